Background: an optimization exercise with open tools, aiming at small area. Do not read the settings as production practice.
At most, simulation tests tie the RTL to the original design; equivalence was not proved.
The runs stand in the order in which they began. Some may have run side by side, so a run need not build on the results above it, and the first need not be the original design.
The series may have gaps, and a smaller design here may also do less where the tests do not look.
The RTL of runs 1 and 3 was laid out without a check of its function.
No activity file was given, so power comes from the tool's default toggle rates.

[flow/design.v]
module uart_boot_engine (
    input  wire        clk,
    input  wire        rst,             
    input  wire        begin_i,         
    input  wire [31:0] img_size_i,      
    input  wire        img_bad_i,       
    input  wire        cancel_i,        
    output wire        img_req_o,
    output wire [19:0] img_addr_o,
    input  wire        img_ack_i,
    input  wire [7:0]  img_data_i,
    output wire        tx_valid_o,
    output wire [7:0]  tx_data_o,
    input  wire        tx_ready_i,
    input  wire        tx_err_i,        
    output wire        rx_ready_o,
    input  wire        rx_valid_i,
    input  wire [7:0]  rx_data_i,
    input  wire        rx_timeout_i,
    input  wire        rx_err_i,
    output reg         close_o,
    output reg         progress_valid_o,
    output reg  [31:0] progress_o,
    output reg         result_valid_o,
    output wire [2:0]  state_o,
    output wire [2:0]  cause_o
);
    localparam [31:0] CRC_POLY   = 32'h04C11DB7;
    localparam [31:0] CRC_INIT   = 32'hFFFFFFFF;
    localparam [31:0] CRC_XOROUT = 32'hFFFFFFFF;
    localparam [15:0] MAX_CHUNK    = 16'd512;
    localparam [7:0]  MAX_ATTEMPTS = 8'd3;
    localparam [31:0] MAX_IMAGE    = 32'h000F_FFFF;
    localparam [7:0] SOF = 8'hAA;
    localparam [7:0] EOF = 8'hBB;
    localparam [2:0] ST_IDLE     = 3'd0;
    localparam [2:0] ST_STARTING = 3'd1;
    localparam [2:0] ST_HEADER   = 3'd2;
    localparam [2:0] ST_DATA     = 3'd3;
    localparam [2:0] ST_END      = 3'd4;
    localparam [2:0] ST_COMPLETE = 3'd5;
    localparam [2:0] ST_FAILED   = 3'd6;
    localparam [2:0] C_NONE      = 3'd0;
    localparam [2:0] C_TRANSPORT = 3'd1;
    localparam [2:0] C_TIMEOUT   = 3'd2;
    localparam [2:0] C_REJECTED  = 3'd3;
    localparam [2:0] C_MALFORMED = 3'd4;
    localparam [2:0] C_FILE      = 3'd5;
    localparam [2:0] C_CANCELLED = 3'd6;
    localparam [2:0] K_IDLE     = 3'd0;
    localparam [2:0] K_IMGCRC   = 3'd1;   
    localparam [2:0] K_STEP     = 3'd2;   
    localparam [2:0] K_TX       = 3'd3;   
    localparam [2:0] K_RX       = 3'd4;   
    localparam [2:0] K_CLASSIFY = 3'd5;   
    localparam [2:0] K_DONE     = 3'd6;   
    function [7:0] reflect8(input [7:0] v);
        integer i;
        begin
            for (i = 0; i < 8; i = i + 1) reflect8[i] = v[7-i];
        end
    endfunction
    function [31:0] reflect32(input [31:0] v);
        integer i;
        begin
            for (i = 0; i < 32; i = i + 1) reflect32[i] = v[31-i];
        end
    endfunction
    function [31:0] crc_update(input [31:0] c, input [7:0] b);
        integer i;
        reg [31:0] r;
        begin
            r = c ^ {reflect8(b), 24'd0};
            for (i = 0; i < 8; i = i + 1)
                r = r[31] ? ((r << 1) ^ CRC_POLY) : (r << 1);
            crc_update = r;
        end
    endfunction
    function [31:0] crc_final(input [31:0] c);
        crc_final = reflect32(c) ^ CRC_XOROUT;
    endfunction
    reg [2:0]  ctl;
    reg [2:0]  st;
    reg [2:0]  cause;
    reg [7:0]  attempt;
    reg        tx_any;
    reg        own;
    reg        cancelling;      
    reg [31:0] img_size;
    reg [31:0] img_crc;
    reg [31:0] bytes_sent;
    reg [15:0] chunk_len;
    reg [31:0] crc_img;         
    reg [31:0] crc_tx;          
    reg [19:0] addr;            
    reg [15:0] tx_idx;          
    reg [7:0]  pay_byte;        
    reg        pay_have;
    reg [7:0]  rsp [0:9];       
    reg [3:0]  rx_cnt;
    reg  [7:0]  f_type;
    reg  [15:0] f_len;
    reg  [7:0]  f_code;         
    always @(*) begin
        f_type = 8'h00;
        f_len  = 16'd1;
        f_code = 8'h00;
        if (cancelling) begin
            f_code = 8'h02;
        end else begin
            case (st)
                ST_STARTING: f_code = 8'h00;
                ST_END:      f_code = 8'h01;
                ST_HEADER: begin
                    f_type = 8'h02;
                    f_len  = 16'd16;
                end
                ST_DATA: begin
                    f_type = 8'h01;
                    f_len  = chunk_len;
                end
                default: ;
            endcase
        end
    end
    wire        is_data   = (f_type == 8'h01);
    wire [15:0] pay_end   = 16'd4 + f_len;          
    wire [15:0] last_idx  = 16'd8 + f_len;          
    wire        in_pay    = (tx_idx >= 16'd4) && (tx_idx < pay_end);
    wire [3:0]  pay_idx   = tx_idx[3:0] - 4'd4;     
    wire [1:0]  sum_idx   = tx_idx[1:0] - pay_end[1:0];
    wire [31:0] tx_sum    = crc_final(crc_tx);
    reg [7:0] hdr_byte;
    always @(*) begin
        case (pay_idx)
            4'd0: hdr_byte = img_size[7:0];
            4'd1: hdr_byte = img_size[15:8];
            4'd2: hdr_byte = img_size[23:16];
            4'd3: hdr_byte = img_size[31:24];
            4'd4: hdr_byte = img_crc[7:0];
            4'd5: hdr_byte = img_crc[15:8];
            4'd6: hdr_byte = img_crc[23:16];
            4'd7: hdr_byte = img_crc[31:24];
            default: hdr_byte = 8'h00;
        endcase
    end
    reg [7:0] tx_byte;
    always @(*) begin
        if (tx_idx == 16'd0)
            tx_byte = SOF;
        else if (tx_idx == 16'd1)
            tx_byte = f_type;
        else if (tx_idx == 16'd2)
            tx_byte = f_len[7:0];
        else if (tx_idx == 16'd3)
            tx_byte = f_len[15:8];
        else if (in_pay) begin
            if (is_data)
                tx_byte = pay_byte;
            else if (f_type == 8'h02)
                tx_byte = hdr_byte;
            else
                tx_byte = f_code;
        end else if (tx_idx == last_idx)
            tx_byte = EOF;
        else begin
            case (sum_idx)
                2'd0: tx_byte = tx_sum[7:0];
                2'd1: tx_byte = tx_sum[15:8];
                2'd2: tx_byte = tx_sum[23:16];
                default: tx_byte = tx_sum[31:24];
            endcase
        end
    end
    wire tx_wait_img = is_data && in_pay && !pay_have;
    assign tx_valid_o = (ctl == K_TX) && !tx_wait_img;
    assign tx_data_o  = tx_byte;
    wire   tx_fire    = tx_valid_o && tx_ready_i;
    wire   tx_last    = (tx_idx == last_idx);
    assign img_req_o  = (ctl == K_IMGCRC && {12'd0, addr} != img_size) ||
                        (ctl == K_TX && tx_wait_img);
    assign img_addr_o = addr;
    wire   img_fire   = img_req_o && img_ack_i;
    assign rx_ready_o = (ctl == K_RX) && !cancel_i;
    assign state_o = st;
    assign cause_o = cause;
    wire [15:0] r_len    = {rsp[3], rsp[2]};
    wire [31:0] r_stored = {rsp[8], rsp[7], rsp[6], rsp[5]};
    wire [31:0] r_calc   = crc_final(crc_update(crc_update(crc_update(
                               crc_update(CRC_INIT, rsp[1]), rsp[2]), rsp[3]), rsp[4]));
    wire r_valid = (rsp[0] == SOF) && (r_len == 16'd1) && (rsp[9] == EOF) &&
                   (r_calc == r_stored) && (rsp[1] <= 8'h03);
    wire r_resp  = r_valid && (rsp[1] == 8'h03);
    wire r_ack   = r_resp && (rsp[4] == 8'h00);
    wire r_nack  = r_resp && (rsp[4] == 8'h01);
    wire [31:0] remain_hdr  = img_size;
    wire [31:0] sent_next   = bytes_sent + {16'd0, chunk_len};
    wire [31:0] remain_data = img_size - sent_next;
    integer k;
    always @(posedge clk) begin
        close_o          <= 1'b0;
        progress_valid_o <= 1'b0;
        result_valid_o   <= 1'b0;
        if (rst) begin
            ctl        <= K_IDLE;
            st         <= ST_IDLE;
            cause      <= C_NONE;
            attempt    <= 8'd0;
            tx_any     <= 1'b0;
            own        <= 1'b0;
            cancelling <= 1'b0;
            img_size   <= 32'd0;
            img_crc    <= 32'd0;
            bytes_sent <= 32'd0;
            chunk_len  <= 16'd0;
            crc_img    <= CRC_INIT;
            crc_tx     <= CRC_INIT;
            addr       <= 20'd0;
            tx_idx     <= 16'd0;
            pay_byte   <= 8'd0;
            pay_have   <= 1'b0;
            rx_cnt     <= 4'd0;
            progress_o <= 32'd0;
            for (k = 0; k < 10; k = k + 1) rsp[k] <= 8'd0;
        end else begin
            case (ctl)
                K_IDLE: begin
                    if (cancel_i) begin
                        cause          <= C_CANCELLED;
                        st             <= ST_FAILED;
                        result_valid_o <= 1'b1;
                        ctl            <= K_DONE;
                    end else if (begin_i) begin
                        if (img_bad_i || img_size_i > MAX_IMAGE) begin
                            cause          <= C_FILE;
                            st             <= ST_FAILED;
                            result_valid_o <= 1'b1;
                            ctl            <= K_DONE;
                        end else begin
                            img_size   <= img_size_i;
                            bytes_sent <= 32'd0;
                            chunk_len  <= 16'd0;
                            attempt    <= 8'd0;
                            tx_any     <= 1'b0;
                            own        <= 1'b1;
                            cause      <= C_NONE;
                            st         <= ST_STARTING;
                            crc_img    <= CRC_INIT;
                            addr       <= 20'd0;
                            ctl        <= K_IMGCRC;
                        end
                    end
                end
                K_IMGCRC: begin
                    if ({12'd0, addr} == img_size) begin
                        img_crc <= crc_final(crc_img);
                        ctl     <= K_STEP;
                    end else if (img_fire) begin
                        crc_img <= crc_update(crc_img, img_data_i);
                        addr    <= addr + 20'd1;
                    end
                end
                K_STEP: begin
                    crc_tx   <= CRC_INIT;
                    tx_idx   <= 16'd0;
                    pay_have <= 1'b0;
                    if (cancel_i) begin
                        if (tx_any) begin
                            cancelling <= 1'b1;
                            ctl        <= K_TX;
                        end else begin
                            close_o        <= own;
                            own            <= 1'b0;
                            cause          <= C_CANCELLED;
                            st             <= ST_FAILED;
                            result_valid_o <= 1'b1;
                            ctl            <= K_DONE;
                        end
                    end else begin
                        attempt <= attempt + 8'd1;
                        tx_any  <= 1'b1;
                        addr    <= bytes_sent[19:0];
                        ctl     <= K_TX;
                    end
                end
                K_TX: begin
                    if (img_fire) begin
                        pay_byte <= img_data_i;
                        pay_have <= 1'b1;
                    end
                    if (tx_fire) begin
                        tx_idx <= tx_idx + 16'd1;
                        if (tx_idx >= 16'd1 && tx_idx < pay_end)
                            crc_tx <= crc_update(crc_tx, tx_byte);
                        if (is_data && in_pay) begin
                            pay_have <= 1'b0;
                            addr     <= addr + 20'd1;
                        end
                        if (tx_last) begin
                            if (cancelling) begin
                                cancelling     <= 1'b0;
                                close_o        <= own;
                                own            <= 1'b0;
                                cause          <= C_CANCELLED;
                                st             <= ST_FAILED;
                                result_valid_o <= 1'b1;
                                ctl            <= K_DONE;
                            end else if (tx_err_i) begin
                                own            <= 1'b0;
                                cause          <= C_TRANSPORT;
                                st             <= ST_FAILED;
                                result_valid_o <= 1'b1;
                                ctl            <= K_DONE;
                            end else begin
                                rx_cnt <= 4'd0;
                                ctl    <= K_RX;
                            end
                        end
                    end
                end
                K_RX: begin
                    if (cancel_i) begin
                        crc_tx     <= CRC_INIT;
                        tx_idx     <= 16'd0;
                        pay_have   <= 1'b0;
                        cancelling <= 1'b1;
                        ctl        <= K_TX;
                    end else if (rx_err_i) begin
                        own            <= 1'b0;
                        cause          <= C_TRANSPORT;
                        st             <= ST_FAILED;
                        result_valid_o <= 1'b1;
                        ctl            <= K_DONE;
                    end else if (rx_timeout_i) begin
                        if (attempt < MAX_ATTEMPTS) begin
                            ctl <= K_STEP;
                        end else begin
                            own            <= 1'b0;
                            cause          <= C_TIMEOUT;
                            st             <= ST_FAILED;
                            result_valid_o <= 1'b1;
                            ctl            <= K_DONE;
                        end
                    end else if (rx_valid_i) begin
                        rsp[rx_cnt] <= rx_data_i;
                        rx_cnt      <= rx_cnt + 4'd1;
                        if (rx_cnt == 4'd9)
                            ctl <= K_CLASSIFY;
                    end
                end
                K_CLASSIFY: begin
                    if (r_ack) begin
                        attempt <= 8'd0;
                        ctl     <= K_STEP;
                        case (st)
                            ST_STARTING: st <= ST_HEADER;
                            ST_HEADER: begin
                                if (img_size == 32'd0) begin
                                    st <= ST_END;
                                end else begin
                                    chunk_len <= (remain_hdr > {16'd0, MAX_CHUNK}) ?
                                                 MAX_CHUNK : remain_hdr[15:0];
                                    st        <= ST_DATA;
                                end
                            end
                            ST_DATA: begin
                                bytes_sent       <= sent_next;
                                progress_o       <= sent_next;
                                progress_valid_o <= 1'b1;
                                if (sent_next == img_size) begin
                                    st <= ST_END;
                                end else begin
                                    chunk_len <= (remain_data > {16'd0, MAX_CHUNK}) ?
                                                 MAX_CHUNK : remain_data[15:0];
                                end
                            end
                            default: begin
                                own            <= 1'b0;
                                st             <= ST_COMPLETE;
                                result_valid_o <= 1'b1;
                                ctl            <= K_DONE;
                            end
                        endcase
                    end else if (attempt < MAX_ATTEMPTS) begin
                        ctl <= K_STEP;
                    end else begin
                        own            <= 1'b0;
                        cause          <= r_nack ? C_REJECTED : C_MALFORMED;
                        st             <= ST_FAILED;
                        result_valid_o <= 1'b1;
                        ctl            <= K_DONE;
                    end
                end
                default: ;   
            endcase
        end
    end
endmodule
[flow/run.sh]
#!/bin/bash
# synth_recipe.tcl (not shown) runs the flow's synth.tcl, then flattens the netlist and writes it again
# the make line also repeats each setting of config.mk as NAME=value (left out here)
make -C /OpenROAD-flow-scripts/flow DESIGN_CONFIG=/design/flow/config.mk WORK_HOME=/design/flow/orfs CLKGATE_MAP_FILE= SYNTH_SCRIPT=/design/flow/synth_recipe.tcl finish
[flow/config.mk]
export PLATFORM = sky130hd
export DESIGN_NAME = uart_boot_engine
export DESIGN_NICKNAME = uart_boot_engine
export VERILOG_FILES = /design/flow/design.v
export SDC_FILE = /design/flow/constraint.sdc
export NUM_CORES = 4
export LEC_CHECK = 0
export CAP_MARGIN = 20
export CORE_MARGIN = 2
export CORE_UTILIZATION = 40
export PLACE_DENSITY = 0.6
export SLEW_MARGIN = 20
[flow/constraint.sdc]
create_clock -name core_clock -period 12.0 [get_ports {clk}]
set_input_delay 2.4000 -clock core_clock [delete_from_list [all_inputs] [get_ports {clk}]]
set_output_delay 2.4000 -clock core_clock [all_outputs]
set_load 0.01 [all_outputs]
==> impl_results.md, run 1 <==
* Status: complete, no violations
* Req. time, crit path at 9.60 ns
* # hold bufs at CTS at 0
* Crit end category: primary output
* RSZ-0062 raised after global routing: false
* First-pass GRT wire length at 129,000 um
* CTS Buf Count at 43
* IO buf count at 130
* Register share of total power at 24.5%
* PD cells at 226 mW/mm^2
* Place WS at 3.46 ns
* Num rows at 92
* CTS tree: built
* Static leakage at 10.7 nW
* Arrival time worst endpoint at 6.79 ns
* # IOs at 131
* R2R depth at 22
* Antenna violations before repair at 0
* Htree depth at 2
* Skew-Pair Late Insertion Delay at 0.59 ns
* Root buf cell: clkbuf_16
* Area grow syn2layout at 12.9%
* Detailed-route via count at 21,900
* Final Cell Area at 0.0286 mm^2
* GRT Util Overall at 24.9%
* Crit path launch type: flop
* Die X at 256 um
* Final Hold Violating Endpoints at 0
* Global route overflow at 0
* Crit Path Category: reg -> out
* Ant diodes at 0
* Initial DRC count at 1,814
* Hpwl dp at 63,100 um
* Post-CTS setup buffers at 0
* Die ar. at 0.0654 mm^2
* Period utilization at 76.6%
* Final WL at 83,600 um
* Syn avg cell area at 8.82 um^2
* Most frequent cells in the layout: 373 x nor2_1, 280 x dfxtp_1, 258 x xnor2_1
* DR vias/cell at 5.79
* Finished Layout Cells at 3,781
* Max IR drop VDD at 0.126 mV
* Hold path cells at 2
* Min-delay worst type: reg -> reg
* Max-cap violations at 0
* NetSw at 0.00276 W
* CTS sink count at 360
* Nets at 3,033
* Clock power share at 19.7%
* Core ar. at 0.0629 mm^2
* Wire per inst at 22.1 um
* Post-synthesis cell area at 0.0253 mm^2
* Final Setup Violations at 0
* Placed Cells at 3,704
* Resized cells post-CTS at 0
* Final setup skew at 0.0344 ns
* Int Pwr at 0.00372 W
* Power share of the combinational group at 55.9%
* EDFF count, synth at 80
* Commonest non-fill, non-tap cell in the layout: nor2_1
* Initial core utilization at 40.3%
* Rel. slew slack at 26.4%
* Flops & latches, synth at 360
* Sequential area share after synthesis at 31.6%
* Post-synthesis cell type count at 103
* DRT Pass-1 Iters at 6
* Vias in the first global route at 21,200
* Most used DFF post-synth: dfxtp_1
* Fraction of registers with async set/reset at 0%
* Ys Warns at 1
* Setup TNS at 0 ns
* Worst Setup Slack, final at 2.81 ns
* Tightest Pin Transition at 1.10 ns
* Routability Congestion at 0.961
* Switching share of power at 42.6%
* Crit-path max FO at 15
* Fraction of layout cells with a size suffix above 1 at 6.10%
* Cell area after placement at 0.0272 mm^2
* Max Fclk at 0.109 GHz
* Largest net degree at the start of global routing at 70
* DRT antenna net count at 0
* # fillers at 6,124
* Max-slew violations at 0
* Detailed-route DRC error count at 0
* Gate Count Post-Synth at 2,873
* Die height at 256 um
* Max Root-Sink Buffers at 3
* Clk slew on worst S/H paths at 0.06 ns
* Fin crit period at 9.19 ns
-- area by class of cell --
type	count	area, um^2	share of cell area [%]
Multi-Input combinational cell	2288	16500	57.7
Timing Repair Buffer	152	1470	5.13
Tap cell	846	1060	3.70
Inverter	58	218	0.761
Clock buffer	60	1230	4.30
Sequential cell	360	8010	28.0
Clock inverter	17	136	0.477
-- path summary, 6_finish.rpt --
path / from / to / slack (ns)
setup / recovery: st[0] / tx_data_o[2] / 2.81
hold / removal: bytes_sent[31] / bytes_sent[31] / 0.47
setup reg to reg: st[0] / crc_tx[15] / 4.72
hold reg to reg: bytes_sent[31] / bytes_sent[31] / 0.47
-- stage by stage --
step | hold WS [ns] | power [W] | util [%]
after global placement | 0.453 | 0.00511 | 43.3
after floorplan | 0.411 | 0.00428 | -
after global routing | 0.501 | 0.00683 | 45.5
after CTS | 0.468 | 0.00645 | 45.5
after detailed placement | 0.460 | 0.00516 | 43.3
final | 0.472 | 0.00648 | 45.5
-- per-layer routing --
layer | part of all wire (%) | track usage (%) | vias up
li1 | - | - | 10300
met3 | 5.7 | 3.24 | 146
met5 | 0 | 0 | -
met1 | 44 | 33.6 | 10700
met4 | 2.9 | 7.29 | 0
met2 | 47 | 41.7 | 733
-- sequential cells by signal, summed over array words and instances (netlist names), 4 cells and up --
register	flops
crc_tx	32
tx_idx	16
attempt	8
bytes_sent	32
img_size	32
img_crc	32
addr	20
chunk_len	16
progress_o	32
rsp	80
rx_cnt	4
crc_img	32
pay_byte	8
-- critical path, stage by stage, from the launching register on --
cell and delay (ns):
dfxtp_1 0.51, and3b_1 0.60, nand2_1 0.41, nor2_1 0.25, ha_1 0.23, and3b_1 0.27, and4_1 0.24, nand4_1 0.19
nor2_1 0.18, xnor2_1 0.13, nand2_1 0.08, ha_1 0.31, nand4_1 0.08, or4_1 0.50, a31o_2 0.27, and2_1 0.32
or4_1 0.56, a211oi_1 0.44, clkdlybuf4s50_1 0.63
-- synthesized netlist by cell type, types with 10 or more instances --
library cell,instances,share of area [%]
and2_1,39,0.96
a311oi_1,11,0.38
clkbuf_1,128,1.9
nor3_1,56,1.1
a211oi_1,44,1.3
o21ai_0,81,1.6
xnor2_1,258,8.9
a22o_1,26,0.90
ha_1,68,3.4
inv_1,57,0.84
nand2_1,227,3.4
edfxtp_1,80,9.5
nor2b_1,16,0.39
o21bai_1,18,0.53
o21ai_1,30,0.59
o22ai_1,19,0.47
nand4_1,37,0.91
nor4_1,35,0.86
xnor3_1,66,5.9
and3_1,29,0.72
nand2b_1,43,1.1
or4_1,13,0.38
a211o_1,19,0.66
nor2_1,375,5.6
buf_2,27,0.53
nand3_1,74,1.5
o211ai_1,20,0.59
o21a_1,11,0.33
mux2i_1,23,0.91
a21o_1,22,0.65
a21oi_1,193,3.8
o31ai_1,16,0.47
a22oi_1,30,0.89
or3_1,13,0.32
dfxtp_1,280,22
or2_2,16,0.39
a221oi_1,10,0.35
xor2_1,143,4.9
a31oi_1,16,0.39
-- kinds of logic (layout without fill, tap and decap cells) --
kind of cell    after synthesis  after routing  share of synthesized area, %
simple gates               1019           1019                          19.3
buf+inv                     225            287                          3.55
xor+xnor                    500            500                          22.6
flops                       360            360                          31.6
compound gates              657            657                          17.3
mux                          34             34                          1.75
fa+ha+maj                    78             78                          3.87
-- power by group through the flow --
stage               clock network (W)  logic [W]  registers [W]
finish                        0.00127    0.00362        0.00158
detailed placement                  0    0.00356        0.00160
global route                  0.00135    0.00389        0.00159
floorplan                           0    0.00282        0.00146
global placement                    0    0.00351        0.00160
CTS                           0.00130    0.00358        0.00157
==> run 2: changes to the inputs <==
==> flow/design.v (replaced) <==
module uart_boot_engine (
    input  wire        clk,
    input  wire        rst,             
    input  wire        begin_i,         
    input  wire [31:0] img_size_i,      
    input  wire        img_bad_i,       
    input  wire        cancel_i,        
    output wire        img_req_o,
    output wire [19:0] img_addr_o,
    input  wire        img_ack_i,
    input  wire [7:0]  img_data_i,
    output wire        tx_valid_o,
    output wire [7:0]  tx_data_o,
    input  wire        tx_ready_i,
    input  wire        tx_err_i,        
    output wire        rx_ready_o,
    input  wire        rx_valid_i,
    input  wire [7:0]  rx_data_i,
    input  wire        rx_timeout_i,
    input  wire        rx_err_i,
    output reg         close_o,
    output reg         progress_valid_o,
    output wire [31:0] progress_o,
    output reg         result_valid_o,
    output wire [2:0]  state_o,
    output wire [2:0]  cause_o
);
    localparam [2:0] K_IDLE = 3'd0;
    localparam [2:0] K_PASS = 3'd1;   
    localparam [2:0] K_LOAD = 3'd2;   
    localparam [2:0] K_TX   = 3'd3;   
    localparam [2:0] K_RX   = 3'd4;   
    localparam [2:0] K_CLS  = 3'd5;   
    localparam [2:0] K_NXT  = 3'd6;   
    localparam [2:0] K_DONE = 3'd7;
    localparam [4:0] P_SOF = 5'd0;
    localparam [4:0] P_PAY = 5'd4;
    localparam [4:0] P_CRC = 5'd20;
    localparam [4:0] P_EOF = 5'd24;
    function [31:0] t4(input [3:0] x);
        integer i;
        reg [31:0] r;
        begin
            r = {28'd0, x};
            for (i = 0; i < 4; i = i + 1)
                r = r[0] ? ((r >> 1) ^ 32'hEDB88320) : (r >> 1);
            t4 = r;
        end
    endfunction
    reg [2:0]  ctl;
    reg [2:0]  st;
    reg [2:0]  cause;
    reg [1:0]  attempt;
    reg        cancelling;
    reg [19:0] size;
    reg [19:0] addr;
    reg [31:0] crc;             
    reg [31:0] park;            
    reg [2:0]  ph;              
    reg [4:0]  pc;
    reg        nh;              
    reg [3:0]  rcnt;
    reg        ok_a, ok_n;
    reg [7:0]  pbuf;            
    wire eq_hi  = (addr[19:9] == size[19:9]);
    wire eq_f   = eq_hi && (addr[8:0] == size[8:0]);
    wire off_end = &addr[8:0];
    wire k_cmd  = cancelling || !(st == 3'd2 || st == 3'd3);
    wire k_hdr  = !cancelling && st == 3'd2;
    wire k_data = !cancelling && st == 3'd3;
    wire [7:0] park_b = ~park[7:0];
    wire [7:0] crc_b  = ~crc[7:0];
    reg  [7:0] fb;
    always @(*) begin
        fb = 8'h00;
        case (pc)
            5'd0: fb = 8'hAA;
            5'd1: fb = k_hdr ? 8'h02 : k_data ? 8'h01 : 8'h00;
            5'd2: fb = k_hdr ? 8'h10 : k_data ? (eq_hi ? size[7:0] : 8'h00) : 8'h01;
            5'd3: fb = k_data ? (eq_hi ? {7'd0, size[8]} : 8'h02) : 8'h00;
            5'd4: fb = k_data ? pbuf : k_hdr ? size[7:0] :
                       cancelling ? 8'h02 : (st == 3'd4) ? 8'h01 : 8'h00;
            5'd5: fb = size[15:8];
            5'd6: fb = {4'd0, size[19:16]};
            5'd8, 5'd9, 5'd10, 5'd11: fb = park_b;
            5'd20, 5'd21, 5'd22, 5'd23: fb = crc_b;
            5'd24: fb = 8'hBB;
            default: fb = 8'h00;
        endcase
    end
    wire p_park  = (pc[4:2] == 3'd2);            
    wire p_crc   = (pc[4:2] == 3'd5);            
    wire p_one   = (pc == P_SOF) || (pc == P_EOF);
    wire p_dpay  = (pc == P_PAY) && k_data;
    wire tx_go   = (pc == P_SOF) ? (cancelling || !cancel_i) :
                   p_park ? (ph == {pc[1:0], 1'b0}) : 1'b1;
    assign tx_valid_o = (ctl == K_TX) && (p_dpay ? nh : (!nh && tx_go));
    assign tx_data_o  = fb;
    wire   tx_fire    = tx_valid_o && tx_ready_i;
    assign img_req_o  = ((ctl == K_PASS) || ((ctl == K_TX) && p_dpay && !nh)) && !eq_f;
    assign img_addr_o = addr;
    wire   img_fire   = img_req_o && img_ack_i;
    assign rx_ready_o = (ctl == K_RX) && !cancel_i;
    assign state_o    = st;
    assign cause_o    = cause;
    assign progress_o = {12'd0, addr};
    reg        c_init, c_step, c_shift;
    reg [3:0]  c_d;
    wire [3:0]  c_x   = c_shift ? 4'd0 : (crc[3:0] ^ c_d);
    wire [31:0] c_nxt = (crc >> 4) ^ t4(c_x);
    wire [7:0] byte_in = ((ctl == K_PASS) || (p_dpay && !nh)) ? img_data_i : fb;
    always @(*) begin
        c_init  = 1'b0;
        c_step  = 1'b0;
        c_shift = 1'b0;
        c_d     = nh ? byte_in[7:4] : byte_in[3:0];
        if (p_park && ctl == K_TX) c_d = park_b[3:0];
        case (ctl)
            K_PASS: c_step = img_fire;
            K_LOAD: begin c_step = 1'b1; c_shift = 1'b1; end
            K_TX: begin
                if (pc == P_SOF) c_init = tx_fire;
                else if (p_crc) begin
                    c_shift = 1'b1;
                    c_step  = nh || tx_fire;
                end else if (pc != P_EOF) begin
                    if (p_dpay) c_step = nh ? tx_fire : img_fire;
                    else        c_step = nh || tx_fire;
                end
            end
            default: ;
        endcase
    end
    reg [7:0] exp_a, exp_n;
    always @(*) begin
        case (rcnt)
            4'd0: exp_a = 8'hAA;
            4'd1: exp_a = 8'h03;
            4'd2: exp_a = 8'h01;
            4'd3: exp_a = 8'h00;
            4'd4: exp_a = 8'h00;
            4'd5: exp_a = 8'hC5;
            4'd6: exp_a = 8'h1A;
            4'd7: exp_a = 8'h33;
            4'd8: exp_a = 8'h32;
            default: exp_a = 8'hBB;
        endcase
        case (rcnt)
            4'd4: exp_n = 8'h01;
            4'd5: exp_n = 8'h53;
            4'd6: exp_n = 8'h2A;
            4'd7: exp_n = 8'h34;
            4'd8: exp_n = 8'h45;
            default: exp_n = exp_a;
        endcase
    end
    always @(posedge clk) begin
        close_o          <= 1'b0;
        progress_valid_o <= 1'b0;
        result_valid_o   <= 1'b0;
        ph   <= ph + 3'd1;
        park <= {(ctl == K_LOAD) ? crc[3:0] : park[3:0], park[31:4]};
        if (c_init)
            crc <= 32'hFFFFFFFF;
        else if (c_step)
            crc <= c_nxt;
        if (rst) begin
            ctl        <= K_IDLE;
            st         <= 3'd0;
            cause      <= 3'd0;
            cancelling <= 1'b0;
            ph         <= 3'd0;
        end else begin
            case (ctl)
                K_IDLE: begin
                    if (cancel_i) begin
                        cause          <= 3'd6;
                        st             <= 3'd6;
                        result_valid_o <= 1'b1;
                        ctl            <= K_DONE;
                    end else if (begin_i) begin
                        if (img_bad_i || img_size_i[31:20] != 12'd0) begin
                            cause          <= 3'd5;
                            st             <= 3'd6;
                            result_valid_o <= 1'b1;
                            ctl            <= K_DONE;
                        end else begin
                            size    <= img_size_i[19:0];
                            addr    <= 20'd0;
                            attempt <= 2'd0;
                            st      <= 3'd1;
                            nh      <= 1'b0;
                            pc      <= P_SOF;
                            crc     <= 32'hFFFFFFFF;
                            ctl     <= K_PASS;
                        end
                    end
                end
                K_PASS: begin
                    if (eq_f) begin
                        if (ph == 3'd7) begin
                            addr <= 20'd0;
                            ctl  <= K_LOAD;
                        end
                    end else if (img_fire) begin
                        nh <= !nh;
                        if (nh) addr <= addr + 20'd1;
                    end
                end
                K_LOAD: begin
                    if (ph == 3'd7) ctl <= K_TX;
                end
                K_TX: begin
                    if (pc == P_SOF) begin
                        if (!cancelling && cancel_i) begin
                            if (st == 3'd1 && attempt == 2'd0) begin
                                close_o        <= 1'b1;
                                cause          <= 3'd6;
                                st             <= 3'd6;
                                result_valid_o <= 1'b1;
                                ctl            <= K_DONE;
                            end else
                                cancelling <= 1'b1;
                        end else if (tx_fire) begin
                            addr[8:0] <= k_data ? 9'd0 : addr[8:0];
                            pc <= 5'd1;
                        end
                    end else if (pc == P_EOF) begin
                        if (tx_fire) begin
                            pc <= P_SOF;
                            if (cancelling) begin
                                close_o        <= 1'b1;
                                cause          <= 3'd6;
                                st             <= 3'd6;
                                result_valid_o <= 1'b1;
                                ctl            <= K_DONE;
                            end else if (tx_err_i) begin
                                cause          <= 3'd1;
                                st             <= 3'd6;
                                result_valid_o <= 1'b1;
                                ctl            <= K_DONE;
                            end else begin
                                attempt <= attempt + 2'd1;
                                rcnt    <= 4'd0;
                                ok_a    <= 1'b1;
                                ok_n    <= 1'b1;
                                ctl     <= K_RX;
                            end
                        end
                    end else if (p_dpay) begin
                        if (!nh) begin
                            if (eq_f) pc <= P_CRC;
                            else if (img_fire) begin
                                pbuf <= img_data_i;
                                nh   <= 1'b1;
                            end
                        end else if (tx_fire) begin
                            nh <= 1'b0;
                            if (off_end) pc <= P_CRC;
                            else addr <= addr + 20'd1;
                        end
                    end else begin
                        if (nh) begin
                            nh <= 1'b0;
                            pc <= (pc == P_PAY && k_cmd) ? P_CRC : pc + 5'd1;
                        end else if (tx_fire)
                            nh <= 1'b1;
                    end
                end
                K_RX: begin
                    if (cancel_i) begin
                        cancelling <= 1'b1;
                        ctl        <= K_TX;
                    end else if (rx_err_i) begin
                        cause          <= 3'd1;
                        st             <= 3'd6;
                        result_valid_o <= 1'b1;
                        ctl            <= K_DONE;
                    end else if (rx_timeout_i) begin
                        if (attempt != 2'd3)
                            ctl <= K_TX;
                        else begin
                            cause          <= 3'd2;
                            st             <= 3'd6;
                            result_valid_o <= 1'b1;
                            ctl            <= K_DONE;
                        end
                    end else if (rx_valid_i) begin
                        ok_a <= ok_a && (rx_data_i == exp_a);
                        ok_n <= ok_n && (rx_data_i == exp_n);
                        rcnt <= rcnt + 4'd1;
                        if (rcnt == 4'd9) ctl <= K_CLS;
                    end
                end
                K_CLS: begin
                    if (ok_a) begin
                        attempt <= 2'd0;
                        case (st)
                            3'd1: begin
                                st  <= 3'd2;
                                ctl <= K_TX;
                            end
                            3'd2: begin
                                addr <= 20'd0;
                                ctl  <= K_NXT;
                            end
                            3'd3: begin
                                if (!eq_f) addr <= addr + 20'd1;
                                progress_valid_o <= 1'b1;
                                ctl              <= K_NXT;
                            end
                            default: begin
                                st             <= 3'd5;
                                result_valid_o <= 1'b1;
                                ctl            <= K_DONE;
                            end
                        endcase
                    end else if (attempt != 2'd3) begin
                        ctl <= K_TX;
                    end else begin
                        cause          <= ok_n ? 3'd3 : 3'd4;
                        st             <= 3'd6;
                        result_valid_o <= 1'b1;
                        ctl            <= K_DONE;
                    end
                end
                K_NXT: begin
                    st  <= eq_f ? 3'd4 : 3'd3;
                    ctl <= K_TX;
                end
                default: ;
            endcase
        end
    end
endmodule
==> impl_results.md, run 2 <==
* Flops & latches, synth at 149
* Static leakage at 3.84 nW
* Global route overflow at 0
* Synth cell count leaders: 99 x nor2_1, 87 x dfxtp_1, 62 x edfxtp_1
* Crit Path Category: in -> out
* Die height at 150 um
* Antenna violations before repair at 0
* Area share of the largest cell type after synthesis at 21.9%
* Largest registers: crc x32, park x32
* Leading area contributor after synthesis: edfxtp_1
* Final Hold Violating Endpoints at 0
* CTS sink count at 149
* Top-count cell post-synth: nor2_1
* Skew-Pair Late Insertion Delay at 0.43 ns
* Detailed-route DRC error count at 0
* Tightest Pin Transition at 0.959 ns
* Die ar. at 0.0225 mm^2
* Power share of the combinational group at 45.2%
* Max-slew violations at 0
* Fin crit period at 6.89 ns
* Most frequent cells in the layout: 118 x clkdlybuf4s50_1, 99 x nor2_1, 87 x dfxtp_1
* Detailed-route via count at 7,199
* Crit path launch type: primary input
* Cell area after placement at 0.00972 mm^2
* Max Root-Sink Buffers at 2
* Crit end category: primary output
* EDFF count, synth at 62
* Sequential area share after synthesis at 42.3%
* Final total power at 0.00266 W
* Post-synthesis cell type count at 81
* Nets at 1,078
* # hold bufs at CTS at 0
* Clock power share at 21.9%
* Min-delay worst type: reg -> reg
* Routability Congestion at 0.933
* Met1 Resource Use GR at 29.2%
* PD cells at 256 mW/mm^2
* Final Setup Violations at 0
* Final WL at 23,600 um
* Area grow syn2layout at 22.0%
* IO buf count at 118
* Wire per inst at 18.3 um
* Final Cell Area at 0.0104 mm^2
* Num rows at 53
* Gate Count Post-Synth at 925
* Max-cap violations at 0
* Root buf cell: clkbuf_16
* Switching share of power at 39.1%
* Busiest grt layer: met2
* Top cells by area, synth: edfxtp_1 22%, dfxtp_1 20%, nor2_1 4.4%
* Max Fclk at 0.145 GHz
* # IOs at 131
* Initial core utilization at 40.6%
* Rel. slew slack at 35.6%
* Syn avg cell area at 9.21 um^2
* DRT Pass-1 Iters at 5
* Ys Warns at 1
* Final setup skew at 0.0112 ns
* Crit-path max FO at 14
* Initial DRC count at 535
* Post-synthesis cell area at 0.00852 mm^2
* Fraction of layout cells with a size suffix above 1 at 7.50%
* Htree depth at 4
* CTS tree: built
* DR vias/cell at 5.59
* Largest net degree at the start of global routing at 45
* GRT Util Overall at 21.3%
* Die X at 150 um
* Max IR drop VDD at 0.109 mV
* Resized cells post-CTS at 0
* Period utilization at 57.4%
* Post-CTS setup buffers at 0
* Core ar. at 0.0210 mm^2
* Clk slew on worst S/H paths at 0.06 ns
* Fraction of registers with async set/reset at 0%
* CTS Buf Count at 17
* Grt met3 use at 3.96%
* Register share of total power at 32.9%
* Final Util at 49.6%
* Status: complete, no violations
* GR Layer Usage met2 at 33.2%
* Req. time, crit path at 9.60 ns
* Commonest non-fill, non-tap cell in the layout: clkdlybuf4s50_1
* Ant diodes at 0
* Hpwl dp at 17,200 um
* Arrival time worst endpoint at 4.49 ns
* DRT antenna net count at 0
* NetSw at 0.00104 W
* Most used DFF post-synth: dfxtp_1
* Setup TNS at 0 ns
* First-pass GRT wire length at 37,000 um
* Int Pwr at 0.00162 W
* RSZ-0062 raised after global routing: false
* Vias in the first global route at 6,731
==> run 2: layer usage <==
layer | vias up | part of all wire (%)
met5 | - | 0
met4 | 0 | 2.6
met3 | 35 | 6.4
met2 | 247 | 45
met1 | 3443 | 46
li1 | 3474 | -
==> run 2: area by class of cell <==
type                       instances  area [um^2]
clock buffer                      25          559
clock inverter                     7         98.8
fill                            1994        10600
inverter                          21         78.8
multi-input combinational        685         4470
sequential                       149         3600
tap                              275          344
timing repair buffer             126         1240
==> run 2: critical path, cell delays in order <==
cell             delay (ns)
clkdlybuf4s50_1        0.64
nor3b_1                0.28
o21bai_1               0.24
nor3_1                 0.31
clkdlybuf4s50_1        0.62
==> run 2: power by group through the flow <==
stage                     clock network (W)  registers, W  logic, W
after global routing               0.000614      0.000898   0.00133
after detailed placement                  0      0.000883   0.00119
after global placement                    0      0.000878   0.00118
after floorplan                           0      0.000825  0.000888
after CTS                          0.000594      0.000874   0.00120
final                              0.000583      0.000874   0.00120
==> run 2: path summary, 6_finish.rpt <==
check	startpoint	endpoint	slack, ns	cells past startpoint
setup / recovery	cancel_i	tx_valid_o	5.11	5
hold / removal	park[13]	park[9]	0.32	0
setup reg to reg	ctl[2]	crc[23]	7.78	10
hold reg to reg	park[13]	park[9]	0.32	0
==> run 2: stage by stage <==
stage	std cells	setup WS, ns	hold WS [ns]
6_report	1288	5.11	0.324
5_1_grt	1288	4.88	0.332
4_1_cts	1288	5.07	0.326
3_3_place_gp	1256	5.16	0.310
2_1_floorplan	936	6.48	0.310
3_5_place_dp	1256	5.09	0.312
==> run 2: cells by family (layout without fill, tap and decap cells) <==
| family | Yosys count | after routing | share of synthesized area [%] |
|---|---|---|---|
| AO/OA/AOI/OAI | 208 | 208 | 15.6 |
| XOR/XNOR | 80 | 80 | 8.71 |
| adder cells (fa/ha/maj) | 19 | 19 | 2.79 |
| buffers and inverters | 102 | 179 | 6.10 |
| flip-flops | 149 | 149 | 42.3 |
| multiplexers | 24 | 24 | 3.01 |
| other | 1 | 12 | 0.0440 |
| AND/OR/NAND/NOR | 342 | 342 | 21.5 |
==> run 3: changes to the inputs <==
--- a/flow/design.v
+++ b/flow/design.v
@@ -20,5 +20,5 @@
     input  wire        rx_err_i,
     output reg         close_o,
-    output reg         progress_valid_o,
+    output wire        progress_valid_o,
     output wire [31:0] progress_o,
     output reg         result_valid_o,
@@ -60,5 +60,4 @@
     reg [4:0]  pc;
     reg        nh;              
-    reg [3:0]  rcnt;
     reg        ok_a, ok_n;
     reg [7:0]  pbuf;            
@@ -105,4 +104,5 @@
     assign cause_o    = cause;
     assign progress_o = {12'd0, addr};
+    assign progress_valid_o = (ctl == K_NXT) && (st == 3'd3);
     reg        c_init, c_step, c_shift;
     reg [3:0]  c_d;
@@ -134,5 +134,5 @@
     reg [7:0] exp_a, exp_n;
     always @(*) begin
-        case (rcnt)
+        case (pc[3:0])
             4'd0: exp_a = 8'hAA;
             4'd1: exp_a = 8'h03;
@@ -146,5 +146,5 @@
             default: exp_a = 8'hBB;
         endcase
-        case (rcnt)
+        case (pc[3:0])
             4'd4: exp_n = 8'h01;
             4'd5: exp_n = 8'h53;
@@ -157,5 +157,4 @@
     always @(posedge clk) begin
         close_o          <= 1'b0;
-        progress_valid_o <= 1'b0;
         result_valid_o   <= 1'b0;
         ph   <= ph + 3'd1;
@@ -242,5 +241,4 @@
                             end else begin
                                 attempt <= attempt + 2'd1;
-                                rcnt    <= 4'd0;
                                 ok_a    <= 1'b1;
                                 ok_n    <= 1'b1;
@@ -271,4 +269,5 @@
                     if (cancel_i) begin
                         cancelling <= 1'b1;
+                        pc         <= P_SOF;
                         ctl        <= K_TX;
                     end else if (rx_err_i) begin
@@ -278,4 +277,5 @@
                         ctl            <= K_DONE;
                     end else if (rx_timeout_i) begin
+                        pc <= P_SOF;
                         if (attempt != 2'd3)
                             ctl <= K_TX;
@@ -289,9 +289,10 @@
                         ok_a <= ok_a && (rx_data_i == exp_a);
                         ok_n <= ok_n && (rx_data_i == exp_n);
-                        rcnt <= rcnt + 4'd1;
-                        if (rcnt == 4'd9) ctl <= K_CLS;
+                        pc   <= pc + 5'd1;
+                        if (pc[3:0] == 4'd9) ctl <= K_CLS;
                     end
                 end
                 K_CLS: begin
+                    pc <= P_SOF;
                     if (ok_a) begin
                         attempt <= 2'd0;
@@ -307,6 +308,5 @@
                             3'd3: begin
                                 if (!eq_f) addr <= addr + 20'd1;
-                                progress_valid_o <= 1'b1;
-                                ctl              <= K_NXT;
+                                ctl <= K_NXT;
                             end
                             default: begin
--- a/flow/config.mk
+++ b/flow/config.mk
@@ -6,4 +6,5 @@
 export NUM_CORES = 4
 export LEC_CHECK = 0
+export ABC_AREA = 1
 export CAP_MARGIN = 20
 export CORE_MARGIN = 2
==> impl_results.md, run 3 <==
* Status: complete, no violations
* Largest registers: crc x32, park x32
* Buf+Inv Stages, Crit Path at 4
* Arrival time worst endpoint at 4.26 ns
* CP max stage delay at 0.54 ns
* Finished Layout Cells at 1,558
* Final total power at 0.00251 W
* Nets at 1,344
* Max-cap violations at 0
* Skew-Pair Late Insertion Delay at 0.43 ns
* Multiplexer share of the synthesized area at 0%
* Syn avg cell area at 7.36 um^2
* Die height at 151 um
* Post-synthesis cell type count at 59
* Most used DFF post-synth: dfxtp_1
* Final setup skew at 0.00761 ns
* Placed Cells at 1,526
* Leading area contributor after synthesis: edfxtp_1
* Root buf cell: clkbuf_16
* Area grow syn2layout at 22.2%
* # fillers at 2,030
* Post-synthesis compound-gate area fraction at 11.0%
* Vias in the first global route at 7,391
* Initial DRC count at 647
* Global route overflow at 0
* CTS sink count at 144
* Gate Count Post-Synth at 1,167
* Tightest Pin Transition at 1.00 ns
* Detailed-route via count at 8,060
* Simple-gate area share of the yosys netlist at 33.0%
* First-pass GRT wire length at 41,000 um
* DRT antenna net count at 0
* EDFF count, synth at 58
* # hold bufs at CTS at 0
* Hpwl dp at 20,200 um
* Flops & latches, synth at 144
* Max Fclk at 0.150 GHz
* GRT Util Overall at 23.5%
* CTS tree: built
* Largest family of logic cells by synthesized area: simple AND/OR/NAND/NOR gates
* Detailed-route DRC error count at 0
* Static leakage at 4.63 nW
* Antenna violations before repair at 0
* Initial core utilization at 40.9%
* Sequential area share after synthesis at 40.3%
* M1 WL at 12,300 um
* Final Util at 49.9%
* Fraction of layout cells with a size suffix above 1 at 8.50%
* Crit end category: primary output
* Die ar. at 0.0227 mm^2
* DRT Pass-1 Iters at 5
* # IOs at 131
* Commonest non-fill, non-tap cell in the layout: nand2_1
* Min-delay worst type: reg -> reg
* Worst Setup Slack, final at 5.34 ns
* Post-synthesis cell area at 0.00859 mm^2
* Die X at 151 um
* Crit-path cells: clkdlybuf4s50_1 -> inv_1 -> nor2_1 -> inv_1 -> nor2_1 -> a21oi_1 -> nand2_1 -> nor2_4 -> clkdlybuf4s50_1
* Period utilization at 55.5%
* Top cells by area, synth: edfxtp_1 20%, dfxtp_1 20%, nand2_1 12%
* Htree depth at 4
* Clk slew on worst S/H paths at 0.07 ns
* Met2 WL post-DR at 11,900 um
* Max-slew violations at 0
* Xor and xnor area share after synthesis at 2.45%
* Fin crit period at 6.66 ns
* DR vias/cell at 5.17
* RSZ-0062 raised after global routing: false
* Max IR drop VDD at 0.147 mV
* Core ar. at 0.0210 mm^2
* Area share of the largest cell type after synthesis at 20.3%
* Setup TNS at 0 ns
* Resized cells post-CTS at 0
* Top Layer Used: met4
* Max Root-Sink Buffers at 2
* Synth cell count leaders: 280 x nand2_1, 144 x inv_1, 117 x nand3_1, 117 x nor2_1, 86 x dfxtp_1
* Metal3 WL at 1430 um
* IO buf count at 118
* Crit path launch type: primary input
* Crit-path max FO at 7
* Ys Warns at 1
* CTS Buf Count at 17
* Top-count cell post-synth: nand2_1
* Crit path max-delay family: buffers and inverters
* Fraction of registers with async set/reset at 0%
* Place WS at 5.38 ns
* Adder-cell share of the synthesized area at 2.19%
* Final Hold Violating Endpoints at 0
* Num rows at 53
* Final WL at 26,100 um
* Final Setup Violations at 0
* Post-CTS setup buffers at 0
* Most frequent cells in the layout: 280 x nand2_1, 144 x inv_1, 118 x clkdlybuf4s50_1
* Crit Path Category: in -> out
* Largest net degree at the start of global routing at 47
* Wire per inst at 16.8 um
* Ant diodes at 0
* Req. time, crit path at 9.60 ns
* Slowest CP cell: clkdlybuf4s50_1
* PD cells at 239 mW/mm^2
* Routability Congestion at 0.965
* Rel. slew slack at 32.7%
[run 3: cell count changes in the layout (fill, tap and decap cells not counted), sizes merged, moves of 10 or more]
cell	delta
nand2	+233
and3	-12
a21oi	-14
mux2	-10
a31oi	-11
mux2i	-14
or3	-16
nand3	+91
xor2	-29
nor3	-18
xnor2	-24
nor2	+31
inv	+146
[run 3: power breakdown]
part	internal, W	switching [W]	leakage (nW)
Combinational	0.000428	0.000734	3.08
Clock	0.000285	0.000257	0.299
Sequential	0.000688	0.000117	1.25
[run 3: kinds of logic (layout without fill, tap and decap cells)]
family	Yosys count	in the layout
compound gates	153	153
buf+inv	215	320
fa+ha+maj	15	15
flops	144	144
other cells	1	12
xor+xnor	24	24
simple gates	615	615
[run 3: layer usage]
| metal | vias to the layer above | track usage [%] |
|---|---|---|
| met5 | - | 0 |
| met4 | 0 | 6.56 |
| met3 | 33 | 3.85 |
| met2 | 243 | 37.4 |
| met1 | 3754 | 32.9 |
| li1 | 4030 | - |
[run 3: final timing paths]
kind | end | cells after the start | slack [ns] | startpoint
worst max-delay path | tx_valid_o | 9 | 5.34 | cancel_i
worst max register to register | crc[7] | 18 | 7.93 | pc[0]
worst min-delay path | park[9] | 0 | 0.33 | park[13]
worst min register to register | park[9] | 0 | 0.33 | park[13]
[run 3: through the flow]
stage | hold slack, ns | instance area (um^2)
after detailed placement | 0.312 | 9880
final | 0.326 | 10500
after floorplan | 0.310 | 8630
after global routing | 0.337 | 10500
after global placement | 0.310 | 9870
after CTS | 0.324 | 10500
[run 3: area by class of cell]
type	instances	area, um^2	area share (%)
repair buffers	122	1210	11.5
well taps	275	344	3.28
flip-flops and latches	144	3460	33.0
clock inverters	15	189	1.80
clock buffers	17	425	4.05
inverters	166	631	6.01
multi-input cells	819	4230	40.3
==> run 4: changes to the inputs <==
--- a/flow/design.v
+++ b/flow/design.v
@@ -60,5 +60,5 @@
     reg [4:0]  pc;
     reg        nh;              
-    reg        ok_a, ok_n;
+    reg        ok, is_n;          
     reg [7:0]  pbuf;            
     wire eq_hi  = (addr[19:9] == size[19:9]);
@@ -132,27 +132,19 @@
         endcase
     end
-    reg [7:0] exp_a, exp_n;
+    reg [7:0] exp_b;
     always @(*) begin
         case (pc[3:0])
-            4'd0: exp_a = 8'hAA;
-            4'd1: exp_a = 8'h03;
-            4'd2: exp_a = 8'h01;
-            4'd3: exp_a = 8'h00;
-            4'd4: exp_a = 8'h00;
-            4'd5: exp_a = 8'hC5;
-            4'd6: exp_a = 8'h1A;
-            4'd7: exp_a = 8'h33;
-            4'd8: exp_a = 8'h32;
-            default: exp_a = 8'hBB;
-        endcase
-        case (pc[3:0])
-            4'd4: exp_n = 8'h01;
-            4'd5: exp_n = 8'h53;
-            4'd6: exp_n = 8'h2A;
-            4'd7: exp_n = 8'h34;
-            4'd8: exp_n = 8'h45;
-            default: exp_n = exp_a;
+            4'd0: exp_b = 8'hAA;
+            4'd1: exp_b = 8'h03;
+            4'd2: exp_b = 8'h01;
+            4'd5: exp_b = is_n ? 8'h53 : 8'hC5;
+            4'd6: exp_b = is_n ? 8'h2A : 8'h1A;
+            4'd7: exp_b = is_n ? 8'h34 : 8'h33;
+            4'd8: exp_b = is_n ? 8'h45 : 8'h32;
+            4'd9: exp_b = 8'hBB;
+            default: exp_b = 8'h00;
         endcase
     end
+    wire rx_match = (rx_data_i[7:1] == exp_b[7:1]) && (pc[3:0] == 4'd4 || rx_data_i[0] == exp_b[0]);
     always @(posedge clk) begin
         close_o          <= 1'b0;
@@ -241,6 +233,6 @@
                             end else begin
                                 attempt <= attempt + 2'd1;
-                                ok_a    <= 1'b1;
-                                ok_n    <= 1'b1;
+                                ok      <= 1'b1;
+                                is_n    <= 1'b0;
                                 ctl     <= K_RX;
                             end
@@ -287,6 +279,6 @@
                         end
                     end else if (rx_valid_i) begin
-                        ok_a <= ok_a && (rx_data_i == exp_a);
-                        ok_n <= ok_n && (rx_data_i == exp_n);
+                        ok <= ok && rx_match;
+                        if (pc[3:0] == 4'd4) is_n <= rx_data_i[0];
                         pc   <= pc + 5'd1;
                         if (pc[3:0] == 4'd9) ctl <= K_CLS;
@@ -295,5 +287,5 @@
                 K_CLS: begin
                     pc <= P_SOF;
-                    if (ok_a) begin
+                    if (ok && !is_n) begin
                         attempt <= 2'd0;
                         case (st)
@@ -319,5 +311,5 @@
                         ctl <= K_TX;
                     end else begin
-                        cause          <= ok_n ? 3'd3 : 3'd4;
+                        cause          <= (ok && is_n) ? 3'd3 : 3'd4;
                         st             <= 3'd6;
                         result_valid_o <= 1'b1;
--- a/flow/config.mk
+++ b/flow/config.mk
@@ -6,8 +6,8 @@
 export NUM_CORES = 4
 export LEC_CHECK = 0
-export ABC_AREA = 1
 export CAP_MARGIN = 20
 export CORE_MARGIN = 2
-export CORE_UTILIZATION = 40
-export PLACE_DENSITY = 0.6
+export CORE_UTILIZATION = 70
+export CTS_BUF_LIST = sky130_fd_sc_hd__clkbuf_8
+export PLACE_DENSITY = 0.75
 export SLEW_MARGIN = 20
==> impl_results.md, run 4 <==
* Nets at 1,030
* Final setup skew at 0.0116 ns
* Final total power at 0.00238 W
* Met1 Resource Use GR at 51.0%
* Sequential area share after synthesis at 41.4%
* Period utilization at 55.2%
* Initial core utilization at 70.8%
* Most used DFF post-synth: dfxtp_1
* Post-synthesis cell area at 0.00802 mm^2
* Die X at 111 um
* Area grow syn2layout at 17.4%
* Ys Warns at 1
* Tightest Pin Transition at 1.08 ns
* Flops & latches, synth at 137
* Clk slew on worst S/H paths at 0.09 ns
* Final Util at 83.2%
* Global route overflow at 0
* Root buf cell: clkbuf_8
* Syn avg cell area at 9.01 um^2
* Final Hold Violating Endpoints at 0
* Area share of the largest cell type after synthesis at 21.7%
* GRT Util Overall at 40.3%
* Most frequent cells in the layout: 118 x clkdlybuf4s50_1, 82 x nor2_1, 80 x nand2_1
* EDFF count, synth at 58
* Gate Count Post-Synth at 890
* DRT antenna net count at 0
* Resized cells post-CTS at 0
* Detailed-route DRC error count at 0
* Final Setup Violations at 0
* Core ar. at 0.0113 mm^2
* Max Fclk at 0.151 GHz
* Crit path max-delay family: buffers and inverters
* Slowest CP cell: clkdlybuf4s50_1
* Max Root-Sink Buffers at 2
* Crit path launch type: primary input
* Crit-path cells: clkdlybuf4s50_1 -> a31oi_1 -> and4_1 -> clkdlybuf4s50_1
* Htree depth at 4
* Status: complete, no violations
* Most used cell, CP: clkdlybuf4s50_1
* Placed Cells at 1,085
* DRT Pass-1 Iters at 7
* Commonest non-fill, non-tap cell in the layout: clkdlybuf4s50_1
* First-pass GRT wire length at 38,900 um
* PD cells at 252 mW/mm^2
* Fraction of layout cells with a size suffix above 1 at 8.01%
* Largest net degree at the start of global routing at 36
* Fraction of registers with async set/reset at 0%
* Leading area contributor after synthesis: edfxtp_1
* GR Layer Usage met2 at 66.0%
* Static leakage at 3.48 nW
* Fin crit period at 6.62 ns
* Crit end category: primary output
* CTS tree: built
* Vias in the first global route at 7,143
* CP max stage delay at 0.64 ns
* Largest registers: crc x32, park x32
* Routability Congestion at 1.01
* Die ar. at 0.0123 mm^2
* Die height at 111 um
* Wire per inst at 22.2 um
* Hpwl dp at 17,600 um
* Antenna violations before repair at 0
* Arrival time worst endpoint at 4.22 ns
* Synth cell count leaders: 82 x nor2_1, 80 x nand2_1, 79 x dfxtp_1
* Crit Path Category: in -> out
* DR vias/cell at 6.81
* IO buf count at 118
* Detailed-route via count at 7,604
* # hold bufs at CTS at 0
* Skew-Pair Late Insertion Delay at 0.48 ns
* Top cells by area, synth: edfxtp_1 22%, dfxtp_1 20%, xor2_1 4.3%
* Buf+Inv Stages, Crit Path at 2
* FF+latch area at 0.00332 mm^2
* # IOs at 131
* Num rows at 39
* Fin Hold WS at 0.327 ns
* Max-cap violations at 0
* Min-delay worst type: reg -> reg
* CTS sink count at 137
* Post-synthesis cell type count at 91
* Req. time, crit path at 9.60 ns
* RSZ-0062 raised after global routing: false
* Area of the multi-input gates at 0.00420 mm^2
* Final WL at 24,800 um
* Busiest grt layer: met2
* Ant diodes at 0
* Post-CTS setup buffers at 0
* # fillers at 651
* Max-slew violations at 0
* Rel. slew slack at 28.1%
* Initial DRC count at 1,082
* Crit-path max FO at 13
* Setup TNS at 0 ns
* Top-count cell post-synth: nor2_1
* Finished Layout Cells at 1,117
* CTS Buf Count at 17
* Grt met3 use at 9.57%
* Max IR drop VDD at 0.277 mV
[run 4: logic make-up after synthesis]
logic type | Yosys count | share of synthesized area (%)
buf+inv | 106 | 6.82
compound gates | 207 | 17.1
mux | 19 | 2.54
flops | 137 | 41.4
fa+ha+maj | 11 | 1.68
xor+xnor | 76 | 8.47
other cells | 1 | 0.0468
simple gates | 333 | 21.9
[run 4: area by class of cell]
class,count,area share [%]
clock buffers,17,2.48
well taps,143,1.90
multi-input cells,658,44.6
flip-flops and latches,137,35.3
clock inverters,15,1.62
inverters,20,0.797
repair buffers,127,13.3
[run 4: report_power, final]
part | internal, W | leakage, nW | switching, W
clock | 0.000155 | 0.193 | 0.000216
combinational | 0.000523 | 2.09 | 0.000685
sequential | 0.000644 | 1.19 | 0.000154
[run 4: worst reg2reg max path: stages, from the launching register on]
cell and delay [ns]:
edfxtp_1 0.54, inv_1 0.14, ha_1 0.51, nor4b_4 0.39, nand2_2 0.13, nor4_4 0.62, a21oi_1 0.26, o221ai_1 0.34
xor2_1 0.47, nand2_1 0.26, o21bai_1 0.32, and3_1 0.24, o32a_1 0.28
[run 4: through the flow]
stage	worst slack (ns)	instance area (um^2)
after floorplan	6.00	8060
after global placement	5.45	9030
after detailed placement	5.41	9030
after CTS	5.41	9420
after global routing	5.32	9420
final	5.38	9420
[run 4: final timing paths]
kind / from / to / slack (ns) / cells after the start
max: cancel_i / tx_valid_o / 5.38 / 4
min: park[10] / park[6] / 0.33 / 0
max reg2reg: pc[0] / crc[27] / 7.39 / 12
min reg2reg: park[10] / park[6] / 0.33 / 0
[run 4: per-layer routing]
layer	wire length [um]	part of all wire, %
met1	9100	37
met2	11800	48
met3	2750	11
met4	1170	4.7
met5	0	0
==> run 5: changes to the inputs <==
==> flow/flow/run.sh (new file) <==
#!/bin/bash
set -uo pipefail
cd "$(dirname "$0")/.."
bash standard.sh \
  "BUFFER_PORTS_ARGS=-buffer_cell sky130_fd_sc_hd__buf_1" \
  "CTS_ARGS=-sink_clustering_enable -repair_clock_nets -dont_use_dummy_load -buf_list sky130_fd_sc_hd__clkbuf_8" \
  finish > make_finish.log 2>&1
==> flow/standard.sh (new file) <==
#!/bin/bash
# synth_recipe.tcl (not shown) runs the flow's synth.tcl, then flattens the netlist and writes it again
# the make line also repeats each setting of config.mk as NAME=value (left out here)
make -C /OpenROAD-flow-scripts/flow DESIGN_CONFIG=/design/flow/config.mk WORK_HOME=/design/flow/orfs CLKGATE_MAP_FILE= SYNTH_SCRIPT=/design/flow/synth_recipe.tcl "${@:-finish}"
--- a/flow/config.mk
+++ b/flow/config.mk
@@ -9,5 +9,4 @@
 export CORE_MARGIN = 2
 export CORE_UTILIZATION = 70
-export CTS_BUF_LIST = sky130_fd_sc_hd__clkbuf_8
 export PLACE_DENSITY = 0.75
 export SLEW_MARGIN = 20
removed: flow/run.sh
==> impl_results.md, run 5 <==
* Min-delay worst type: reg -> reg
* Fraction of registers with async set/reset at 0%
* Worst Setup Slack, final at 6.15 ns
* Reg2Reg Capture Point: crc[24]
* PD cells at 253 mW/mm^2
* Initial core utilization at 70.8%
* Sequential area share after synthesis at 41.4%
* Max Fclk at 0.171 GHz
* Static leakage at 3.09 nW
* FF+latch area at 0.00332 mm^2
* Final setup skew at 0.0283 ns
* Global route overflow at 0
* Wire per inst at 20.1 um
* Max IR drop VDD at 0.253 mV
* Max-cap violations at 0
* Crit end category: primary output
* Final Hold Violating Endpoints at 0
* Crit Path Category: in -> out
* Die height at 111 um
* DRT antenna net count at 0
* # hold bufs at CTS at 0
* Gate Count Post-Synth at 890
* Fin Hold WS at 0.325 ns
* Flops & latches, synth at 137
* Final Setup Violations at 0
* R2R depth at 12
* Place WS at 6.20 ns
* First-pass GRT wire length at 35,300 um
* RSZ-0062 raised after global routing: false
* CTS tree: built
* Setup TNS at 0 ns
* Vias in the first global route at 6,774
* Htree depth at 4
* Crit-path max FO at 13
* Top Layer Used: met4
* Final WL at 22,100 um
* Die X at 111 um
* Critical path destination: tx_valid_o
* Arrival time worst endpoint at 3.45 ns
* Hpwl dp at 16,300 um
* Finished Layout Cells at 1,101
* CTS Buf Count at 17
* DR vias/cell at 6.59
* Crit path launch type: primary input
* Skew-Pair Late Insertion Delay at 0.46 ns
* M1 WL at 8570 um
* Nets at 1,029
* Syn avg cell area at 9.01 um^2
* Most used DFF post-synth: dfxtp_1
* Max Root-Sink Buffers at 2
* Ys Warns at 1
* Fraction of layout cells with a size suffix above 1 at 6.47%
* Worst setup path startpoint: cancel_i
* Resized cells post-CTS at 0
* EDFF count, synth at 58
* Root buf cell: clkbuf_8
* Met2 WL post-DR at 10,500 um
* Detailed-route DRC error count at 0
* IO buf count at 118
* Post-synthesis cell area at 0.00802 mm^2
* Req. time, crit path at 9.60 ns
* Metal3 WL at 2370 um
* Area grow syn2layout at 6.21%
* Antenna violations before repair at 0
* Clk slew on worst S/H paths at 0.07 ns
* DRT Pass-1 Iters at 6
* Fin crit period at 5.85 ns
* Max-slew violations at 0
* Rel. slew slack at 24.0%
* Core ar. at 0.0113 mm^2
* Final Util at 75.2%
* Tightest Pin Transition at 1.14 ns
* CP max stage delay at 0.43 ns
* Die ar. at 0.0123 mm^2
* Synth cell count leaders: 82 x nor2_1, 80 x nand2_1, 79 x dfxtp_1
* Routability Congestion at 1.00
* CTS sink count at 137
* Status: complete, no violations
* Most used cell, CP: buf_1
* Most frequent cells in the layout: 118 x buf_1, 82 x nor2_1, 80 x nand2_1
* Top-count cell post-synth: nor2_1
* Slowest CP cell: buf_1
* Reg2reg start: pc[0]
* Area of the multi-input gates at 0.00420 mm^2
* Ant diodes at 0
* Initial DRC count at 882
* GRT Util Overall at 36.1%
* # IOs at 131
* Post-CTS setup buffers at 0
* R2r setup slk at 7.76 ns
* Largest registers: crc x32, park x32
* Largest net degree at the start of global routing at 36
* Leading area contributor after synthesis: edfxtp_1
* Area share of the largest cell type after synthesis at 21.7%
* Commonest non-fill, non-tap cell in the layout: buf_1
* Detailed-route via count at 7,253
* Top cells by area, synth: edfxtp_1 22%, dfxtp_1 20%, xor2_1 4.3%
* # fillers at 835
* Placed Cells at 1,084
* Crit-path cells: buf_1 -> a31oi_1 -> and4_1 -> buf_1
* Period utilization at 48.8%
* Num rows at 39
* Post-synthesis cell type count at 91
run 5: cell counts after synthesis:
No cell type changed its count.
run 5: worst min path at each step:
stage | start | end | depth (start not counted)
after global placement | park[25] | park[21] | 0
final | park[21] | park[17] | 0
after floorplan | park[14] | park[10] | 0
after CTS | park[9] | park[5] | 0
after global routing | park[9] | park[5] | 0
after detailed placement | park[10] | park[6] | 0
run 5: area by class of cell:
class / instances / share of cell area [%]
Timing Repair Buffer: 126 / 5.90
Tap cell: 143 / 2.10
Clock buffer: 17 / 2.75
Inverter: 20 / 0.881
Sequential cell: 137 / 39.0
Multi-Input combinational cell: 658 / 49.4
run 5: power by group:
group          internal [W]  leakage [nW]  total (W)  switching, W
combinational      0.000449          1.77    0.00107      0.000625
sequential         0.000644          1.19   0.000801      0.000156
clock              0.000124         0.122   0.000278      0.000153
run 5: through the flow:
| step | instance area [um^2] | power (W) |
|---|---|---|
| floorplan | 8060 | 0.00161 |
| global placement | 8280 | 0.00180 |
| detailed placement | 8280 | 0.00185 |
| CTS | 8520 | 0.00213 |
| global route | 8520 | 0.00229 |
| finish | 8520 | 0.00215 |
run 5: per-layer routing:
layer	vias up	global-route usage (%)
met3	63	7.76
met1	3358	47.5
met4	0	15.1
met5	-	0
met2	507	58.2
li1	3325	-
run 5: worst max-delay path, delay by kind of cell:
family                 cells  cell delay, ns
buffers and inverters      2            0.59
and+or+nand+nor            1            0.29
AOI/OAI and AO/OA          1            0.17
run 5: cell families (layout without fill, tap and decap cells):
kind of cell | Yosys count | after routing | synth area share, %
fa+ha+maj | 11 | 11 | 1.68
flops | 137 | 137 | 41.4
mux | 19 | 19 | 2.54
buf+inv | 106 | 163 | 6.82
other cells | 1 | 12 | 0.0468
simple gates | 333 | 333 | 21.9
xor+xnor | 76 | 76 | 8.47
compound gates | 207 | 207 | 17.1
==> run 6: changes to the inputs <==
--- a/flow/design.v
+++ b/flow/design.v
@@ -19,5 +19,5 @@
     input  wire        rx_timeout_i,
     input  wire        rx_err_i,
-    output reg         close_o,
+    output wire        close_o,
     output wire        progress_valid_o,
     output wire [31:0] progress_o,
@@ -104,4 +104,5 @@
     assign cause_o    = cause;
     assign progress_o = {12'd0, addr};
+    assign close_o    = result_valid_o && cancelling;    
     assign progress_valid_o = (ctl == K_NXT) && (st == 3'd3);
     reg        c_init, c_step, c_shift;
@@ -148,5 +149,4 @@
     wire rx_match = (rx_data_i[7:1] == exp_b[7:1]) && (pc[3:0] == 4'd4 || rx_data_i[0] == exp_b[0]);
     always @(posedge clk) begin
-        close_o          <= 1'b0;
         result_valid_o   <= 1'b0;
         ph   <= ph + 3'd1;
@@ -205,12 +205,11 @@
                     if (pc == P_SOF) begin
                         if (!cancelling && cancel_i) begin
+                            cancelling <= 1'b1;
                             if (st == 3'd1 && attempt == 2'd0) begin
-                                close_o        <= 1'b1;
                                 cause          <= 3'd6;
                                 st             <= 3'd6;
                                 result_valid_o <= 1'b1;
                                 ctl            <= K_DONE;
-                            end else
-                                cancelling <= 1'b1;
+                            end
                         end else if (tx_fire) begin
                             addr[8:0] <= k_data ? 9'd0 : addr[8:0];
@@ -221,5 +220,4 @@
                             pc <= P_SOF;
                             if (cancelling) begin
-                                close_o        <= 1'b1;
                                 cause          <= 3'd6;
                                 st             <= 3'd6;
==> flow/flow/run.sh (replaced) <==
#!/bin/bash
# The standard layout (standard.sh: ORFS from synthesis to finish) with three changes:
#  - Yosys/ABC maps the logic with an area-oriented script (flow/abc_map.script, repeated
#    dch + amap) instead of ORFS's speed script; the flip-flops and their names are untouched;
#  - every port still gets its own buffer, but with the smallest buffer cell;
#  - clock tree synthesis without dummy loads and with clkbuf_8 clock buffers.
# ORFS writes each step's log under orfs/logs; make's own output goes to make_finish.log.
set -uo pipefail
cd "$(dirname "$0")/.."
rm -rf orfs_scripts
cp -r "$FLOW_HOME/scripts" orfs_scripts
cp flow/abc_map.script orfs_scripts/abc_speed.script
bash standard.sh \
  "SCRIPTS_DIR=$PWD/orfs_scripts" \
  "BUFFER_PORTS_ARGS=-buffer_cell sky130_fd_sc_hd__buf_1" \
  "CTS_ARGS=-sink_clustering_enable -repair_clock_nets -dont_use_dummy_load -buf_list sky130_fd_sc_hd__clkbuf_8" \
  finish > make_finish.log 2>&1
==> flow/flow/abc_map.script (new file) <==
strash
dch
amap
strash
dch
amap
strash
dch
amap
strash
dch
amap
strash
dch
amap
==> impl_results.md, run 6 <==
* Status: complete, no violations
* Die height at 103 um
* Req. time, crit path at 9.60 ns
* Fin crit period at 6.24 ns
* R2R depth at 20
* Rel. slew slack at 42.2%
* Post-synthesis cell type count at 45
* Fin Hold WS at 0.319 ns
* WHS Endpoint: park[4]
* GRT Util Overall at 39.7%
* Final Hold Violating Endpoints at 0
* Crit end category: primary output
* RSZ-0062 raised after global routing: false
* Top cells by area, synth: edfxtp_1 25%, dfxtp_1 23%, nor2_1 6.9%
* Stages on the worst setup path at 11
* Gate Count Post-Synth at 779
* CP max stage delay at 0.62 ns
* Max Root-Sink Buffers at 2
* Wire per inst at 20.1 um
* Final WL at 20,800 um
* Commonest non-fill, non-tap cell in the layout: nor2_1
* Static leakage at 2.60 nW
* Routability Congestion at 1.04
* Nets at 972
* Ys Warns at 1
* Top-count cell post-synth: nor2_1
* Hpwl dp at 15,300 um
* PD cells at 260 mW/mm^2
* Die X at 103 um
* CTS sink count at 136
* Flops & latches, synth at 136
* Slowest CP cell: nor2_1
* Core ar. at 0.00968 mm^2
* R2r setup slk at 6.06 ns
* Hold path start: park[8]
* Setup TNS at 0 ns
* Post-synthesis cell area at 0.00691 mm^2
* # IOs at 131
* Detailed-route via count at 6,981
* Max IR drop VDD at 0.206 mV
* DRT Pass-1 Iters at 6
* Resized cells post-CTS at 0
* Arrival time worst endpoint at 3.84 ns
* Max-slew violations at 0
* Max-cap violations at 0
* Clk slew on worst S/H paths at 0.08 ns
* Hold path cells at 0
* Buf+Inv Stages, Crit Path at 4
* # fillers at 692
* Initial DRC count at 987
* Crit path launch type: flop
* Final setup skew at 0.0455 ns
* Reg2Reg Capture Point: crc[18]
* Htree depth at 4
* Skew-Pair Late Insertion Delay at 0.48 ns
* Largest net degree at the start of global routing at 34
* Initial core utilization at 71.3%
* Post-CTS setup buffers at 0
* Most frequent cells in the layout: 126 x nor2_1, 118 x buf_1, 107 x clkinv_1
* Fraction of registers with async set/reset at 0%
* Crit-path max FO at 10
* Final Cell Area at 0.00763 mm^2
* Area share of the largest cell type after synthesis at 25.2%
* DR vias/cell at 6.74
* Num rows at 36
* Sequential area share after synthesis at 47.8%
* IO buf count at 118
* Root buf cell: clkbuf_8
* Largest registers: crc x32, park x32
* # hold bufs at CTS at 0
* Crit-path cells: clkinv_1 -> nor2_1 -> clkinv_1 -> nor2_1 -> nand2_1 -> nor2_1 -> clkinv_1 -> nor2_1 -> nand2_1 -> o21ai_0 -> buf_1
* EDFF count, synth at 58
* Finished Layout Cells at 1,036
* Tightest Pin Transition at 0.846 ns
* Placed Cells at 1,017
* Global route overflow at 0
* Die ar. at 0.0107 mm^2
* Crit Path Category: reg -> out
* Most used DFF post-synth: dfxtp_1
* Period utilization at 52.0%
* Detailed-route DRC error count at 0
* First-pass GRT wire length at 31,700 um
* Fraction of layout cells with a size suffix above 1 at 3.22%
* Synth cell count leaders: 127 x nor2_1, 107 x clkinv_1, 78 x dfxtp_1
* CTS Buf Count at 17
* DRT antenna net count at 0
* Most used cell, CP: nor2_1
* Syn avg cell area at 8.87 um^2
* Antenna violations before repair at 2
* CTS tree: built
* Max Fclk at 0.160 GHz
* Crit path max-delay family: simple AND/OR/NAND/NOR gates
* Min-delay worst type: reg -> reg
* Leading area contributor after synthesis: edfxtp_1
* Area grow syn2layout at 10.5%
* Reg2reg start: pc[2]
* Cell area after placement at 0.00739 mm^2
* Final Setup Violations at 0
* Vias in the first global route at 6,243
## run 6: changes by cell type in the layout (fill, tap and decap cells not counted), sizes merged, moves of 24 or more
cell,before,now
clkinv,1,107
o22ai,13,37
xor2,39,0
nor2,82,127
nand2,81,46
nand3,47,10
xnor2,36,0
## run 6: cell families (layout without fill, tap and decap cells)
group / Yosys count / after routing / synth area share (%)
AOI/OAI and AO/OA: 248 / 248 / 25.6
other: 1 / 14 / 0.0543
buffers and inverters: 139 / 250 / 9.29
adders and majority gates: 10 / 10 / 1.81
and+or+nand+nor: 245 / 245 / 15.4
DFF: 136 / 136 / 47.8
## run 6: worst max path at each step
stage | start | end | slack (ns)
final | pc[2] | img_req_o | 5.76
after global routing | pc[2] | crc[18] | 5.53
after CTS | cancel_i | tx_valid_o | 6.03
after detailed placement | cancel_i | st[2] | 6.01
after global placement | cancel_i | tx_valid_o | 6.12
after floorplan | cancel_i | crc[0] | 5.32
## run 6: final cells by class
cell class	count	area (um^2)	share of cell area, %
clock buffer	17	234	3.06
sequential	136	3300	43.3
multi-input combinational	515	3020	39.6
inverter	107	402	5.26
tap	133	166	2.18
antenna	2	5.00	0.0656
timing repair buffer	126	503	6.59
## run 6: routing by layer
metal	vias to the layer above	share of wire, %	GRT usage (%)
met3	133	12	12.6
li1	3124	-	-
met2	562	46	62.1
met5	-	0	0
met1	3162	37	49.6
met4	0	5.0	20.1
## run 6: stage by stage
step / total power [W] / utilization (%) / worst slack [ns]
after floorplan: 0.00141 / - / 5.32
after global placement: 0.00161 / 76.3 / 6.12
after detailed placement: 0.00166 / 76.3 / 6.01
after CTS: 0.00195 / 78.7 / 6.03
after global routing: 0.00211 / 78.8 / 5.53
final: 0.00198 / 78.8 / 5.76
## run 6: power breakdown
group          internal, W  switching, W
sequential        0.000652      0.000130
clock             0.000124      0.000155
combinational     0.000324      0.000596
total              0.00110      0.000881
==> run 7: changes to the inputs <==
--- a/flow/config.mk
+++ b/flow/config.mk
@@ -9,4 +9,5 @@
 export CORE_MARGIN = 2
 export CORE_UTILIZATION = 70
+export GPL_TIMING_DRIVEN = 0
 export PLACE_DENSITY = 0.75
 export SLEW_MARGIN = 20
==> impl_results.md, run 7 <==
* Status: complete, no violations
* Final setup skew at 0.0331 ns
* Area share of the largest cell type after synthesis at 25.2%
* Htree depth at 4
* Crit Path Category: reg -> out
* Resized cells post-CTS at 0
* IO buf count at 118
* Antenna violations before repair at 0
* R2R depth at 20
* Top cells by area, synth: edfxtp_1 25%, dfxtp_1 23%, nor2_1 6.9%
* Crit-path cells: clkinv_1 -> nor2_1 -> clkinv_1 -> nor2_1 -> nand2_1 -> nor2_1 -> o21ai_0 -> a2111oi_0 -> buf_1
* DR vias/cell at 6.71
* Post-CTS setup buffers at 0
* Req. time, crit path at 9.60 ns
* CTS sink count at 136
* First-pass GRT wire length at 32,300 um
* Post-synthesis cell area at 0.00691 mm^2
* Most frequent cells in the layout: 127 x nor2_1, 118 x buf_1, 107 x clkinv_1
* Clk slew on worst S/H paths at 0.08 ns
* Max Root-Sink Buffers at 2
* Reg2reg start: pc[2]
* DRT antenna net count at 0
* Hold path start: park[30]
* CTS tree: built
* Most used cell, CP: nor2_1
* Flops & latches, synth at 136
* Max Fclk at 0.161 GHz
* Final Cell Area at 0.00787 mm^2
* CP max stage delay at 0.74 ns
* Fin crit period at 6.19 ns
* RSZ-0062 raised after global routing: false
* Placed Cells at 1,046
* Fraction of registers with async set/reset at 0%
* Finished Layout Cells at 1,063
* GRT Util Overall at 39.8%
* Ys Warns at 1
* Syn avg cell area at 8.87 um^2
* Max-slew violations at 0
* Die ar. at 0.0107 mm^2
* Vias in the first global route at 6,593
* # IOs at 131
* Setup TNS at 0 ns
* Initial core utilization at 71.3%
* Ant diodes at 0
* Most used DFF post-synth: dfxtp_1
* Crit end category: primary output
* Buf+Inv Stages, Crit Path at 3
* Tightest Pin Transition at 1.03 ns
* Detailed-route via count at 7,132
* Global route overflow at 0
* Crit path max-delay family: simple AND/OR/NAND/NOR gates
* Crit path launch type: flop
* Leading area contributor after synthesis: edfxtp_1
* Root buf cell: clkbuf_8
* # hold bufs at CTS at 0
* R2r setup slk at 5.88 ns
* Reg2Reg Capture Point: crc[24]
* Period utilization at 51.6%
* Largest net degree at the start of global routing at 34
* CTS Buf Count at 17
* Core ar. at 0.00968 mm^2
* Hold path cells at 0
* Nets at 1,001
* Initial DRC count at 923
* Num rows at 36
* Area grow syn2layout at 14.0%
* Max-cap violations at 0
* Min-delay worst type: reg -> reg
* Fraction of layout cells with a size suffix above 1 at 6.13%
* PD cells at 255 mW/mm^2
* Arrival time worst endpoint at 3.79 ns
* Fin Hold WS at 0.313 ns
* Cell area after placement at 0.00763 mm^2
* Top-count cell post-synth: nor2_1
* Sequential area share after synthesis at 47.8%
* Die height at 103 um
* Slowest CP cell: a2111oi_0
* Final WL at 21,000 um
* Rel. slew slack at 31.3%
* Final Hold Violating Endpoints at 0
* Final Setup Violations at 0
* Static leakage at 2.76 nW
* Detailed-route DRC error count at 0
* Max IR drop VDD at 0.222 mV
* WHS Endpoint: park[26]
* Crit-path max FO at 10
* Largest registers: crc x32, park x32
* Synth cell count leaders: 127 x nor2_1, 107 x clkinv_1, 78 x dfxtp_1
* Skew-Pair Late Insertion Delay at 0.46 ns
* Routability Congestion at 1.08
* Wire per inst at 19.8 um
* Final total power at 0.00201 W
* Commonest non-fill, non-tap cell in the layout: nor2_1
* Die X at 103 um
* Post-synthesis cell type count at 45
* Gate Count Post-Synth at 779
* EDFF count, synth at 58
* Hpwl dp at 15,400 um
* DRT Pass-1 Iters at 10
## run 7: cell count changes in the layout (fill, tap and decap cells not counted), sizes merged
cell	delta
buf	+29
diode	-2
## run 7: cell type report
type	count	area, um^2
Buffer	32	240
Clock buffer	17	234
Fill cell	634	1810
Inverter	107	402
Multi-Input combinational cell	515	3030
Sequential cell	136	3300
Tap cell	133	166
Timing Repair Buffer	123	495
## run 7: metal layers
layer  wire length [um]  GRT usage [%]  up-vias
li1                   -              -     3172
met1               7730           49.6     3214
met2               9610           63.6      603
met3               2420           10.1      143
met4               1250           22.0        0
met5                  0              0        -
## run 7: per-stage QoR
step / util (%) / setup slack, ns
detailed placement: 78.8 / 5.82
global placement: 78.0 / 4.00
finish: 81.3 / 5.81
CTS: 81.2 / 5.86
floorplan: - / 5.32
global route: 81.3 / 5.41
## run 7: cells by family after synthesis
kind of cell	after synthesis	synth area share, %
AO/OA/AOI/OAI	248	25.6
AND/OR/NAND/NOR	245	15.4
flip-flops	136	47.8
adder cells (fa/ha/maj)	10	1.81
other	1	0.0543
buffers and inverters	139	9.29
## run 7: how the worst max path moves through the flow
stage / from / end / slack [ns] / cells after the start
2_1_floorplan: cancel_i / crc[0] / 5.32 / 9
3_3_place_gp: cancel_i / crc[27] / 4.00 / 10
3_5_place_dp: cancel_i / st[1] / 5.82 / 12
4_1_cts: pc[2] / crc[20] / 5.86 / 20
5_1_grt: pc[2] / crc[18] / 5.41 / 20
6_report: pc[2] / tx_valid_o / 5.81 / 9
## run 7: report_power, final
| part | internal (W) | switching (W) |
|---|---|---|
| clock | 0.000124 | 0.000152 |
| combinational | 0.000347 | 0.000607 |
| sequential | 0.000652 | 0.000128 |
| total | 0.00112 | 0.000887 |
==> run 8: changes to the inputs <==
--- a/flow/config.mk
+++ b/flow/config.mk
@@ -6,8 +6,8 @@
 export NUM_CORES = 4
 export LEC_CHECK = 0
-export CAP_MARGIN = 20
+export CAP_MARGIN = 0
 export CORE_MARGIN = 2
-export CORE_UTILIZATION = 70
+export CORE_UTILIZATION = 75
 export GPL_TIMING_DRIVEN = 0
-export PLACE_DENSITY = 0.75
-export SLEW_MARGIN = 20
+export PLACE_DENSITY = 0.8
+export SLEW_MARGIN = 0
==> impl_results.md, run 8 <==
* PD cells at 257 mW/mm^2
* Nets at 1,000
* Int Pwr at 0.00112 W
* Area grow syn2layout at 13.1%
* First-pass GRT wire length at 34,100 um
* Max Fclk at 0.157 GHz
* Tightest Pin Transition at 1.23 ns
* Post-synthesis cell type count at 45
* Largest registers: crc x32, park x32
* Antenna violations before repair at 0
* Hpwl dp at 15,300 um
* Simple-gate area share of the yosys netlist at 15.4%
* Die ar. at 0.00999 mm^2
* Fraction of layout cells with a size suffix above 1 at 5.92%
* CTS sink count at 136
* Routability Congestion at 1.01
* Post-synthesis compound-gate area fraction at 25.6%
* Final WL at 21,900 um
* Clk slew on worst S/H paths at 0.09 ns
* Register share of total power at 39.1%
* Gate Count Post-Synth at 779
* Htree depth at 4
* Final Hold Violating Endpoints at 0
* Most frequent cells in the layout: 127 x nor2_1, 118 x buf_1, 107 x clkinv_1
* Max-slew violations at 0
* Detailed-route via count at 7,326
* Largest family of logic cells by synthesized area: compound AO/OA/AOI/OAI gates
* Static leakage at 2.75 nW
* DR vias/cell at 7.04
* Resized cells post-CTS at 0
* Synth cell count leaders: 127 x nor2_1, 107 x clkinv_1, 78 x dfxtp_1
* # hold bufs at CTS at 0
* GRT Util Overall at 44.2%
* Min-delay worst type: reg -> reg
* Global route overflow at 0
* Final setup skew at 0.0339 ns
* Post-CTS setup buffers at 0
* CP max stage delay at 0.97 ns
* Detailed-route DRC error count at 0
* Top-count cell post-synth: nor2_1
* Setup TNS at 0 ns
* Top cells by area, synth: edfxtp_1 25%, dfxtp_1 23%, nor2_1 6.9%
* Leading area contributor after synthesis: edfxtp_1
* Crit path max-delay family: compound AO/OA/AOI/OAI gates
* Ant diodes at 0
* Ys Warns at 1
* Flops & latches, synth at 136
* DRT antenna net count at 0
* Crit end category: flop
* Crit-path cells: clkinv_1 -> nor2_1 -> clkinv_1 -> nor2_1 -> nand2_1 -> nor2_1 -> clkinv_1 -> nor2_1 -> nor2_1 -> a221oi_1 -> o32ai_1 -> o21ai_0 -> clkinv_1 -> o22ai_1 -> clkinv_1 -> o22ai_1 -> o21ai_0 -> a221o_1
* Syn avg cell area at 8.87 um^2
* Status: complete, no violations
* Wire per inst at 21.1 um
* Die height at 100 um
* Initial DRC count at 1,366
* Num rows at 35
* Rel. slew slack at 16.9%
* Slowest CP cell: o21ai_0
* Die X at 100 um
* CTS Buf Count at 17
* NetSw at 0.000889 W
* Period utilization at 53.2%
* Clock power share at 13.8%
* Sequential area share after synthesis at 47.8%
* EDFF count, synth at 58
* Post-synthesis cell area at 0.00691 mm^2
* DRT Pass-1 Iters at 13
* Max-cap violations at 0
* Arrival time worst endpoint at 6.71 ns
* Final Setup Violations at 0
* Most used DFF post-synth: dfxtp_1
* Adder-cell share of the synthesized area at 1.81%
* CTS tree: built
* Commonest non-fill, non-tap cell in the layout: nor2_1
* Skew-Pair Late Insertion Delay at 0.46 ns
* Fin Hold WS at 0.307 ns
* Crit Path Category: reg -> reg
* IO buf count at 118
* Vias in the first global route at 6,743
* Initial core utilization at 76.2%
* Switching share of power at 44.3%
* Multiplexer share of the synthesized area at 0%
* Crit-path max FO at 10
* Buf+Inv Stages, Crit Path at 5
* Fin crit period at 6.38 ns
* Crit path launch type: flop
* Largest net degree at the start of global routing at 34
* Power share of the combinational group at 47.1%
* Xor and xnor area share after synthesis at 0%
* Area share of the largest cell type after synthesis at 25.2%
* Max IR drop VDD at 0.248 mV
* RSZ-0062 raised after global routing: false
* # IOs at 131
* Req. time, crit path at 12.33 ns
* Max Root-Sink Buffers at 2
* Root buf cell: clkbuf_8
* Core ar. at 0.00906 mm^2
* Fraction of registers with async set/reset at 0%
[run 8: layout make-up]
cell class              count  area (um^2)
well taps                 111          139
inverters                 107          402
multi-input cells         515         3020
repair buffers            122          479
clock buffers              17          234
plain buffers              32          240
fillers                   518         1250
flip-flops and latches    136         3300
[run 8: metrics by stage]
stage / power (W) / instance area [um^2] / worst slack [ns] / instances / util (%)
2_1_floorplan: 0.00141 / 6950 / 5.32 / 790 / -
3_3_place_gp: 0.00162 / 7530 / 4.18 / 1019 / 83.1
3_5_place_dp: 0.00168 / 7570 / 5.93 / 1022 / 83.5
4_1_cts: 0.00196 / 7810 / 5.95 / 1039 / 86.1
5_1_grt: 0.00211 / 7810 / 5.20 / 1040 / 86.2
6_report: 0.00201 / 7810 / 5.62 / 1040 / 86.2
[run 8: worst paths after layout]
path | startpoint | to | slack, ns | cells after the start
max | pc[2] | crc[24] | 5.62 | 18
min | park[24] | park[20] | 0.31 | 0
max reg2reg | pc[2] | crc[24] | 5.62 | 18
min reg2reg | park[24] | park[20] | 0.31 | 0
[run 8: logic make-up (layout without fill, tap and decap cells)]
family / after synthesis / count (layout)
other: 1 / 12
AO/OA/AOI/OAI: 248 / 248
AND/OR/NAND/NOR: 245 / 245
buffers and inverters: 139 / 278
adder cells (fa/ha/maj): 10 / 10
flip-flops: 136 / 136
[run 8: per-layer routing]
layer  GRT usage [%]  part of all wire, %
met1            54.0                   34
met2            69.6                   45
met3            13.0                   14
met4            26.6                  7.0
met5               0                    0
[run 8: power by group through the flow]
| stage | sequential (W) | clock (W) | combinational, W |
|---|---|---|---|
| 3_3_place_gp | 0.000766 | 0 | 0.000849 |
| 4_1_cts | 0.000775 | 0.000275 | 0.000909 |
| 5_1_grt | 0.000796 | 0.000290 | 0.00103 |
| 2_1_floorplan | 0.000755 | 0 | 0.000654 |
| 6_report | 0.000784 | 0.000277 | 0.000945 |
| 3_5_place_dp | 0.000781 | 0 | 0.000898 |
==> run 9: changes to the inputs <==
--- a/flow/design.v
+++ b/flow/design.v
@@ -49,6 +49,6 @@
     endfunction
     reg [2:0]  ctl;
-    reg [2:0]  st;
-    reg [2:0]  cause;
+    reg [3:0]  sc;              
+    wire [2:0] st = sc[2:0];
     reg [1:0]  attempt;
     reg        cancelling;
@@ -60,6 +60,6 @@
     reg [4:0]  pc;
     reg        nh;              
-    reg        ok, is_n;          
-    reg [7:0]  pbuf;            
+    wire       ok   = pc[4];
+    wire       is_n = nh;
     wire eq_hi  = (addr[19:9] == size[19:9]);
     wire eq_f   = eq_hi && (addr[8:0] == size[8:0]);
@@ -78,5 +78,5 @@
             5'd2: fb = k_hdr ? 8'h10 : k_data ? (eq_hi ? size[7:0] : 8'h00) : 8'h01;
             5'd3: fb = k_data ? (eq_hi ? {7'd0, size[8]} : 8'h02) : 8'h00;
-            5'd4: fb = k_data ? pbuf : k_hdr ? size[7:0] :
+            5'd4: fb = k_data ? park_b : k_hdr ? size[7:0] :
                        cancelling ? 8'h02 : (st == 3'd4) ? 8'h01 : 8'h00;
             5'd5: fb = size[15:8];
@@ -90,9 +90,8 @@
     wire p_park  = (pc[4:2] == 3'd2);            
     wire p_crc   = (pc[4:2] == 3'd5);            
-    wire p_one   = (pc == P_SOF) || (pc == P_EOF);
     wire p_dpay  = (pc == P_PAY) && k_data;
     wire tx_go   = (pc == P_SOF) ? (cancelling || !cancel_i) :
                    p_park ? (ph == {pc[1:0], 1'b0}) : 1'b1;
-    assign tx_valid_o = (ctl == K_TX) && (p_dpay ? nh : (!nh && tx_go));
+    assign tx_valid_o = (ctl == K_TX) && (p_dpay ? (nh && ph == 3'd0) : (!nh && tx_go));
     assign tx_data_o  = fb;
     wire   tx_fire    = tx_valid_o && tx_ready_i;
@@ -101,6 +100,6 @@
     wire   img_fire   = img_req_o && img_ack_i;
     assign rx_ready_o = (ctl == K_RX) && !cancel_i;
-    assign state_o    = st;
-    assign cause_o    = cause;
+    assign state_o    = sc[3] ? 3'd6 : sc[2:0];
+    assign cause_o    = sc[3] ? sc[2:0] : 3'd0;
     assign progress_o = {12'd0, addr};
     assign close_o    = result_valid_o && cancelling;    
@@ -110,4 +109,5 @@
     wire [3:0]  c_x   = c_shift ? 4'd0 : (crc[3:0] ^ c_d);
     wire [31:0] c_nxt = (crc >> 4) ^ t4(c_x);
+    wire p_load = (ctl == K_TX) && p_dpay && !nh && img_fire;
     wire [7:0] byte_in = ((ctl == K_PASS) || (p_dpay && !nh)) ? img_data_i : fb;
     always @(*) begin
@@ -151,5 +151,7 @@
         result_valid_o   <= 1'b0;
         ph   <= ph + 3'd1;
-        park <= {(ctl == K_LOAD) ? crc[3:0] : park[3:0], park[31:4]};
+        park <= {(ctl == K_LOAD) ? crc[3:0] : park[3:0], park[31:12],
+                 p_load ? ~img_data_i : park[11:4]};
+        if (p_load) ph <= 3'd0;
         if (c_init)
             crc <= 32'hFFFFFFFF;
@@ -158,6 +160,5 @@
         if (rst) begin
             ctl        <= K_IDLE;
-            st         <= 3'd0;
-            cause      <= 3'd0;
+            sc         <= 4'd0;
             cancelling <= 1'b0;
             ph         <= 3'd0;
@@ -166,12 +167,10 @@
                 K_IDLE: begin
                     if (cancel_i) begin
-                        cause          <= 3'd6;
-                        st             <= 3'd6;
+                        sc             <= {1'b1, 3'd6};
                         result_valid_o <= 1'b1;
                         ctl            <= K_DONE;
                     end else if (begin_i) begin
                         if (img_bad_i || img_size_i[31:20] != 12'd0) begin
-                            cause          <= 3'd5;
-                            st             <= 3'd6;
+                            sc             <= {1'b1, 3'd5};
                             result_valid_o <= 1'b1;
                             ctl            <= K_DONE;
@@ -180,5 +179,5 @@
                             addr    <= 20'd0;
                             attempt <= 2'd0;
-                            st      <= 3'd1;
+                            sc      <= {1'b0, 3'd1};
                             nh      <= 1'b0;
                             pc      <= P_SOF;
@@ -207,6 +206,5 @@
                             cancelling <= 1'b1;
                             if (st == 3'd1 && attempt == 2'd0) begin
-                                cause          <= 3'd6;
-                                st             <= 3'd6;
+                                sc             <= {1'b1, 3'd6};
                                 result_valid_o <= 1'b1;
                                 ctl            <= K_DONE;
@@ -220,17 +218,14 @@
                             pc <= P_SOF;
                             if (cancelling) begin
-                                cause          <= 3'd6;
-                                st             <= 3'd6;
+                                sc             <= {1'b1, 3'd6};
                                 result_valid_o <= 1'b1;
                                 ctl            <= K_DONE;
                             end else if (tx_err_i) begin
-                                cause          <= 3'd1;
-                                st             <= 3'd6;
+                                sc             <= {1'b1, 3'd1};
                                 result_valid_o <= 1'b1;
                                 ctl            <= K_DONE;
                             end else begin
                                 attempt <= attempt + 2'd1;
-                                ok      <= 1'b1;
-                                is_n    <= 1'b0;
+                                pc      <= 5'b10000;
                                 ctl     <= K_RX;
                             end
@@ -239,8 +234,5 @@
                         if (!nh) begin
                             if (eq_f) pc <= P_CRC;
-                            else if (img_fire) begin
-                                pbuf <= img_data_i;
-                                nh   <= 1'b1;
-                            end
+                            else if (img_fire) nh <= 1'b1;
                         end else if (tx_fire) begin
                             nh <= 1'b0;
@@ -260,24 +252,23 @@
                         cancelling <= 1'b1;
                         pc         <= P_SOF;
+                        nh         <= 1'b0;
                         ctl        <= K_TX;
                     end else if (rx_err_i) begin
-                        cause          <= 3'd1;
-                        st             <= 3'd6;
+                        sc             <= {1'b1, 3'd1};
                         result_valid_o <= 1'b1;
                         ctl            <= K_DONE;
                     end else if (rx_timeout_i) begin
                         pc <= P_SOF;
+                        nh <= 1'b0;
                         if (attempt != 2'd3)
                             ctl <= K_TX;
                         else begin
-                            cause          <= 3'd2;
-                            st             <= 3'd6;
+                            sc             <= {1'b1, 3'd2};
                             result_valid_o <= 1'b1;
                             ctl            <= K_DONE;
                         end
                     end else if (rx_valid_i) begin
-                        ok <= ok && rx_match;
-                        if (pc[3:0] == 4'd4) is_n <= rx_data_i[0];
-                        pc   <= pc + 5'd1;
+                        if (pc[3:0] == 4'd4) nh <= rx_data_i[0];
+                        pc   <= {ok && rx_match, pc[3:0] + 4'd1};
                         if (pc[3:0] == 4'd9) ctl <= K_CLS;
                     end
@@ -285,9 +276,10 @@
                 K_CLS: begin
                     pc <= P_SOF;
+                    nh <= 1'b0;
                     if (ok && !is_n) begin
                         attempt <= 2'd0;
                         case (st)
                             3'd1: begin
-                                st  <= 3'd2;
+                                sc  <= {1'b0, 3'd2};
                                 ctl <= K_TX;
                             end
@@ -301,5 +293,5 @@
                             end
                             default: begin
-                                st             <= 3'd5;
+                                sc             <= {1'b0, 3'd5};
                                 result_valid_o <= 1'b1;
                                 ctl            <= K_DONE;
@@ -309,6 +301,5 @@
                         ctl <= K_TX;
                     end else begin
-                        cause          <= (ok && is_n) ? 3'd3 : 3'd4;
-                        st             <= 3'd6;
+                        sc             <= {1'b1, (ok && is_n) ? 3'd3 : 3'd4};
                         result_valid_o <= 1'b1;
                         ctl            <= K_DONE;
@@ -316,5 +307,5 @@
                 end
                 K_NXT: begin
-                    st  <= eq_f ? 3'd4 : 3'd3;
+                    sc  <= {1'b0, eq_f ? 3'd4 : 3'd3};
                     ctl <= K_TX;
                 end
==> flow/config.mk (replaced) <==
export PLATFORM = sky130hd
export DESIGN_NAME = uart_boot_engine
export DESIGN_NICKNAME = uart_boot_engine
export VERILOG_FILES = /design/flow/design.v
export SDC_FILE = /design/flow/constraint.sdc
export NUM_CORES = 4
export LEC_CHECK = 0
export CAP_MARGIN = 20
export CORE_MARGIN = 2
export CORE_UTILIZATION = 70
export PLACE_DENSITY = 0.75
export SLEW_MARGIN = 20
==> impl_results.md, run 9 <==
* IO buf count at 118
* Crit Path Category: in -> out
* Final total power at 0.00182 W
* RSZ-0062 raised after global routing: false
* R2r setup slk at 6.20 ns
* Initial DRC count at 902
* Static leakage at 2.51 nW
* Final Util at 79.6%
* Area share of the largest cell type after synthesis at 23.0%
* Vias in the first global route at 6,428
* GRT Util Overall at 38.3%
* Flops & latches, synth at 124
* Ant diodes at 0
* Hold path start: park[30]
* Detailed-route DRC error count at 0
* Final Hold Violating Endpoints at 0
* Skew-Pair Late Insertion Delay at 0.44 ns
* Period utilization at 49.5%
* Final Setup Violations at 0
* Final WL at 19,600 um
* First-pass GRT wire length at 30,700 um
* Placed Cells at 1,005
* Reg2reg start: pc[3]
* Max IR drop VDD at 0.225 mV
* DRT Pass-1 Iters at 6
* Top cells by area, synth: dfxtp_1 23%, edfxtp_1 22%, nor2_1 7.8%
* Routability Congestion at 0.983
* DRT antenna net count at 0
* Fraction of registers with async set/reset at 0%
* Root buf cell: clkbuf_8
* Max-cap violations at 0
* Largest net degree at the start of global routing at 34
* Hpwl dp at 14,800 um
* Wire per inst at 19.1 um
* Resized cells post-CTS at 0
* CTS tree: built
* Global route overflow at 0
* # fillers at 622
* Worst Setup Slack, final at 6.06 ns
* Detailed-route via count at 6,906
* CTS Buf Count at 17
* Leading area contributor after synthesis: dfxtp_1
* Max Root-Sink Buffers at 2
* Ys Warns at 1
* DR vias/cell at 6.76
* Top-count cell post-synth: nor2_1
* CTS sink count at 124
* Rel. slew slack at 31.2%
* Arrival time worst endpoint at 3.54 ns
* EDFF count, synth at 48
* Hold path cells at 0
* Die height at 101 um
* Post-CTS setup buffers at 0
* WHS Endpoint: park[26]
* # hold bufs at CTS at 0
* Sequential area share after synthesis at 44.8%
* Min-delay worst type: reg -> reg
* Antenna violations before repair at 0
* Die ar. at 0.0102 mm^2
* Clk slew on worst S/H paths at 0.07 ns
* Max Fclk at 0.168 GHz
* Fin crit period at 5.94 ns
* Nets at 983
* Core ar. at 0.00920 mm^2
* Gate Count Post-Synth at 792
* # IOs at 131
* Finished Layout Cells at 1,022
* Htree depth at 4
* Synth cell count leaders: 138 x nor2_1, 116 x clkinv_1, 76 x dfxtp_1
* Largest registers: crc x32, park x32
* PD cells at 249 mW/mm^2
* Fraction of layout cells with a size suffix above 1 at 2.96%
* Setup TNS at 0 ns
* Syn avg cell area at 8.35 um^2
* Most frequent cells in the layout: 138 x nor2_1, 118 x buf_1, 116 x clkinv_1
* Post-synthesis cell type count at 42
* Area grow syn2layout at 10.6%
* Tightest Pin Transition at 1.03 ns
* Crit end category: primary output
* Most used DFF post-synth: dfxtp_1
* Final setup skew at 0.0310 ns
* Reg2Reg Capture Point: crc[21]
* Status: complete, no violations
* R2R depth at 19
* Num rows at 35
* Initial core utilization at 71.9%
* Crit path launch type: primary input
* Place WS at 6.10 ns
* Crit-path max FO at 6
* Worst setup path startpoint: cancel_i
* Max-slew violations at 0
* Commonest non-fill, non-tap cell in the layout: nor2_1
* Req. time, crit path at 9.60 ns
* Die X at 101 um
* Post-synthesis cell area at 0.00662 mm^2
-- run 9: changes by cell type after synthesis, moves of 5 or more --
cell and delta:
a221o_1 -8, and3_1 -7, clkinv_1 +9, a2111oi_0 -5
a21oi_1 +11, o221ai_1 +9, nor4_1 +8, nand2_1 +5
o21a_1 -6, edfxtp_1 -10, a211oi_1 -10, nor2_1 +11
-- run 9: area by class of cell --
cell class                      instances  area, um^2  area share [%]
Clock buffer                           17         234            3.20
Tap cell                              111         139            1.90
Inverter                              116         435            5.95
Multi-Input combinational cell        531        3070            41.9
Sequential cell                       124        2960            40.5
Timing Repair Buffer                  123         480            6.56
-- run 9: worst max-delay path by stage --
stage	to	slack [ns]	cells after the start
2_1_floorplan	crc[15]	4.85	12
3_5_place_dp	tx_valid_o	6.10	7
6_report	tx_valid_o	6.06	7
3_3_place_gp	tx_valid_o	6.13	7
5_1_grt	crc[21]	5.68	20
4_1_cts	tx_valid_o	6.10	7
-- run 9: critical path: stages --
cell and delay, ns:
buf_1 0.21, clkinv_1 0.21, nor3_1 0.27, nor2_1 0.10, nand2_1 0.10, o22ai_1 0.09
buf_1 0.14
-- run 9: logic make-up (layout without fill, tap and decap cells) --
| logic type | after synthesis | in the layout | share of synthesized area, % |
|---|---|---|---|
| AO/OA/AOI/OAI | 245 | 245 | 25.7 |
| XOR/XNOR | 2 | 2 | 0.265 |
| adder cells (fa/ha/maj) | 11 | 11 | 2.08 |
| buffers and inverters | 148 | 256 | 10.2 |
| flip-flops | 124 | 124 | 44.8 |
| other | 1 | 12 | 0.0567 |
| AND/OR/NAND/NOR | 261 | 261 | 16.9 |
-- run 9: power by group --
group	switching [W]	leakage, nW	internal [W]
logic	0.000570	1.31	0.000298
registers	0.000115	1.08	0.000583
clock network	0.000135	0.122	0.000124
-- run 9: stage by stage --
step,cell area (um^2),hold WS (ns)
final,7320,0.330
after global routing,7320,0.336
after CTS,7310,0.329
after detailed placement,7070,0.313
after global placement,7060,0.310
after floorplan,6660,0.310
-- run 9: metal layers --
| layer | GRT usage (%) | wire (um) | up-vias |
|---|---|---|---|
| li1 | - | - | 3121 |
| met1 | 48.9 | 7410 | 3111 |
| met2 | 61.3 | 8910 | 567 |
| met3 | 9.52 | 2330 | 107 |
| met4 | 18.5 | 906 | 0 |
| met5 | 0 | 0 | - |
==> run 10: changes to the inputs <==
--- a/flow/config.mk
+++ b/flow/config.mk
@@ -8,5 +8,5 @@
 export CAP_MARGIN = 20
 export CORE_MARGIN = 2
-export CORE_UTILIZATION = 70
-export PLACE_DENSITY = 0.75
+export CORE_UTILIZATION = 60
+export PLACE_DENSITY = 0.7
 export SLEW_MARGIN = 20
==> impl_results.md, run 10 <==
* Status: complete, no violations
* PD cells at 246 mW/mm^2
* Synth cell count leaders: 138 x nor2_1, 116 x clkinv_1, 76 x dfxtp_1
* Gate Count Post-Synth at 792
* Fraction of layout cells with a size suffix above 1 at 3.07%
* Top cells by area, synth: dfxtp_1 23%, edfxtp_1 22%, nor2_1 7.8%
* Final total power at 0.00181 W
* Most used cell, CP: buf_1
* Tightest Pin Transition at 1.02 ns
* Max-cap violations at 0
* Buf+Inv Stages, Crit Path at 3
* RSZ-0062 raised after global routing: false
* Syn avg cell area at 8.35 um^2
* Crit end category: primary output
* Max-slew violations at 0
* Detailed-route DRC error count at 0
* Area grow syn2layout at 11.1%
* Vias in the first global route at 6,250
* Final setup skew at 0.0205 ns
* Die height at 109 um
* Hpwl dp at 14,900 um
* Root buf cell: clkbuf_8
* Leading area contributor after synthesis: dfxtp_1
* Stages on the worst setup path at 7
* R2R depth at 18
* DR vias/cell at 6.39
* Hold path cells at 0
* Num rows at 38
* GRT Util Overall at 34.0%
* Clk slew on worst S/H paths at 0.07 ns
* Initial core utilization at 61.3%
* Req. time, crit path at 9.60 ns
* Crit path max-delay family: buffers and inverters
* First-pass GRT wire length at 31,000 um
* Largest registers: crc x32, park x32
* Most frequent cells in the layout: 138 x nor2_1, 118 x buf_1, 116 x clkinv_1
* Max Fclk at 0.168 GHz
* Fraction of registers with async set/reset at 0%
* Die ar. at 0.0119 mm^2
* # fillers at 879
* CP max stage delay at 0.27 ns
* Place WS at 6.08 ns
* Ant diodes at 0
* CTS Buf Count at 17
* Largest net degree at the start of global routing at 34
* Htree depth at 4
* Max Root-Sink Buffers at 2
* Final Setup Violations at 0
* Routability Congestion at 1.01
* EDFF count, synth at 48
* Post-synthesis cell type count at 42
* Commonest non-fill, non-tap cell in the layout: nor2_1
* # IOs at 131
* Resized cells post-CTS at 0
* Crit path launch type: primary input
* Crit Path Category: in -> out
* IO buf count at 118
* Detailed-route via count at 6,718
* Arrival time worst endpoint at 3.55 ns
* Flops & latches, synth at 124
* Area share of the largest cell type after synthesis at 23.0%
* Post-synthesis cell area at 0.00662 mm^2
* Post-CTS setup buffers at 0
* DRT Pass-1 Iters at 5
* Final WL at 19,600 um
* Fin Hold WS at 0.324 ns
* Crit-path max FO at 6
* Ys Warns at 1
* Nets at 984
* Slowest CP cell: nor3_1
* Global route overflow at 0
* Min-delay worst type: reg -> reg
* CTS sink count at 124
* Core ar. at 0.0108 mm^2
* Final Hold Violating Endpoints at 0
* Crit-path cells: buf_1 -> clkinv_1 -> nor3_1 -> nor2_1 -> nand2_1 -> o22ai_1 -> buf_1
* Rel. slew slack at 32.0%
* Wire per inst at 18.6 um
* Worst Setup Slack, final at 6.05 ns
* # hold bufs at CTS at 0
* DRT antenna net count at 0
* Initial DRC count at 721
* Static leakage at 2.51 nW
* Period utilization at 49.6%
* Sequential area share after synthesis at 44.8%
* Most used DFF post-synth: dfxtp_1
* Antenna violations before repair at 0
* Die X at 109 um
* Skew-Pair Late Insertion Delay at 0.45 ns
* Top-count cell post-synth: nor2_1
* Fin crit period at 5.95 ns
* Setup TNS at 0 ns
* CTS tree: built
* Max IR drop VDD at 0.211 mV
[run 10: cell counts after synthesis]
No cell type changed its count.
[run 10: area by class of cell]
cell class | count | area, um^2 | share of cell area, %
clock buffers | 17 | 234 | 3.18
inverters | 116 | 435 | 5.92
multi-input cells | 531 | 3060 | 41.6
flip-flops and latches | 124 | 2960 | 40.3
well taps | 140 | 175 | 2.38
repair buffers | 124 | 488 | 6.64
[run 10: where the power goes]
group	total [W]	switching [W]	internal, W
logic	0.000852	0.000554	0.000298
clock network	0.000263	0.000139	0.000124
registers	0.000696	0.000113	0.000583
total	0.00181	0.000806	0.00101
[run 10: kinds of logic after synthesis]
family	synth area share [%]
and+or+nand+nor	16.9
AOI/OAI and AO/OA	25.7
adders and majority gates	2.08
DFF	44.8
other	0.0567
xor gates and xnor gates	0.265
buffers and inverters	10.2
[run 10: path summary, 6_finish.rpt]
check | startpoint | to | slack [ns]
min | park[20] | park[16] | 0.32
max | cancel_i | tx_valid_o | 6.05
max reg2reg | pc[1] | crc[27] | 6.29
min reg2reg | park[20] | park[16] | 0.32
[run 10: stage by stage]
stage / instances / instance area [um^2] / util (%)
6_report: 1052 / 7350 / 68.1
5_1_grt: 1052 / 7350 / 68.1
4_1_cts: 1052 / 7350 / 68.1
3_5_place_dp: 1035 / 7120 / 65.9
3_3_place_gp: 1035 / 7110 / 65.9
2_1_floorplan: 803 / 6660 / -
[run 10: metal layers]
metal / track usage (%) / part of all wire [%] / wire (um) / up-vias
li1: - / - / - / 3131
met1: 45.1 / 40 / 7830 / 3062
met2: 54.2 / 47 / 9130 / 460
met3: 7.29 / 10 / 2050 / 65
met4: 13.4 / 3.0 / 584 / 0
met5: 0 / 0 / 0 / -
[run 10: worst register-to-register path: stages, from the launching register on]
cell	delay [ns]
edfxtp_1	0.43
clkinv_1	0.15
ha_1	0.24
nor4_1	0.46
nor2_1	0.13
nor2_1	0.42
nor2_1	0.09
a2111oi_0	0.35
o221ai_1	0.25
a221oi_1	0.33
o32ai_1	0.15
o21ai_0	0.80
clkinv_1	0.34
o22ai_1	0.37
clkinv_1	0.22
o22ai_1	0.33
clkinv_1	0.18
o22ai_1	0.19
o221ai_1	0.13
==> run 11: changes to the inputs <==
--- a/flow/config.mk
+++ b/flow/config.mk
@@ -6,7 +6,7 @@
 export NUM_CORES = 4
 export LEC_CHECK = 0
-export CAP_MARGIN = 20
+export CAP_MARGIN = 0
 export CORE_MARGIN = 2
-export CORE_UTILIZATION = 60
-export PLACE_DENSITY = 0.7
-export SLEW_MARGIN = 20
+export CORE_UTILIZATION = 70
+export PLACE_DENSITY = 0.75
+export SLEW_MARGIN = 0
==> impl_results.md, run 11 <==
* Status: complete, no violations
* DR vias/cell at 6.70
* EDFF count, synth at 48
* Adder-cell share of the synthesized area at 2.08%
* Arrival time worst endpoint at 3.51 ns
* Place WS at 6.11 ns
* CTS sink count at 124
* Sequential area share after synthesis at 44.8%
* Final Setup Violations at 0
* RSZ-0062 raised after global routing: false
* First-pass GRT wire length at 30,400 um
* Top cells by area, synth: dfxtp_1 23%, edfxtp_1 22%, nor2_1 7.8%
* Detailed-route via count at 6,852
* R2r setup slk at 6.20 ns
* Antenna violations before repair at 0
* Stages on the worst setup path at 7
* Final Cell Area at 0.00732 mm^2
* # IOs at 131
* Rel. slew slack at 29.1%
* Req. time, crit path at 9.60 ns
* Commonest non-fill, non-tap cell in the layout: nor2_1
* Core ar. at 0.00920 mm^2
* Largest net degree at the start of global routing at 34
* Buf+Inv Stages, Crit Path at 3
* Gate Count Post-Synth at 792
* Root buf cell: clkbuf_8
* Period utilization at 49.3%
* Busiest grt layer: met2
* Nets at 984
* Cell area after placement at 0.00706 mm^2
* CTS tree: built
* Num rows at 35
* Largest family of logic cells by synthesized area: compound AO/OA/AOI/OAI gates
* Tightest Pin Transition at 1.06 ns
* Skew-Pair Late Insertion Delay at 0.44 ns
* Hold path cells at 0
* Final Util at 79.6%
* # fillers at 633
* Final WL at 19,600 um
* DRT Pass-1 Iters at 7
* Crit Path Category: in -> out
* Initial DRC count at 897
* Routability Congestion at 0.983
* GR Layer Usage met2 at 62.1%
* GRT Util Overall at 38.2%
* Area grow syn2layout at 10.6%
* Final Hold Violating Endpoints at 0
* Hpwl dp at 14,800 um
* Most used DFF post-synth: dfxtp_1
* Vias in the first global route at 6,312
* Grt met3 use at 8.42%
* Die X at 101 um
* Initial core utilization at 71.9%
* Post-CTS setup buffers at 0
* Met1 Resource Use GR at 48.8%
* Clk slew on worst S/H paths at 0.07 ns
* Ant diodes at 0
* Die height at 101 um
* Max IR drop VDD at 0.230 mV
* Reg2Reg Capture Point: crc[21]
* Setup TNS at 0 ns
* Crit path launch type: primary input
* Resized cells post-CTS at 0
* Multiplexer share of the synthesized area at 0%
* Post-synthesis cell area at 0.00662 mm^2
* Wire per inst at 19.1 um
* IO buf count at 118
* Max-cap violations at 0
* Htree depth at 4
* Min-delay worst type: reg -> reg
* Crit end category: primary output
* DRT antenna net count at 0
* Fin crit period at 5.91 ns
* Critical path destination: tx_valid_o
* Worst setup path startpoint: cancel_i
* Ys Warns at 1
* Fraction of registers with async set/reset at 0%
* Global route overflow at 0
* Flops & latches, synth at 124
* Most used cell, CP: buf_1
* Final setup skew at 0.0273 ns
* Top-count cell post-synth: nor2_1
* Static leakage at 2.51 nW
* Reg2reg start: pc[3]
* CTS Buf Count at 17
* Fin Hold WS at 0.331 ns
* Largest registers: crc x32, park x32
* Crit path max-delay family: buffers and inverters
* Post-synthesis compound-gate area fraction at 25.7%
* Die ar. at 0.0102 mm^2
* PD cells at 249 mW/mm^2
* Slowest CP cell: nor3_1
* Max Fclk at 0.169 GHz
* # hold bufs at CTS at 0
* Worst Setup Slack, final at 6.09 ns
* Simple-gate area share of the yosys netlist at 16.9%
* R2R depth at 19
* Crit-path cells: buf_1 -> clkinv_1 -> nor3_1 -> nor2_1 -> nand2_1 -> o22ai_1 -> buf_1
* Post-synthesis cell type count at 42
* Detailed-route DRC error count at 0
* Xor and xnor area share after synthesis at 0.265%
* CP max stage delay at 0.28 ns
* Syn avg cell area at 8.35 um^2
* Fraction of layout cells with a size suffix above 1 at 3.07%
* Area share of the largest cell type after synthesis at 23.0%
* Leading area contributor after synthesis: dfxtp_1
* Most frequent cells in the layout: 138 x nor2_1, 118 x buf_1, 116 x clkinv_1
* Crit-path max FO at 6
* Max Root-Sink Buffers at 2
* Synth cell count leaders: 138 x nor2_1, 116 x clkinv_1, 76 x dfxtp_1
* Max-slew violations at 0
## run 11: cell counts after synthesis
No cell type changed its count.
## run 11: cells by family after synthesis
family | count (synthesis)
other | 1
adders and majority gates | 11
xor gates and xnor gates | 2
DFF | 124
AOI/OAI and AO/OA | 245
buffers and inverters | 148
and+or+nand+nor | 261
## run 11: worst reg2reg max path, stage by stage (launching register included)
cell      delay [ns]
edfxtp_1        0.53
clkinv_1        0.24
nand2_1         0.20
nor2_1          0.14
nand2_1         0.17
nor2_1          0.13
clkinv_1        0.07
nor2_1          0.06
nor2_1          0.58
clkinv_1        0.43
a221oi_1        0.37
o32ai_1         0.16
o21ai_0         0.77
clkinv_1        0.32
o22ai_1         0.37
clkinv_1        0.22
o22ai_1         0.33
clkinv_1        0.19
o22ai_1         0.23
o221ai_1        0.14
## run 11: power breakdown
group | leakage [nW] | total [W] | internal [W] | switching (W)
clock network | 0.122 | 0.000260 | 0.000124 | 0.000136
registers | 1.08 | 0.000698 | 0.000583 | 0.000115
logic | 1.32 | 0.000861 | 0.000299 | 0.000563
total | 2.51 | 0.00182 | 0.00101 | 0.000814
## run 11: worst min-delay path by stage
| stage | startpoint | end |
|---|---|---|
| after floorplan | park[14] | park[10] |
| after global placement | park[23] | park[19] |
| after detailed placement | park[29] | park[25] |
| after CTS | park[29] | park[25] |
| after global routing | park[12] | park[8] |
| final | park[29] | park[25] |
## run 11: layout make-up
cell class                      instances  area, um^2  area share [%]
Clock buffer                           17         234            3.20
Inverter                              116         435            5.95
Multi-Input combinational cell        531        3060            41.8
Sequential cell                       124        2960            40.5
Tap cell                              111         139            1.90
Timing Repair Buffer                  124         488            6.67
## run 11: through the flow
step           std cells  total power, W
2_1_floorplan        803         0.00130
3_3_place_gp        1005         0.00148
3_5_place_dp        1005         0.00153
4_1_cts             1022         0.00179
5_1_grt             1023         0.00193
6_report            1023         0.00182
## run 11: layer usage
metal  share of wire [%]  vias to the layer above
met1                  38                     3072
met5                   0                        -
li1                    -                     3124
met4                 4.7                        0
met2                  46                      548
met3                  12                      108
==> run 12: changes to the inputs <==
--- a/flow/flow/run.sh
+++ b/flow/flow/run.sh
@@ -1,5 +1,5 @@
 #!/bin/bash
 # The standard layout (standard.sh: ORFS from synthesis to finish) with three changes:
-#  - Yosys/ABC maps the logic with an area-oriented script (flow/abc_map.script, repeated
+#  - Yosys/ABC maps the logic with an area-oriented script (flow/abc_map.script, eight rounds of
 #    dch + amap) instead of ORFS's speed script; the flip-flops and their names are untouched;
 #  - every port still gets its own buffer, but with the smallest buffer cell;
==> flow/flow/abc_map.script (replaced) <==
strash
dch
amap
strash
dch
amap
strash
dch
amap
strash
dch
amap
strash
dch
amap
strash
dch
amap
strash
dch
amap
strash
dch
amap
--- a/flow/config.mk
+++ b/flow/config.mk
@@ -6,7 +6,7 @@
 export NUM_CORES = 4
 export LEC_CHECK = 0
-export CAP_MARGIN = 0
+export CAP_MARGIN = 20
 export CORE_MARGIN = 2
 export CORE_UTILIZATION = 70
 export PLACE_DENSITY = 0.75
-export SLEW_MARGIN = 0
+export SLEW_MARGIN = 20
==> impl_results.md, run 12 <==
* Vias in the first global route at 6,379
* Period utilization at 51.0%
* Fraction of registers with async set/reset at 0%
* Crit Path Category: reg -> out
* Gate Count Post-Synth at 792
* Hpwl dp at 14,700 um
* Crit-path max FO at 6
* Fraction of layout cells with a size suffix above 1 at 2.97%
* Skew-Pair Late Insertion Delay at 0.46 ns
* Top Layer Used: met4
* IO buf count at 118
* Final total power at 0.00182 W
* Clk slew on worst S/H paths at 0.07 ns
* Nets at 982
* DRT Pass-1 Iters at 6
* Area share of the largest cell type after synthesis at 23.0%
* Global route overflow at 0
* Req. time, crit path at 9.60 ns
* GRT Util Overall at 39.0%
* Largest registers: crc x32, park x32
* Multiplexer share of the synthesized area at 0%
* Adder-cell share of the synthesized area at 2.08%
* Post-synthesis compound-gate area fraction at 26.0%
* CTS tree: built
* CP max stage delay at 0.57 ns
* Core ar. at 0.00920 mm^2
* Post-CTS setup buffers at 0
* Final setup skew at 0.0266 ns
* Detailed-route DRC error count at 0
* First-pass GRT wire length at 31,300 um
* Static leakage at 2.49 nW
* # IOs at 131
* Final WL at 19,700 um
* Max-cap violations at 0
* Sequential area share after synthesis at 44.7%
* Top cells by area, synth: dfxtp_1 23%, edfxtp_1 22%, nor2_1 7.8%
* Max Fclk at 0.163 GHz
* Met2 WL post-DR at 9330 um
* R2R depth at 23
* M1 WL at 7420 um
* Area grow syn2layout at 10.5%
* R2r setup slk at 6.13 ns
* Routability Congestion at 1.03
* Simple-gate area share of the yosys netlist at 16.8%
* Max IR drop VDD at 0.242 mV
* Max Root-Sink Buffers at 2
* CTS sink count at 124
* CTS Buf Count at 17
* Die X at 101 um
* Metal3 WL at 1970 um
* Post-synthesis cell type count at 46
* # hold bufs at CTS at 0
* Top-count cell post-synth: nor2_1
* Ant diodes at 0
* DRT antenna net count at 0
* Crit end category: primary output
* RSZ-0062 raised after global routing: false
* PD cells at 249 mW/mm^2
* Largest family of logic cells by synthesized area: compound AO/OA/AOI/OAI gates
* Initial DRC count at 805
* Tightest Pin Transition at 1.15 ns
* Die ar. at 0.0103 mm^2
* Detailed-route via count at 6,812
* # fillers at 637
* Xor and xnor area share after synthesis at 0.264%
* Synth cell count leaders: 138 x nor2_1, 114 x clkinv_1, 76 x dfxtp_1
* Resized cells post-CTS at 0
* Die height at 101 um
* Hold path cells at 0
* Largest net degree at the start of global routing at 35
* Slowest CP cell: o41ai_1
* Final Util at 79.6%
* Wire per inst at 19.3 um
* Flops & latches, synth at 124
* Post-synthesis cell area at 0.00662 mm^2
* Initial core utilization at 72.0%
* Placed Cells at 1,004
* Final Hold Violating Endpoints at 0
* Most used DFF post-synth: dfxtp_1
* Leading area contributor after synthesis: dfxtp_1
* Status: complete, no violations
* Setup TNS at 0 ns
* Crit-path cells: clkinv_1 -> nor2_1 -> nand2_1 -> nor2_1 -> clkinv_1 -> nor2_1 -> clkinv_1 -> nor2_1 -> clkinv_1 -> o41ai_1 -> buf_1
* Final Setup Violations at 0
* Crit path launch type: flop
* Fin crit period at 6.12 ns
* Htree depth at 4
* Num rows at 35
* Root buf cell: clkbuf_8
* Max-slew violations at 0
* DR vias/cell at 6.67
* Rel. slew slack at 23.6%
* Commonest non-fill, non-tap cell in the layout: nor2_1
* Syn avg cell area at 8.36 um^2
* Min-delay worst type: reg -> reg
* Antenna violations before repair at 0
* Most frequent cells in the layout: 138 x nor2_1, 118 x buf_1, 114 x clkinv_1
* Ys Warns at 1
* Arrival time worst endpoint at 3.72 ns
* Finished Layout Cells at 1,021
* EDFF count, synth at 48
## run 12: cell types whose count changed in the layout (fill, tap and decap cells not counted), sizes merged, moves of 3 or more
cell,before,now
a22o,6,3
o21ai,41,51
nand4,1,4
o41ai,0,4
o221ai,26,19
a211oi,17,13
a2111oi,9,6
nand2,51,46
## run 12: metal layers
metal / vias to the layer above / track usage, %
li1: 3113 / -
met1: 3084 / 49.6
met2: 512 / 64.1
met3: 103 / 7.38
met4: 0 / 19.4
met5: - / 0
## run 12: final timing paths
kind            start         end
max reg2reg     sc[1]     crc[21]
min reg2reg  park[28]    park[24]
max             sc[1]  tx_valid_o
min          park[28]    park[24]
## run 12: where the power goes
part	switching (W)	internal, W	leakage, nW
clock network	0.000141	0.000124	0.122
registers	0.000115	0.000587	1.08
logic	0.000560	0.000294	1.29
## run 12: final cells by class
class / count / area [um^2] / share of cell area, %
Multi-Input combinational cell: 533 / 3080 / 42.1
Sequential cell: 124 / 2960 / 40.5
Timing Repair Buffer: 122 / 473 / 6.46
Inverter: 114 / 428 / 5.85
Clock buffer: 17 / 234 / 3.20
Tap cell: 111 / 139 / 1.90
## run 12: per-stage QoR
stage	setup slack [ns]	cell area [um^2]	hold WS (ns)
global placement	6.30	7070	0.311
global route	5.60	7320	0.314
detailed placement	6.23	7070	0.312
floorplan	4.10	6670	0.310
finish	5.88	7320	0.318
CTS	6.01	7300	0.316
## run 12: worst max-delay path, delay by kind of cell (launching register included)
kind	cells	cell delay, ns
and+or+nand+nor	5	1.44
buffers and inverters	5	0.91
AOI/OAI and AO/OA	1	0.57
DFF	1	0.35
## run 12: logic make-up after synthesis
logic type,count (synthesis)
XOR/XNOR,2
flip-flops,124
buffers and inverters,146
other,1
adder cells (fa/ha/maj),11
AND/OR/NAND/NOR,257
AO/OA/AOI/OAI,251
==> run 13: changes to the inputs <==
--- a/flow/flow/run.sh
+++ b/flow/flow/run.sh
@@ -1,6 +1,7 @@
 #!/bin/bash
-# The standard layout (standard.sh: ORFS from synthesis to finish) with three changes:
+# The standard layout (standard.sh: ORFS from synthesis to finish) with four changes:
 #  - Yosys/ABC maps the logic with an area-oriented script (flow/abc_map.script, eight rounds of
 #    dch + amap) instead of ORFS's speed script; the flip-flops and their names are untouched;
+#  - timing-driven global placement keeps none of its trial buffering (GPL_KEEP_OVERFLOW=0);
 #  - every port still gets its own buffer, but with the smallest buffer cell;
 #  - clock tree synthesis without dummy loads and with clkbuf_8 clock buffers.
@@ -13,4 +14,5 @@
 bash standard.sh \
   "SCRIPTS_DIR=$PWD/orfs_scripts" \
+  "GPL_KEEP_OVERFLOW=0" \
   "BUFFER_PORTS_ARGS=-buffer_cell sky130_fd_sc_hd__buf_1" \
   "CTS_ARGS=-sink_clustering_enable -repair_clock_nets -dont_use_dummy_load -buf_list sky130_fd_sc_hd__clkbuf_8" \
==> impl_results.md, run 13 <==
* Status: complete, no violations
* Post-synthesis compound-gate area fraction at 26.0%
* Crit path launch type: flop
* Most used DFF post-synth: dfxtp_1
* Post-synthesis cell type count at 46
* Area grow syn2layout at 10.7%
* Max Fclk at 0.163 GHz
* Busiest grt layer: met2
* # fillers at 614
* Max-cap violations at 0
* Most frequent cells in the layout: 138 x nor2_1, 118 x buf_1, 114 x clkinv_1
* Req. time, crit path at 9.60 ns
* DR vias/cell at 6.90
* Rel. slew slack at 22.1%
* Vias in the first global route at 6,632
* Die height at 101 um
* Worst Setup Slack, final at 5.88 ns
* IO buf count at 118
* Crit end category: primary output
* Htree depth at 4
* Die X at 101 um
* Top-count cell post-synth: nor2_1
* Largest registers: crc x32, park x32
* Worst setup path startpoint: addr[17]
* Clk slew on worst S/H paths at 0.08 ns
* # hold bufs at CTS at 0
* Post-CTS setup buffers at 0
* Hpwl dp at 15,800 um
* First-pass GRT wire length at 33,300 um
* CTS Buf Count at 17
* Final Cell Area at 0.00733 mm^2
* Largest net degree at the start of global routing at 35
* Wire per inst at 20.8 um
* EDFF count, synth at 48
* Routability Congestion at 0.980
* RSZ-0062 raised after global routing: false
* Period utilization at 51.0%
* Max Root-Sink Buffers at 2
* Final Setup Violations at 0
* Static leakage at 2.52 nW
* Global route overflow at 0
* Commonest non-fill, non-tap cell in the layout: nor2_1
* CTS tree: built
* Hold path start: park[20]
* Root buf cell: clkbuf_8
* Ys Warns at 1
* Detailed-route DRC error count at 0
* Crit-path cells: o22ai_1 -> nor4_1 -> o2111ai_1 -> nor3_1 -> clkinv_1 -> a31oi_1 -> clkinv_1 -> buf_1
* Top cells by area, synth: dfxtp_1 23%, edfxtp_1 22%, nor2_1 7.8%
* Place WS at 6.16 ns
* Initial core utilization at 72.0%
* Syn avg cell area at 8.36 um^2
* Cell area after placement at 0.00709 mm^2
* Simple-gate area share of the yosys netlist at 16.8%
* PD cells at 253 mW/mm^2
* Nets at 988
* Buf+Inv Stages, Crit Path at 3
* Min-delay worst type: reg -> reg
* GR Layer Usage met2 at 68.9%
* Crit path max-delay family: simple AND/OR/NAND/NOR gates
* Skew-Pair Late Insertion Delay at 0.44 ns
* Max-slew violations at 0
* Final WL at 21,300 um
* Antenna violations before repair at 0
* Sequential area share after synthesis at 44.7%
* Crit-path max FO at 9
* CP max stage delay at 0.90 ns
* Resized cells post-CTS at 0
* Reg2reg start: pc[1]
* DRT antenna net count at 0
* Synth cell count leaders: 138 x nor2_1, 114 x clkinv_1, 76 x dfxtp_1
* Flops & latches, synth at 124
* Xor and xnor area share after synthesis at 0.264%
* Crit Path Category: reg -> out
* Core ar. at 0.00920 mm^2
* Grt met3 use at 10.2%
* Num rows at 35
* Setup TNS at 0 ns
* Area share of the largest cell type after synthesis at 23.0%
* Detailed-route via count at 7,091
* GRT Util Overall at 41.9%
* Largest family of logic cells by synthesized area: compound AO/OA/AOI/OAI gates
* Max IR drop VDD at 0.268 mV
* DRT Pass-1 Iters at 8
* Tightest Pin Transition at 1.17 ns
* Fraction of registers with async set/reset at 0%
* Ant diodes at 0
* # IOs at 131
* Adder-cell share of the synthesized area at 2.08%
* Fin crit period at 6.12 ns
* Final Hold Violating Endpoints at 0
* Met1 Resource Use GR at 51.0%
* Post-synthesis cell area at 0.00662 mm^2
* Fraction of layout cells with a size suffix above 1 at 3.60%
* Initial DRC count at 920
* Final setup skew at 0.0334 ns
* Arrival time worst endpoint at 3.72 ns
* CTS sink count at 124
* Slowest CP cell: nor3_1
* Gate Count Post-Synth at 792
* Die ar. at 0.0103 mm^2
* Most used cell, CP: clkinv_1
* Multiplexer share of the synthesized area at 0%
* Leading area contributor after synthesis: dfxtp_1
==> run 13: cell counts after synthesis <==
Identical to the previous run, type by type.
==> run 13: final cells by class <==
type,instances,area (um^2),area share [%]
inverters,114,428,5.83
clock buffers,17,234,3.19
well taps,111,139,1.89
flip-flops and latches,124,2960,40.4
multi-input cells,533,3070,41.9
repair buffers,128,498,6.79
==> run 13: per-stage QoR <==
step                utilization (%)  power [W]  hold WS, ns  instances
finish                         79.8    0.00186        0.310       1027
global route                   79.8    0.00195        0.327       1027
CTS                            79.7    0.00182        0.308       1027
detailed placement             77.1    0.00154        0.312       1010
global placement               76.2    0.00147        0.310       1000
floorplan                         -    0.00129        0.310        803
==> run 13: final timing paths <==
| kind | to | slack [ns] | depth (start not counted) |
|---|---|---|---|
| worst max-delay path | img_req_o | 5.88 | 8 |
| worst min-delay path | park[16] | 0.31 | 0 |
| worst max register to register | crc[27] | 5.98 | 20 |
| worst min register to register | park[16] | 0.31 | 0 |
==> run 13: cells by family (layout without fill, tap and decap cells) <==
logic type	after synthesis	count (layout)
adders and majority gates	11	11
other	1	12
AOI/OAI and AO/OA	251	251
and+or+nand+nor	257	257
xor gates and xnor gates	2	2
DFF	124	124
buffers and inverters	146	259
==> run 13: power breakdown <==
| part | internal (W) | switching, W | leakage, nW | total, W |
|---|---|---|---|---|
| combinational | 0.000299 | 0.000588 | 1.32 | 0.000887 |
| clock | 0.000124 | 0.000139 | 0.122 | 0.000263 |
| sequential | 0.000587 | 0.000122 | 1.08 | 0.000709 |
==> run 13: routing by layer <==
layer | part of all wire (%) | wire length (um)
met1 | 36 | 7630
met2 | 47 | 10000
met3 | 11 | 2350
met4 | 6.1 | 1310
met5 | 0 | 0

what the ideal ports hide:
No port has a modelled driver above. Below, the same layouts with a new extraction and two added sets of constraints.
Step 1 assumes that a clkbuf_16 drives the clock port and a buf_2 every other input.
Step 2 also shifts input and output timing later by t, the mid clock arrival at the registers, as if the neighbouring blocks saw the same clock.
Slacks: no drivers / after step 1 / after step 2; pairs: no drivers / after step 1.
run | t, ns | setup slack, ns | worst setup path at the end | cell pins on the clock port's net
run 1 | 0.638 | 2.809 / 2.745 / 3.383 | register to output | 1
run 2 | 0.471 | 5.112 / 5.074 / 5.074 | input to output | 1
run 3 | 0.474 | 5.343 / 5.316 / 5.316 | input to output | 1
run 4 | 0.515 | 5.381 / 5.360 / 5.360 | input to output | 1
run 5 | 0.488 | 6.146 / 6.123 / 6.123 | input to output | 1
run 6 | 0.492 | 5.760 / 5.724 / 5.840 | input to register | 1
run 7 | 0.479 | 5.805 / 5.768 / 5.547 | input to register | 1
run 8 | 0.481 | 5.621 / 5.600 / 5.621 | register to register | 1
run 9 | 0.454 | 6.064 / 6.040 / 6.040 | input to output | 1
run 10 | 0.471 | 6.046 / 6.025 / 6.025 | input to output | 1
run 11 | 0.457 | 6.086 / 6.063 / 6.063 | input to output | 1
run 12 | 0.479 | 5.880 / 5.843 / 6.023 | input to register | 1
run 13 | 0.466 | 5.882 / 5.844 / 5.977 | register to register | 1
After both steps every run listed still meets setup and hold. The setup slack of run 7, which loses most, moves by -0.037 ns with the drivers and by -0.258 ns with both steps.
